Source: an optimization exercise on an open RTL-to-GDS flow (aim: small area, a short achievable clock period and few clock cycles). Production flows keep margins and buffers that such runs may drop.
In this exercise RTL edits were held to simulation tests only and were not proved equivalent to the original.
Order is by start time. A run may have started before the one above it ended, and the first run may already hold edits.
Some runs may be left out. An edit can pass the tests and still lose a function that they never use.
Power figures rest on the tool's default switching activity, not on a simulated workload.

==> design/flow/run.sh <==
#!/bin/bash
# synth_recipe.tcl (not shown) runs the flow's synth.tcl, then flattens the netlist and writes it again
# the make line also repeats each setting of config.mk as NAME=value (left out here)
make -C /OpenROAD-flow-scripts/flow DESIGN_CONFIG=/design/flow/config.mk WORK_HOME=/design/flow/orfs CLKGATE_MAP_FILE= SYNTH_SCRIPT=/design/flow/synth_recipe.tcl finish
==> design/flow/config.mk <==
export PLATFORM = sky130hd
export DESIGN_NAME = hw6_core
export DESIGN_NICKNAME = hw6_core
export VERILOG_FILES = /design/flow/design.v
export SDC_FILE = /design/flow/constraint.sdc
export NUM_CORES = 4
export LEC_CHECK = 0
export CAP_MARGIN = 20
export CORE_MARGIN = 2
export CORE_UTILIZATION = 45
export PLACE_DENSITY = 0.6
export SLEW_MARGIN = 20
==> design/flow/constraint.sdc <==
create_clock -name core_clock -period 12.0 [get_ports {clk}]
set_input_delay 2.4000 -clock core_clock [delete_from_list [all_inputs] [get_ports {clk}]]
set_output_delay 2.4000 -clock core_clock [all_outputs]
set_load 0.01 [all_outputs]
==> design/flow/design.v <==
module hw6_core (
    input  wire         clk,
    input  wire         rst,             
    input  wire [13:0]  prog_len,        
    output wire [13:0]  imem_addr,
    input  wire [31:0]  imem_rdata,
    output wire         dmem_re,
    output wire         dmem_we,
    output wire [15:0]  dmem_addr,
    output wire [15:0]  dmem_wdata,
    output wire [1:0]   dmem_wstrb,
    input  wire [15:0]  dmem_rdata,
    output wire         ret_valid,
    output wire [13:0]  ret_pc,
    output wire         ret_xw,
    output wire [3:0]   ret_xw_idx,
    output wire [15:0]  ret_xw_data,
    output wire [3:0]   ret_vw_mask,
    output wire [3:0]   ret_vw_idx,
    output wire [63:0]  ret_vw_data,
    output wire [2:0]   ret_cc,
    output wire         ret_unknown,
    output wire [143:0] vtx_pos,         
    output wire [47:0]  vtx_col,         
    output wire [3:0]   gsr,             
    output wire         halted,
    output wire         fault,
    output wire [2:0]   fault_code,
    output wire [17:0]  fault_info
);
    localparam [7:0] OP_ADD_D   = 8'h00, OP_ADD_F   = 8'h01, OP_ADDI_D  = 8'h02,
                     OP_ADDI_F  = 8'h03, OP_VADD    = 8'h04, OP_AND_D   = 8'h05,
                     OP_ANDI_D  = 8'h06, OP_MOV     = 8'h07, OP_MOVI_D  = 8'h08,
                     OP_MOVI_F  = 8'h09, OP_VMOV    = 8'h0A, OP_VMOVI   = 8'h0B,
                     OP_CMP     = 8'h0C, OP_CMPI    = 8'h0D, OP_VCMOV   = 8'h0E,
                     OP_VCMOVI  = 8'h0F, OP_LDB     = 8'h10, OP_LDW     = 8'h11,
                     OP_STB     = 8'h12, OP_STW     = 8'h13, OP_SETVTX  = 8'h20,
                     OP_SETCOL  = 8'h21, OP_ROTATE  = 8'h22, OP_TRANSL  = 8'h23,
                     OP_SCALE   = 8'h24, OP_BEGINP  = 8'h25, OP_FLUSH   = 8'h26,
                     OP_DRAW    = 8'h27, OP_BRN     = 8'h30, OP_BRZ     = 8'h31,
                     OP_BRP     = 8'h32, OP_BRNZ    = 8'h33, OP_BRNP    = 8'h34,
                     OP_BRZP    = 8'h35, OP_BRNZP   = 8'h36, OP_JMP     = 8'h37,
                     OP_JSR     = 8'h38, OP_JSRR    = 8'h39, OP_HALT    = 8'h40;
    localparam [2:0] F_PC = 3'd1, F_VIDX = 3'd3, F_MEM = 3'd4, F_RSV = 3'd5, F_UNPRED = 3'd7;
    localparam [3:0] PC_IDX = 4'd15, LR_IDX = 4'd14;
    localparam [1:0] S_FETCH = 2'd0, S_EXEC = 2'd1, S_LOAD = 2'd2, S_STOP = 2'd3;
    reg  [1:0]   state;
    reg  signed [16:0] pc;               
    reg  [15:0]  xr [0:14];              
    reg  [63:0]  vr [0:15];              
    reg  [2:0]   cc;                     
    reg  [15:0]  vx [0:2];
    reg  [15:0]  vy [0:2];
    reg  [15:0]  vz [0:2];
    reg  [15:0]  cr, cg, cb;             
    reg  [1:0]   cur;
    reg  [3:0]   gsr_r;
    reg          halted_r;
    reg          fault_r;
    reg  [2:0]   fault_code_r;
    reg  [17:0]  fault_info_r;
    reg  [3:0]   ld_d;
    reg          ld_word;
    wire [31:0] iw   = imem_rdata;
    wire [7:0]  op   = iw[31:24];
    wire [3:0]  f_d  = iw[23:20];
    wire [3:0]  f_s1 = iw[19:16];
    wire [3:0]  f_s2 = iw[11:8];
    wire [5:0]  f_vd = iw[21:16];
    wire [5:0]  f_vs1 = iw[13:8];
    wire [5:0]  f_vs2 = iw[5:0];
    wire [1:0]  f_lane = iw[23:22];
    wire [15:0] imm  = iw[15:0];
    wire is_r3    = (op == OP_ADD_D) || (op == OP_ADD_F) || (op == OP_AND_D);
    wire is_ri    = (op == OP_ADDI_D) || (op == OP_ADDI_F) || (op == OP_ANDI_D);
    wire is_mem   = (op == OP_LDB) || (op == OP_LDW) || (op == OP_STB) || (op == OP_STW);
    wire is_load  = (op == OP_LDB) || (op == OP_LDW);
    wire is_store = (op == OP_STB) || (op == OP_STW);
    wire is_movi  = (op == OP_MOVI_D) || (op == OP_MOVI_F);
    wire is_gvec  = (op == OP_SETVTX) || (op == OP_SETCOL) || (op == OP_TRANSL);
    wire known =
        (op <= OP_STW) ||
        ((op >= OP_SETVTX) && (op <= OP_DRAW)) ||
        ((op >= OP_BRN) && (op <= OP_JSRR)) ||
        (op == OP_HALT);
    wire [15:0] rd_d  = (f_d  == PC_IDX) ? 16'd0 : xr[f_d];
    wire [15:0] rd_s1 = (f_s1 == PC_IDX) ? 16'd0 : xr[f_s1];
    wire [15:0] rd_s2 = (f_s2 == PC_IDX) ? 16'd0 : xr[f_s2];
    wire [63:0] rv_vd  = vr[f_vd[3:0]];
    wire [63:0] rv_vs1 = vr[f_vs1[3:0]];
    wire [63:0] rv_vs2 = vr[f_vs2[3:0]];
    reg        exc;
    reg [2:0]  exc_code;
    reg [17:0] exc_info;
    wire signed [17:0] ea = $signed({2'b00, rd_s1}) + $signed({{2{imm[15]}}, imm});
    wire ea_bad = ea[17] ||
                  (((op == OP_LDW) || (op == OP_STW)) ? (ea > 18'sd65534) : (ea > 18'sd65535));
    always @(*) begin
        exc = 1'b0;
        exc_code = 3'd0;
        exc_info = 18'd0;
        if (is_r3) begin
            if (f_d == PC_IDX || f_s1 == PC_IDX || f_s2 == PC_IDX) begin
                exc = 1'b1; exc_code = F_RSV; exc_info = {14'd0, PC_IDX};
            end
        end else if (is_ri || is_mem) begin
            if (f_d == PC_IDX || f_s1 == PC_IDX) begin
                exc = 1'b1; exc_code = F_RSV; exc_info = {14'd0, PC_IDX};
            end else if (is_mem && ea_bad) begin
                exc = 1'b1; exc_code = F_MEM; exc_info = ea;
            end
        end else if (op == OP_MOV || op == OP_CMP) begin
            if (f_s1 == PC_IDX || f_s2 == PC_IDX) begin
                exc = 1'b1; exc_code = F_RSV; exc_info = {14'd0, PC_IDX};
            end
        end else if (is_movi || op == OP_CMPI || op == OP_JMP) begin
            if (f_s1 == PC_IDX) begin
                exc = 1'b1; exc_code = F_RSV; exc_info = {14'd0, PC_IDX};
            end
        end else if (op == OP_JSRR) begin
            if (f_s1 == PC_IDX) begin
                exc = 1'b1; exc_code = F_RSV; exc_info = {14'd0, PC_IDX};
            end else if (f_s1 == LR_IDX) begin
                exc = 1'b1; exc_code = F_UNPRED; exc_info = {14'd0, LR_IDX};
            end
        end else if (op == OP_VADD) begin
            if (f_vd[5:4] != 2'b00) begin
                exc = 1'b1; exc_code = F_VIDX; exc_info = {12'd0, f_vd};
            end else if (f_vs1[5:4] != 2'b00) begin
                exc = 1'b1; exc_code = F_VIDX; exc_info = {12'd0, f_vs1};
            end else if (f_vs2[5:4] != 2'b00) begin
                exc = 1'b1; exc_code = F_VIDX; exc_info = {12'd0, f_vs2};
            end
        end else if (op == OP_VMOV) begin
            if (f_vd[5:4] != 2'b00) begin
                exc = 1'b1; exc_code = F_VIDX; exc_info = {12'd0, f_vd};
            end else if (f_vs1[5:4] != 2'b00) begin
                exc = 1'b1; exc_code = F_VIDX; exc_info = {12'd0, f_vs1};
            end
        end else if (op == OP_VCMOV) begin
            if (f_vd[5:4] != 2'b00) begin
                exc = 1'b1; exc_code = F_VIDX; exc_info = {12'd0, f_vd};
            end else if (f_s2 == PC_IDX) begin
                exc = 1'b1; exc_code = F_RSV; exc_info = {14'd0, PC_IDX};
            end
        end else if (op == OP_VMOVI || op == OP_VCMOVI || is_gvec) begin
            if (f_vd[5:4] != 2'b00) begin
                exc = 1'b1; exc_code = F_VIDX; exc_info = {12'd0, f_vd};
            end
        end
    end
    wire [15:0] sum_rr = rd_s1 + rd_s2;
    wire [15:0] sum_ri = rd_s1 + imm;
    wire [15:0] and_rr = rd_s1 & rd_s2;
    wire [15:0] and_ri = rd_s1 & imm;
    function [2:0] cc_of;                 
        input [15:0] r;
        cc_of = r[15] ? 3'b100 : ((r == 16'd0) ? 3'b010 : 3'b001);
    endfunction
    function [2:0] cc_cmp;                
        input [15:0] a;
        input [15:0] b;
        cc_cmp = ($signed(a) < $signed(b)) ? 3'b100 : ((a == b) ? 3'b010 : 3'b001);
    endfunction
    reg        ex_xw;
    reg [3:0]  ex_xw_idx;
    reg [15:0] ex_xw_data;
    reg        ex_ccw;
    reg [2:0]  ex_cc;
    always @(*) begin
        ex_xw = 1'b0;
        ex_xw_idx = f_d;
        ex_xw_data = 16'd0;
        ex_ccw = 1'b0;
        ex_cc = 3'b000;
        case (op)
            OP_ADD_D, OP_ADD_F: begin
                ex_xw = 1'b1; ex_xw_data = sum_rr; ex_ccw = 1'b1; ex_cc = cc_of(sum_rr);
            end
            OP_ADDI_D, OP_ADDI_F: begin
                ex_xw = 1'b1; ex_xw_data = sum_ri; ex_ccw = 1'b1; ex_cc = cc_of(sum_ri);
            end
            OP_AND_D: begin
                ex_xw = 1'b1; ex_xw_data = and_rr; ex_ccw = 1'b1; ex_cc = cc_of(and_rr);
            end
            OP_ANDI_D: begin
                ex_xw = 1'b1; ex_xw_data = and_ri; ex_ccw = 1'b1; ex_cc = cc_of(and_ri);
            end
            OP_MOV: begin
                ex_xw = 1'b1; ex_xw_idx = f_s1; ex_xw_data = rd_s2; ex_ccw = 1'b1; ex_cc = cc_of(rd_s2);
            end
            OP_MOVI_D, OP_MOVI_F: begin
                ex_xw = 1'b1; ex_xw_idx = f_s1; ex_xw_data = imm; ex_ccw = 1'b1; ex_cc = cc_of(imm);
            end
            OP_CMP: begin
                ex_ccw = 1'b1; ex_cc = cc_cmp(rd_s1, rd_s2);
            end
            OP_CMPI: begin
                ex_ccw = 1'b1; ex_cc = cc_cmp(rd_s1, imm);
            end
            OP_JSR, OP_JSRR: begin
                ex_xw = 1'b1; ex_xw_idx = LR_IDX; ex_xw_data = {pc[13:0] + 14'd1, 2'b00};
            end
            default: ;
        endcase
    end
    reg [3:0]  ex_vw_mask;
    reg [63:0] ex_vw_data;
    always @(*) begin
        ex_vw_mask = 4'b0000;
        ex_vw_data = 64'd0;
        case (op)
            OP_VADD: begin
                ex_vw_mask = 4'b1111;
                ex_vw_data = {rv_vs1[63:48] + rv_vs2[63:48], rv_vs1[47:32] + rv_vs2[47:32],
                              rv_vs1[31:16] + rv_vs2[31:16], rv_vs1[15:0]  + rv_vs2[15:0]};
            end
            OP_VMOV: begin
                ex_vw_mask = 4'b1111; ex_vw_data = rv_vs1;
            end
            OP_VMOVI: begin
                ex_vw_mask = 4'b1111; ex_vw_data = {4{imm}};
            end
            OP_VCMOV: begin
                ex_vw_mask = 4'b0001 << f_lane; ex_vw_data = {4{rd_s2}};
            end
            OP_VCMOVI: begin
                ex_vw_mask = 4'b0001 << f_lane; ex_vw_data = {4{imm}};
            end
            default: ;
        endcase
    end
    reg br_taken;
    always @(*) begin
        case (op)
            OP_BRN:   br_taken = cc[2];
            OP_BRZ:   br_taken = cc[1];
            OP_BRP:   br_taken = cc[0];
            OP_BRNZ:  br_taken = cc[2] | cc[1];
            OP_BRNP:  br_taken = cc[2] | cc[0];
            OP_BRZP:  br_taken = cc[1] | cc[0];
            OP_BRNZP: br_taken = 1'b1;
            OP_JSR:   br_taken = 1'b1;
            default:  br_taken = 1'b0;
        endcase
    end
    wire signed [16:0] pc_inc = pc + 17'sd1;
    reg  signed [16:0] pc_next;
    always @(*) begin
        if (op == OP_JMP || op == OP_JSRR)
            pc_next = {3'b000, rd_s1[15:2]};
        else if (br_taken)
            pc_next = pc_inc + {imm[15], imm};
        else
            pc_next = pc_inc;
    end
    wire [15:0] l0 = rv_vd[15:0];
    wire [15:0] l1 = rv_vd[31:16];
    wire [15:0] l2 = rv_vd[47:32];
    wire [15:0] l3 = rv_vd[63:48];
    wire [15:0] dx = {{4{l1[15]}}, l1[15:4]};
    wire [15:0] dy = {{4{l2[15]}}, l2[15:4]};
    wire pc_oob = pc[16] || (pc[15:0] >= {2'b00, prog_len});
    wire exec_ok = (state == S_EXEC) && !exc;
    wire commit_exec = exec_ok && !is_load;
    wire commit_load = (state == S_LOAD);
    wire [15:0] ld_val = ld_word ? dmem_rdata : {8'd0, dmem_rdata[7:0]};
    integer i;
    always @(posedge clk) begin
        if (rst) begin
            state <= S_FETCH;
            pc <= 17'sd0;
            cc <= 3'b000;
            for (i = 0; i < 15; i = i + 1) xr[i] <= 16'd0;
            for (i = 0; i < 16; i = i + 1) vr[i] <= 64'd0;
            for (i = 0; i < 3; i = i + 1) begin
                vx[i] <= 16'd0; vy[i] <= 16'd0; vz[i] <= 16'd0;
            end
            cr <= 16'd0; cg <= 16'd0; cb <= 16'd0;
            cur <= 2'd0;
            gsr_r <= 4'd0;
            halted_r <= 1'b0;
            fault_r <= 1'b0;
            fault_code_r <= 3'd0;
            fault_info_r <= 18'd0;
            ld_d <= 4'd0;
            ld_word <= 1'b0;
        end else begin
            case (state)
                S_FETCH: begin
                    if (pc_oob) begin
                        fault_r <= 1'b1;
                        fault_code_r <= F_PC;
                        fault_info_r <= {pc[16], pc};
                        state <= S_STOP;
                    end else begin
                        state <= S_EXEC;
                    end
                end
                S_EXEC: begin
                    if (exc) begin
                        fault_r <= 1'b1;
                        fault_code_r <= exc_code;
                        fault_info_r <= exc_info;
                        state <= S_STOP;
                    end else if (is_load) begin
                        ld_d <= f_d;
                        ld_word <= (op == OP_LDW);
                        state <= S_LOAD;
                    end else begin
                        if (ex_xw) xr[ex_xw_idx] <= ex_xw_data;
                        if (ex_ccw) cc <= ex_cc;
                        if (ex_vw_mask[0]) vr[f_vd[3:0]][15:0]  <= ex_vw_data[15:0];
                        if (ex_vw_mask[1]) vr[f_vd[3:0]][31:16] <= ex_vw_data[31:16];
                        if (ex_vw_mask[2]) vr[f_vd[3:0]][47:32] <= ex_vw_data[47:32];
                        if (ex_vw_mask[3]) vr[f_vd[3:0]][63:48] <= ex_vw_data[63:48];
                        case (op)
                            OP_SETVTX: begin
                                vx[cur] <= {4'd0, l1[15:4]};
                                vy[cur] <= {4'd0, l2[15:4]};
                                vz[cur] <= {4'd0, l3[15:4]};
                                cur <= (cur == 2'd2) ? 2'd0 : cur + 2'd1;
                            end
                            OP_SETCOL: begin
                                cr <= {4'd0, l0[15:4]};
                                cg <= {4'd0, l1[15:4]};
                                cb <= {4'd0, l2[15:4]};
                            end
                            OP_TRANSL: begin
                                for (i = 0; i < 3; i = i + 1) begin
                                    vx[i] <= vx[i] + dx;
                                    vy[i] <= vy[i] + dy;
                                end
                            end
                            OP_BEGINP: gsr_r[1:0] <= (f_s1 != 4'd0) ? 2'b10 : 2'b01;
                            OP_FLUSH:  gsr_r[3:2] <= 2'b10;
                            OP_DRAW:   gsr_r[3:2] <= 2'b01;
                            default: ;
                        endcase
                        pc <= pc_next;
                        if (op == OP_HALT) begin
                            halted_r <= 1'b1;
                            state <= S_STOP;
                        end else begin
                            state <= S_FETCH;
                        end
                    end
                end
                S_LOAD: begin
                    xr[ld_d] <= ld_val;
                    cc <= cc_of(ld_val);
                    pc <= pc_inc;
                    state <= S_FETCH;
                end
                default: ;
            endcase
        end
    end
    assign imem_addr  = pc[13:0];
    assign dmem_re    = exec_ok && is_load;
    assign dmem_we    = exec_ok && is_store;
    assign dmem_addr  = ea[15:0];
    assign dmem_wdata = rd_d;
    assign dmem_wstrb = (op == OP_STW) ? 2'b11 : 2'b01;
    assign ret_valid   = commit_exec || commit_load;
    assign ret_pc      = pc[13:0];
    assign ret_xw      = commit_load ? 1'b1 : ex_xw;
    assign ret_xw_idx  = commit_load ? ld_d : ex_xw_idx;
    assign ret_xw_data = commit_load ? ld_val : ex_xw_data;
    assign ret_vw_mask = commit_load ? 4'b0000 : ex_vw_mask;
    assign ret_vw_idx  = f_vd[3:0];
    assign ret_vw_data = ex_vw_data;
    assign ret_cc      = commit_load ? cc_of(ld_val) : (ex_ccw ? ex_cc : cc);
    assign ret_unknown = commit_exec && !known;
    assign vtx_pos = {vz[2], vy[2], vx[2], vz[1], vy[1], vx[1], vz[0], vy[0], vx[0]};
    assign vtx_col = {cb, cg, cr};
    assign gsr     = gsr_r;
    assign halted     = halted_r;
    assign fault      = fault_r;
    assign fault_code = fault_code_r;
    assign fault_info = fault_info_r;
endmodule
==> results_dict.tcl, run 1 <==
set metrics [dict create \
    status "timing/DRC/antenna clean" \
    coreArea_um2 212000 \
    die-area_um2 216000 \
    setup_slack_ns 0.913 \
    grt_overflow 0 \
    num_vias 76100 \
    num_rows 169 \
    cts_tree "done" \
    syn_avg_cell_area_um2 12.2 \
    synthAdderAreaFrac 0.0355 \
    place_area_um2 104000 \
    areaGrowthSynthToFinish_pct 14.3 \
    synth_comb_area_leader "multiplexers" \
    holdBufCountCts 0 \
    avgRoutedWirePerCell_um 34.1 \
    fin_nets 8504 \
    dr.pass1.iters 9 \
    root_buffer "clkbuf_16" \
    ys_seq_area_frac 0.460 \
    synth_mux_area_frac 0.243 \
    crit_path_start_kind "input pin" \
    synth-compound-area-share 0.0912 \
    crit_type "in -> out" \
    final_hold_viol_count 0 \
    route.detailed.drc 0 \
    cts.path.max_buffers 3 \
    synth_area_leaders "edfxtp_1, mux4_2, nor2_1" \
    r2r_slack_ns 4.04 \
    dp_hpwl_um 251000 \
    rsz0062_at_grt "no" \
    critPathMaxFanout 31 \
    grt_util_all_layers 0.344 \
    routed_wl_um 380000 \
    synth-edff-count 1388 \
    power.total_mw 14.6 \
    worstMarginPinSlew_ns 1.25 \
    ios 445 \
    synth_top_cell_by_area "edfxtp_1" \
    synth_simple_gate_area_frac 0.116 \
    drive_gt1_frac 0.202 \
    vias_per_cell 6.83 \
    cts_buffers 172 \
    io_buffers 419 \
    power.leakage_nw 38.6 \
    period_share 0.924 \
    cts_max_level 4 \
    cts.sink_count 1504 \
    dp_cells 10800 \
    ys.flop_type "edfxtp_1" \
    nFillCells 18200 \
    fp.dieW_um 465 \
    grt_pass1_wl_um 537000 \
    post_synth_num_cell_types 97 \
    finish.utilization 0.516 \
    antenna_found_initial 15 \
    yosys_warnings 1 \
    synth.top_cell.area_share 0.435 \
    synth.most_common_cell "nor2_1" \
    max_slew_margin 0.166 \
    whs_ns 0.455 \
    syn_area_um2 95700 \
    start_util 0.452 \
    gp_congestion 0.968 \
    min_period_ns 11.09 \
    ant_nets 0 \
    vdd_drop_max_v 0.000174 \
    ys_ff_latch 1504 \
    cp-end-kind "output port" \
    setup_violations 0 \
    required_ns 9.60 \
    grt_max_degree 92 \
    grt_pass1_vias 73800 \
    synthXorXnorAreaFrac 0.0167 \
    clkSlewWorstSetupHoldPaths_ns 0.06 \
    skew_ns 0.0476 \
    cts_resized 0 \
    slew_viol_final 0 \
    design_area_um2 109000 \
    syn_inst 7872 \
    worst_ep_arrival_time_ns 8.69 \
    setup_tns_ns 0 \
    finalNonFillerCells 11100 \
    cts_setup_buffers 0 \
    drt_iter0_drc 11500 \
    hp-class "reg -> reg" \
    power_density_nw_per_um2 134 \
    place_ws_ns 1.09 \
    fp.dieH_um 465 \
    synth_common_cells "nor2_1, edfxtp_1, mux4_2" \
    maxCapViolations 0 \
    async_reset_ff_frac 0 \
    fmax_ghz 0.0902 \
    clk_latency_ns 0.87 \
]
-- layer usage --
layer | wire length (um) | global-route usage | vias up | share of wire
met2 | 167000 | 0.513 | 5612 | 0.44
met1 | 144000 | 0.468 | 38500 | 0.38
li1 | - | - | 31000 | -
met5 | 87 | 0 | - | 0.00023
met4 | 19100 | 0.153 | 14 | 0.050
met3 | 49900 | 0.0988 | 996 | 0.13
-- where the power goes --
part / switching, mW / internal (mW) / total, mW
combinational: 1.95 / 1.32 / 3.28
sequential: 0.179 / 5.93 / 6.11
clock: 2.30 / 2.95 / 5.25
-- worst max-delay path: stages --
cell,delay [ns]
clkdlybuf4s50_1,0.83
nor2_4,0.43
buf_4,0.47
a221oi_1,0.22
a22oi_1,0.27
nand2_1,0.10
ha_1,0.25
fa_1,0.47
a21o_1,0.18
a21oi_1,0.23
o21bai_1,0.13
a2111oi_0,0.64
o41ai_1,0.29
a211oi_1,0.38
nor2_1,0.10
xor2_1,0.16
a221oi_2,0.46
inv_1,0.12
clkdlybuf4s50_1,0.50
-- cell families after synthesis --
family | Yosys count
fa+ha+maj | 264
simple gates | 2604
other cells | 2
mux | 1215
flops | 1504
compound gates | 1253
xor+xnor | 183
buf+inv | 847
-- cells in the final DEF (no fill, tap or decap), types with 30 or more instances in the layout --
| cell type | count |
|---|---|
| a211oi_1 | 44 |
| clkinv_2 | 30 |
| mux2_2 | 38 |
| o21ai_0 | 181 |
| a221oi_1 | 165 |
| clkbuf_16 | 176 |
| mux2i_1 | 289 |
| edfxtp_1 | 1388 |
| a22oi_1 | 99 |
| xor2_1 | 50 |
| buf_4 | 334 |
| clkbuf_1 | 36 |
| and2_1 | 59 |
| xnor2_1 | 133 |
| nand3_1 | 77 |
| nand2_2 | 40 |
| a22o_1 | 69 |
| nand2_1 | 526 |
| nor2b_1 | 57 |
| nor3_1 | 95 |
| a21o_1 | 55 |
| mux4_2 | 887 |
| a221oi_2 | 38 |
| nand2b_1 | 55 |
| dfxtp_1 | 116 |
| a21oi_1 | 300 |
| nor2_1 | 1513 |
| clkinv_1 | 40 |
| inv_1 | 186 |
| clkdlybuf4s50_1 | 404 |
| ha_1 | 250 |
-- sequential cells by signal (all words and copies together), names as in the netlist --
name	flops
cc	3
pc	17
vr	1024
vy	48
halted_r	1
vx	48
cur	2
vz	36
ld_word	1
state	2
xr	256
cb	12
cr	12
fault_info_r	18
fault_r	1
gsr_r	4
ld_d	4
fault_code_r	3
cg	12
-- final cells by class --
| type | count | area, um^2 | area share |
|---|---|---|---|
| clock inverters | 95 | 851 | 0.00778 |
| repair buffers | 761 | 6930 | 0.0634 |
| diodes | 6 | 15.0 | 0.000137 |
| well taps | 2821 | 3530 | 0.0323 |
| clock buffers | 216 | 4590 | 0.0420 |
| inverters | 193 | 736 | 0.00673 |
| multi-input cells | 5544 | 48700 | 0.445 |
| flip-flops and latches | 1504 | 44000 | 0.402 |
-- final timing paths --
| kind | cells after the start | end | start |
|---|---|---|---|
| setup / recovery | 19 | ret_vw_data[28] | imem_rdata[2] |
| hold reg to reg | 2 | cb[7] | cb[7] |
| hold / removal | 2 | cb[7] | cb[7] |
| setup reg to reg | 14 | vr[14][63] | xr[2][10] |
Testbench counts, summed over its fixed seeds: cycles 138,054.
==> run 2, diff against run 1 <==
==> design/flow/design.v (replaced) <==
module hw6_core (
    input  wire         clk,
    input  wire         rst,             
    input  wire [13:0]  prog_len,        
    output wire [13:0]  imem_addr,
    input  wire [31:0]  imem_rdata,
    output wire         dmem_re,
    output wire         dmem_we,
    output wire [15:0]  dmem_addr,
    output wire [15:0]  dmem_wdata,
    output wire [1:0]   dmem_wstrb,
    input  wire [15:0]  dmem_rdata,
    output wire         ret_valid,
    output wire [13:0]  ret_pc,
    output wire         ret_xw,
    output wire [3:0]   ret_xw_idx,
    output wire [15:0]  ret_xw_data,
    output wire [3:0]   ret_vw_mask,
    output wire [3:0]   ret_vw_idx,
    output wire [63:0]  ret_vw_data,
    output wire [2:0]   ret_cc,
    output wire         ret_unknown,
    output wire [143:0] vtx_pos,         
    output wire [47:0]  vtx_col,         
    output wire [3:0]   gsr,             
    output wire         halted,
    output wire         fault,
    output wire [2:0]   fault_code,
    output wire [17:0]  fault_info
);
    localparam [7:0] OP_ADD_D   = 8'h00, OP_ADD_F   = 8'h01, OP_ADDI_D  = 8'h02,
                     OP_ADDI_F  = 8'h03, OP_VADD    = 8'h04, OP_AND_D   = 8'h05,
                     OP_ANDI_D  = 8'h06, OP_MOV     = 8'h07, OP_MOVI_D  = 8'h08,
                     OP_MOVI_F  = 8'h09, OP_VMOV    = 8'h0A, OP_VMOVI   = 8'h0B,
                     OP_CMP     = 8'h0C, OP_CMPI    = 8'h0D, OP_VCMOV   = 8'h0E,
                     OP_VCMOVI  = 8'h0F, OP_LDB     = 8'h10, OP_LDW     = 8'h11,
                     OP_STB     = 8'h12, OP_STW     = 8'h13, OP_SETVTX  = 8'h20,
                     OP_SETCOL  = 8'h21, OP_ROTATE  = 8'h22, OP_TRANSL  = 8'h23,
                     OP_SCALE   = 8'h24, OP_BEGINP  = 8'h25, OP_FLUSH   = 8'h26,
                     OP_DRAW    = 8'h27, OP_BRN     = 8'h30, OP_BRZ     = 8'h31,
                     OP_BRP     = 8'h32, OP_BRNZ    = 8'h33, OP_BRNP    = 8'h34,
                     OP_BRZP    = 8'h35, OP_BRNZP   = 8'h36, OP_JMP     = 8'h37,
                     OP_JSR     = 8'h38, OP_JSRR    = 8'h39, OP_HALT    = 8'h40;
    localparam [2:0] F_PC = 3'd1, F_VIDX = 3'd3, F_MEM = 3'd4, F_RSV = 3'd5, F_UNPRED = 3'd7;
    localparam [3:0] PC_IDX = 4'd15, LR_IDX = 4'd14;
    function [2:0] cc_of;                 
        input [15:0] r;
        cc_of = r[15] ? 3'b100 : ((r == 16'd0) ? 3'b010 : 3'b001);
    endfunction
    reg  [15:0]  xr [0:14];              
    reg  [63:0]  vr [0:15];              
    reg  [2:0]   cc;                     
    reg  [15:0]  vx [0:2];
    reg  [15:0]  vy [0:2];
    reg  [15:0]  vz [0:2];
    reg  [15:0]  cr, cg, cb;             
    reg  [1:0]   cur;
    reg  [3:0]   gsr_r;
    reg          halted_r;
    reg          fault_r;
    reg  [2:0]   fault_code_r;
    reg  [17:0]  fault_info_r;
    reg          stop;                   
    reg  signed [16:0] fpc;              
    reg  signed [16:0] dpc;              
    reg                dval;
    reg         eval;
    reg  [31:0] eir;
    reg  signed [16:0] epc;
    reg         e_pcbad;
    reg  [1:0]  eph;                     
    reg  [3:0]  e_rb;                    
    reg  [3:0]  e_wi;                    
    reg  [3:0]  e_va;                    
    reg         e_ccw;                   
    reg         m_re, m_we;
    reg  [15:0] m_addr, m_wdata;
    reg  [1:0]  m_wstrb;
    reg         w_valid;
    reg  [13:0] w_pc;
    reg         w_xw;
    reg  [3:0]  w_xi;
    reg  [15:0] w_xd;
    reg  [3:0]  w_vm;
    reg  [3:0]  w_vi;
    reg  [63:0] w_vd;
    reg  [2:0]  w_cc;
    reg         w_unk;
    reg         w_halt;
    reg  [5:0]  w_g;                     
    reg         w_prim;
    wire [31:0] diw  = imem_rdata;
    wire [7:0]  dop  = diw[31:24];
    wire d_condbr = (dop[7:3] == 5'b00110) && (dop[2:0] != 3'd6) && (dop[2:0] != 3'd7);
    wire d_uncond = (dop == OP_BRNZP) || (dop == OP_JSR);
    wire d_load   = (dop == OP_LDB) || (dop == OP_LDW);
    wire d_store  = (dop == OP_STB) || (dop == OP_STW);
    wire d_gvec   = (dop == OP_SETVTX) || (dop == OP_SETCOL) || (dop == OP_TRANSL);
    wire d_pcbad  = dpc[16] || (dpc[15:0] >= {2'b00, prog_len});
    wire signed [16:0] d_target = dpc + 17'sd1 + {diw[15], diw[15:0]};
    wire [7:0]  op    = eir[31:24];
    wire [3:0]  f_d   = eir[23:20];
    wire [3:0]  f_s1  = eir[19:16];
    wire [3:0]  f_s2  = eir[11:8];
    wire [5:0]  f_vd  = eir[21:16];
    wire [5:0]  f_vs1 = eir[13:8];
    wire [5:0]  f_vs2 = eir[5:0];
    wire [1:0]  f_lane = eir[23:22];
    wire [15:0] imm   = eir[15:0];
    wire is_r3    = (op == OP_ADD_D) || (op == OP_ADD_F) || (op == OP_AND_D);
    wire is_ri    = (op == OP_ADDI_D) || (op == OP_ADDI_F) || (op == OP_ANDI_D);
    wire is_mem   = (op == OP_LDB) || (op == OP_LDW) || (op == OP_STB) || (op == OP_STW);
    wire is_load  = (op == OP_LDB) || (op == OP_LDW);
    wire is_store = (op == OP_STB) || (op == OP_STW);
    wire is_movi  = (op == OP_MOVI_D) || (op == OP_MOVI_F);
    wire is_gvec  = (op == OP_SETVTX) || (op == OP_SETCOL) || (op == OP_TRANSL);
    wire is_word  = (op == OP_LDW) || (op == OP_STW);
    wire known =
        (op <= OP_STW) ||
        ((op >= OP_SETVTX) && (op <= OP_DRAW)) ||
        ((op >= OP_BRN) && (op <= OP_JSRR)) ||
        (op == OP_HALT);
    wire [15:0] xa = (f_s1 == PC_IDX) ? 16'd0 : xr[f_s1];
    wire [15:0] xb = (e_rb == PC_IDX) ? 16'd0 : xr[e_rb];
    wire [63:0] va = vr[e_va];
    wire [63:0] vb = vr[f_vs2[3:0]];
    reg        exc;
    reg [2:0]  exc_code;
    reg [17:0] exc_info;
    always @(*) begin
        exc = 1'b0;
        exc_code = 3'd0;
        exc_info = 18'd0;
        if (is_r3) begin
            if (f_d == PC_IDX || f_s1 == PC_IDX || f_s2 == PC_IDX) begin
                exc = 1'b1; exc_code = F_RSV; exc_info = {14'd0, PC_IDX};
            end
        end else if (is_ri || is_mem) begin
            if (f_d == PC_IDX || f_s1 == PC_IDX) begin
                exc = 1'b1; exc_code = F_RSV; exc_info = {14'd0, PC_IDX};
            end
        end else if (op == OP_MOV || op == OP_CMP) begin
            if (f_s1 == PC_IDX || f_s2 == PC_IDX) begin
                exc = 1'b1; exc_code = F_RSV; exc_info = {14'd0, PC_IDX};
            end
        end else if (is_movi || op == OP_CMPI || op == OP_JMP) begin
            if (f_s1 == PC_IDX) begin
                exc = 1'b1; exc_code = F_RSV; exc_info = {14'd0, PC_IDX};
            end
        end else if (op == OP_JSRR) begin
            if (f_s1 == PC_IDX) begin
                exc = 1'b1; exc_code = F_RSV; exc_info = {14'd0, PC_IDX};
            end else if (f_s1 == LR_IDX) begin
                exc = 1'b1; exc_code = F_UNPRED; exc_info = {14'd0, LR_IDX};
            end
        end else if (op == OP_VADD) begin
            if (f_vd[5:4] != 2'b00) begin
                exc = 1'b1; exc_code = F_VIDX; exc_info = {12'd0, f_vd};
            end else if (f_vs1[5:4] != 2'b00) begin
                exc = 1'b1; exc_code = F_VIDX; exc_info = {12'd0, f_vs1};
            end else if (f_vs2[5:4] != 2'b00) begin
                exc = 1'b1; exc_code = F_VIDX; exc_info = {12'd0, f_vs2};
            end
        end else if (op == OP_VMOV) begin
            if (f_vd[5:4] != 2'b00) begin
                exc = 1'b1; exc_code = F_VIDX; exc_info = {12'd0, f_vd};
            end else if (f_vs1[5:4] != 2'b00) begin
                exc = 1'b1; exc_code = F_VIDX; exc_info = {12'd0, f_vs1};
            end
        end else if (op == OP_VCMOV) begin
            if (f_vd[5:4] != 2'b00) begin
                exc = 1'b1; exc_code = F_VIDX; exc_info = {12'd0, f_vd};
            end else if (f_s2 == PC_IDX) begin
                exc = 1'b1; exc_code = F_RSV; exc_info = {14'd0, PC_IDX};
            end
        end else if (op == OP_VMOVI || op == OP_VCMOVI || is_gvec) begin
            if (f_vd[5:4] != 2'b00) begin
                exc = 1'b1; exc_code = F_VIDX; exc_info = {12'd0, f_vd};
            end
        end
    end
    wire signed [17:0] ea = $signed({2'b00, xa}) + $signed({{2{imm[15]}}, imm});
    wire ea_bad = ea[17] || ea[16] || (is_word && (ea[15:0] == 16'hFFFF));
    wire        use_imm = is_ri;
    wire [15:0] opb     = use_imm ? imm : xb;
    wire [15:0] sum     = xa + opb;
    wire [15:0] andv    = xa & opb;
    wire [15:0] cmpb    = (op == OP_CMPI) ? imm : xb;
    wire        lt      = $signed(xa) < $signed(cmpb);
    wire        eq      = (xa == cmpb);
    reg        ex_xw;
    reg [15:0] ex_xd;
    reg        ex_ccw;
    reg [2:0]  ex_cc;
    always @(*) begin
        ex_xw = 1'b0;
        ex_xd = 16'd0;
        ex_ccw = 1'b0;
        ex_cc = 3'b000;
        case (op)
            OP_ADD_D, OP_ADD_F, OP_ADDI_D, OP_ADDI_F: begin
                ex_xw = 1'b1; ex_xd = sum; ex_ccw = 1'b1; ex_cc = cc_of(sum);
            end
            OP_AND_D, OP_ANDI_D: begin
                ex_xw = 1'b1; ex_xd = andv; ex_ccw = 1'b1; ex_cc = cc_of(andv);
            end
            OP_MOV: begin
                ex_xw = 1'b1; ex_xd = xb; ex_ccw = 1'b1; ex_cc = cc_of(xb);
            end
            OP_MOVI_D, OP_MOVI_F: begin
                ex_xw = 1'b1; ex_xd = imm; ex_ccw = 1'b1; ex_cc = cc_of(imm);
            end
            OP_CMP, OP_CMPI: begin
                ex_ccw = 1'b1; ex_cc = lt ? 3'b100 : (eq ? 3'b010 : 3'b001);
            end
            OP_JSR, OP_JSRR: begin
                ex_xw = 1'b1; ex_xd = {epc[13:0] + 14'd1, 2'b00};
            end
            default: ;
        endcase
    end
    reg [3:0]  ex_vm;
    reg [63:0] ex_vd;
    always @(*) begin
        ex_vm = 4'b0000;
        ex_vd = va;
        case (op)
            OP_VADD: begin
                ex_vm = 4'b1111;
                ex_vd = {va[63:48] + vb[63:48], va[47:32] + vb[47:32],
                         va[31:16] + vb[31:16], va[15:0]  + vb[15:0]};
            end
            OP_VMOV: begin
                ex_vm = 4'b1111; ex_vd = va;
            end
            OP_VMOVI: begin
                ex_vm = 4'b1111; ex_vd = {4{imm}};
            end
            OP_VCMOV: begin
                ex_vm = 4'b0001 << f_lane; ex_vd = {4{xb}};
            end
            OP_VCMOVI: begin
                ex_vm = 4'b0001 << f_lane; ex_vd = {4{imm}};
            end
            default: ;
        endcase
    end
    wire e_live    = eval && !stop;
    wire e_fault   = e_live && (e_pcbad || exc || (is_mem && eph == 2'd0 && ea_bad));
    wire e_ok      = e_live && !e_pcbad && !exc;         
    wire e_commit  = e_ok && !is_load && !(is_store && ea_bad);
    wire e_ld_ph0  = e_ok && is_load && (eph == 2'd0) && !ea_bad;
    wire e_ld_done = e_ok && is_load && (eph == 2'd2);
    wire e_redirect = e_commit && (op == OP_JMP || op == OP_JSRR);
    wire signed [16:0] e_target = {3'b000, xa[15:2]};
    wire e_free  = !eval || !(is_load && eph != 2'd2);
    reg d_ccok;
    wire [2:0] cc_fwd = (eval && e_ccw) ? ex_cc : cc;
    always @(*) begin
        case (dop[2:0])
            3'd0: d_ccok = cc_fwd[2];
            3'd1: d_ccok = cc_fwd[1];
            3'd2: d_ccok = cc_fwd[0];
            3'd3: d_ccok = cc_fwd[2] | cc_fwd[1];
            3'd4: d_ccok = cc_fwd[2] | cc_fwd[0];
            3'd5: d_ccok = cc_fwd[1] | cc_fwd[0];
            default: d_ccok = 1'b1;
        endcase
    end
    wire e_ph2  = eval && is_load && (eph == 2'd2);
    wire dgo    = dval && !stop && e_free && !e_redirect && !(e_ph2 && d_condbr);
    wire d_taken = dgo && !d_pcbad && (d_uncond || (d_condbr && d_ccok));
    wire hold   = (dgo && d_load) ||
                  (eval && is_load && eph == 2'd0) ||
                  (eval && is_load && eph == 2'd1 && dval && d_condbr);
    wire [15:0] ld_val = eir[24] ? dmem_rdata : {8'd0, dmem_rdata[7:0]};
    wire [2:0]  ld_cc  = cc_of(ld_val);
    integer i;
    always @(posedge clk) begin
        if (rst) begin
            fpc <= 17'sd0;
            dpc <= 17'sd0;
            dval <= 1'b0;
            eval <= 1'b0;
            eph <= 2'd0;
            stop <= 1'b0;
            m_re <= 1'b0;
            m_we <= 1'b0;
            w_valid <= 1'b0;
            w_halt <= 1'b0;
            w_g <= 6'd0;
        end else begin
            if (e_redirect)   fpc <= e_target;
            else if (d_taken) fpc <= d_target;
            else if (!hold)   fpc <= fpc + 17'sd1;
            dpc <= fpc;
            dval <= !(e_redirect || d_taken);
            if (dgo) begin
                eval <= 1'b1;
                eir <= diw;
                epc <= dpc;
                e_pcbad <= d_pcbad;
                e_rb <= d_store ? diw[23:20] : diw[11:8];
                e_va <= d_gvec ? diw[19:16] : diw[11:8];
                e_ccw <= (dop <= OP_AND_D && dop != OP_VADD) || dop == OP_ANDI_D ||
                         dop == OP_MOV || dop == OP_MOVI_D || dop == OP_MOVI_F ||
                         dop == OP_CMP || dop == OP_CMPI;
                eph <= 2'd0;
            end else if (e_ld_ph0) begin
                eph <= 2'd1;
            end else if (e_ok && is_load && eph == 2'd1) begin
                eph <= 2'd2;
            end else if (e_commit || e_ld_done) begin
                eval <= 1'b0;
            end
            if (e_fault || (e_commit && op == OP_HALT))
                stop <= 1'b1;
            m_re <= e_ld_ph0;
            m_we <= e_commit && is_store;
            if (e_ld_ph0 || (e_commit && is_store)) m_addr <= ea[15:0];
            if (e_commit && is_store) begin
                m_wdata <= xb;
                m_wstrb <= is_word ? 2'b11 : 2'b01;
            end
            w_valid <= e_commit || e_ld_done;
            w_halt  <= e_commit && op == OP_HALT;
            w_g     <= e_commit ? {op == OP_DRAW, op == OP_FLUSH, op == OP_BEGINP,
                                   op == OP_TRANSL, op == OP_SETCOL, op == OP_SETVTX} : 6'd0;
            w_prim  <= (f_s1 != 4'd0);
            w_pc    <= epc[13:0];
            w_xw    <= e_ld_done ? 1'b1 : ex_xw;
            w_xi    <= e_ld_done ? f_d : e_wi;
            w_xd    <= e_ld_done ? ld_val : ex_xd;
            w_vm    <= e_ld_done ? 4'b0000 : ex_vm;
            w_vi    <= f_vd[3:0];
            w_vd    <= ex_vd;
            w_cc    <= e_ld_done ? ld_cc : (ex_ccw ? ex_cc : cc);
            w_unk   <= !known;
        end
        if (dgo)
            e_wi <= (dop == OP_MOV || dop == OP_MOVI_D || dop == OP_MOVI_F) ? diw[19:16] :
                    (dop == OP_JSR || dop == OP_JSRR) ? LR_IDX : diw[23:20];
        if (rst) begin
            cc <= 3'b000;
            for (i = 0; i < 15; i = i + 1) xr[i] <= 16'd0;
            for (i = 0; i < 16; i = i + 1) vr[i] <= 64'd0;
            for (i = 0; i < 3; i = i + 1) begin
                vx[i] <= 16'd0; vy[i] <= 16'd0; vz[i] <= 16'd0;
            end
            cr <= 16'd0; cg <= 16'd0; cb <= 16'd0;
            cur <= 2'd0;
            gsr_r <= 4'd0;
            halted_r <= 1'b0;
            fault_r <= 1'b0;
            fault_code_r <= 3'd0;
            fault_info_r <= 18'd0;
        end else begin
            if (e_commit) begin
                if (ex_xw) xr[e_wi] <= ex_xd;
                if (ex_ccw) cc <= ex_cc;
                if (ex_vm[0]) vr[f_vd[3:0]][15:0]  <= ex_vd[15:0];
                if (ex_vm[1]) vr[f_vd[3:0]][31:16] <= ex_vd[31:16];
                if (ex_vm[2]) vr[f_vd[3:0]][47:32] <= ex_vd[47:32];
                if (ex_vm[3]) vr[f_vd[3:0]][63:48] <= ex_vd[63:48];
            end
            if (e_ld_done) begin
                xr[f_d] <= ld_val;
                cc <= ld_cc;
            end
            if (e_fault) begin
                fault_r <= 1'b1;
                if (e_pcbad) begin
                    fault_code_r <= F_PC;
                    fault_info_r <= {epc[16], epc};
                end else if (exc) begin
                    fault_code_r <= exc_code;
                    fault_info_r <= exc_info;
                end else begin
                    fault_code_r <= F_MEM;
                    fault_info_r <= ea;
                end
            end
            if (w_halt) halted_r <= 1'b1;
            if (w_g[0]) begin
                for (i = 0; i < 3; i = i + 1)
                    if (cur == i) begin
                        vx[i] <= {4'd0, w_vd[31:20]};
                        vy[i] <= {4'd0, w_vd[47:36]};
                        vz[i] <= {4'd0, w_vd[63:52]};
                    end
                cur <= (cur == 2'd2) ? 2'd0 : cur + 2'd1;
            end
            if (w_g[1]) begin
                cr <= {4'd0, w_vd[15:4]};
                cg <= {4'd0, w_vd[31:20]};
                cb <= {4'd0, w_vd[47:36]};
            end
            if (w_g[2]) begin
                for (i = 0; i < 3; i = i + 1) begin
                    vx[i] <= vx[i] + {{4{w_vd[31]}}, w_vd[31:20]};
                    vy[i] <= vy[i] + {{4{w_vd[47]}}, w_vd[47:36]};
                end
            end
            if (w_g[3]) gsr_r[1:0] <= w_prim ? 2'b10 : 2'b01;
            if (w_g[4]) gsr_r[3:2] <= 2'b10;
            if (w_g[5]) gsr_r[3:2] <= 2'b01;
        end
    end
    assign imem_addr  = fpc[13:0];
    assign dmem_re    = m_re;
    assign dmem_we    = m_we;
    assign dmem_addr  = m_addr;
    assign dmem_wdata = m_wdata;
    assign dmem_wstrb = m_wstrb;
    assign ret_valid   = w_valid;
    assign ret_pc      = w_pc;
    assign ret_xw      = w_xw;
    assign ret_xw_idx  = w_xi;
    assign ret_xw_data = w_xd;
    assign ret_vw_mask = w_vm;
    assign ret_vw_idx  = w_vi;
    assign ret_vw_data = w_vd;
    assign ret_cc      = w_cc;
    assign ret_unknown = w_unk;
    assign vtx_pos = {vz[2], vy[2], vx[2], vz[1], vy[1], vx[1], vz[0], vy[0], vx[0]};
    assign vtx_col = {cb, cg, cr};
    assign gsr     = gsr_r;
    assign halted     = halted_r;
    assign fault      = fault_r;
    assign fault_code = fault_code_r;
    assign fault_info = fault_info_r;
endmodule
==> run 2 against run 1 <==
Compared with the run above:
- clock power up 16%
- fmax up 33%
- power up 7.9%
- wire length down 9.6%
- non-clock buffer count down 189
- final area down 0.82%
- critical path depth down 1
- synthesized cell count down 3.0%
- sequential power up 16%
- area after synthesis down 0.80%
==> results_dict.tcl, run 2 <==
set metrics [dict create \
    dp_hpwl_um 245000 \
    hold_path_end "epc[0]" \
    cts_setup_buffers 0 \
    grt_pass1_vias 66200 \
    grt_max_degree 109 \
    setup_violations 0 \
    grt_overflow 0 \
    cts_buffers 189 \
    worstHoldStart "dpc[0]" \
    fmax_ghz 0.120 \
    hp-class "reg -> reg" \
    regToRegEndpoint "vr[1][19]" \
    min_period_ns 8.35 \
    critPathMaxFanout 44 \
    drt_iter0_drc 10000 \
    synth_top_cell_by_area "edfxtp_1" \
    synth.top_cell.area_share 0.470 \
    required_ns 12.45 \
    coreArea_um2 210000 \
    io_buffers 419 \
    crit_type "reg -> reg" \
    synth_common_cells "nor2_1, edfxtp_1, mux4_2" \
    cts_resized 0 \
    r2r_slack_ns 3.65 \
    ys_ff_latch 1753 \
    areaGrowthSynthToFinish_pct 14.2 \
    cts.path.max_buffers 3 \
    hold_depth 0 \
    power_density_nw_per_um2 146 \
    seqPwrFrac 0.447 \
    p_sw_frac 0.278 \
    cp-end-kind "register" \
    p_int_mw 11.4 \
    maxCapViolations 0 \
    async_reset_ff_frac 0 \
    routed_wl_um 343000 \
    ant_nets 0 \
    grt_pass1_wl_um 488000 \
    root_buffer "clkbuf_16" \
    nFillCells 17900 \
    finish.utilization 0.517 \
    cts_max_level 4 \
    synth-edff-count 1488 \
    rsz0062_at_grt "no" \
    dr.pass1.iters 8 \
    synth.most_common_cell "nor2_1" \
    vias_per_cell 6.46 \
    gp_congestion 0.987 \
    num_rows 168 \
    antenna_found_initial 25 \
    setup_tns_ns 0 \
    regArea_um2 50000 \
    max_slew_margin 0.163 \
    holdBufCountCts 0 \
    syn_avg_cell_area_um2 12.4 \
    avgRoutedWirePerCell_um 31.7 \
    worst_ep_arrival_time_ns 8.80 \
    multi_input_comb_area_um2 42600 \
    drive_gt1_frac 0.177 \
    syn_area_um2 95000 \
    rr_worst_depth 18 \
    post_synth_num_cell_types 91 \
    start_util 0.453 \
    largest_reg_flops 1024 \
    fp.dieH_um 463 \
    clockPowerShare 0.385 \
    skew_ns 0.0422 \
    cts_tree "done" \
    ys_seq_area_frac 0.526 \
    ios 445 \
    slew_viol_final 0 \
    clkSlewWorstSetupHoldPaths_ns 0.06 \
    crit_path_start_kind "register" \
    die-area_um2 215000 \
    status "timing/DRC/antenna clean" \
    ys.flop_type "edfxtp_1" \
    syn_inst 7635 \
    final_common_cell "nor2_1" \
    synth_area_leaders "edfxtp_1, mux4_2, nor2_1" \
    clk_latency_ns 0.87 \
    grt_util_all_layers 0.314 \
    final_cell_mix "nor2_1, edfxtp_1, mux4_2" \
    p_switching_mw 4.40 \
    period_share 0.696 \
    yosys_warnings 4 \
    cts.sink_count 1753 \
    num_vias 69900 \
    fin_nets 8147 \
    pwr-share-comb 0.168 \
    fp.dieW_um 463 \
    power.leakage_nw 37.0 \
    vdd_drop_max_v 0.000158 \
    route.detailed.drc 0 \
    worstMarginPinSlew_ns 1.25 \
    final_hold_viol_count 0 \
]
run 2: cell count changes in the layout (fill, tap and decap cells not counted), sizes merged, moves of 36 or more:
cell	previous run	this run
mux2i	289	92
dfxtp	116	265
a22oi	99	36
mux4	887	776
a221oi	203	12
a22o	69	9
edfxtp	1388	1488
buf	357	154
xnor2	133	96
a21oi	302	364
nand2	566	602
nor2	1518	1604
inv	197	140
run 2: cell type report:
class | count | area share
inverter | 132 | 0.00464
tap | 2805 | 0.0323
antenna | 18 | 0.000415
clock buffer | 235 | 0.0460
clock inverter | 119 | 0.0127
multi-input combinational | 5191 | 0.393
timing repair buffer | 572 | 0.0501
sequential | 1753 | 0.461
run 2: per-stage QoR:
stage / cells / hold WS [ns] / setup slack [ns] / power (mW) / cell area (um^2)
CTS: 10800 / 0.437 / 3.72 / 15.8 / 108000
global placement: 10500 / 0.415 / 3.80 / 9.74 / 102000
global route: 10800 / 0.454 / 3.12 / 16.2 / 108000
finish: 10800 / 0.437 / 3.65 / 15.8 / 108000
detailed placement: 10500 / 0.423 / 3.77 / 9.78 / 102000
floorplan: 7658 / 0.401 / 3.50 / 8.79 / 95100
run 2: cells by family after synthesis:
logic type                 Yosys count  share of synthesized area
and+or+nand+nor                   2758                      0.123
xor gates and xnor gates           161                     0.0148
buffers and inverters              714                     0.0308
other                                2                  0.0000791
AOI/OAI and AO/OA                 1087                     0.0728
DFF                               1753                      0.526
muxes                              916                      0.199
adders and majority gates          244                     0.0332
run 2: metal layers:
metal	GRT usage	vias to the layer above	wire, um	part of all wire
li1	-	29300	-	-
met1	0.427	35600	132000	0.39
met2	0.484	4362	156000	0.45
met3	0.0685	682	36900	0.11
met4	0.143	14	17900	0.052
met5	0	-	95	0.00028
run 2: critical path, stage by stage (launching register included):
cell	delay (ns)
dfxtp_4	0.81
buf_4	0.65
mux4_2	0.58
mux4_2	0.51
nor2b_1	0.15
buf_4	0.19
ha_1	0.34
o21ai_0	0.13
o21ai_0	0.32
nand4_1	0.22
and2_1	0.21
o311ai_0	0.64
and4_1	0.31
nand4_1	0.20
nand3_1	0.41
nand2_1	0.16
nand2_4	0.45
buf_4	0.92
o21ai_2	0.53
run 2: power by group through the flow:
stage	logic [mW]	registers, mW	clock network (mW)
after floorplan	1.73	7.06	0
after global placement	2.57	7.17	0
after detailed placement	2.60	7.18	0
after CTS	2.61	7.06	6.11
after global routing	2.79	7.08	6.35
final	2.65	7.06	6.08
run 2: worst max path at each step:
stage	endpoint	from	depth (start not counted)
final	vr[1][19]	register	18
after global routing	vr[0][21]	register	18
after CTS	xr[9][9]	register	17
after detailed placement	xr[9][10]	register	17
after global placement	xr[9][10]	register	17
after floorplan	xr[0][0]	rst	6
Testbench counts for the RTL of run 2, summed over its fixed seeds: cycles 89,042.
==> run 3, diff against run 2 <==
--- a/design/flow/design.v
+++ b/design/flow/design.v
@@ -62,4 +62,5 @@
     reg  [17:0]  fault_info_r;
     reg          stop;                   
+    integer i;
     reg  signed [16:0] fpc;              
     reg  signed [16:0] dpc;              
@@ -72,5 +73,8 @@
     reg  [3:0]  e_rb;                    
     reg  [3:0]  e_wi;                    
-    reg  [3:0]  e_va;                    
+    reg  [15:0] sel_va, sel_vb;          
+    reg  [14:0] sel_xa, sel_xb;          
+    reg  [15:0] vv;                      
+    reg  [14:0] xv;                      
     reg         e_ccw;                   
     reg         m_re, m_we;
@@ -121,8 +125,17 @@
         ((op >= OP_BRN) && (op <= OP_JSRR)) ||
         (op == OP_HALT);
-    wire [15:0] xa = (f_s1 == PC_IDX) ? 16'd0 : xr[f_s1];
-    wire [15:0] xb = (e_rb == PC_IDX) ? 16'd0 : xr[e_rb];
-    wire [63:0] va = vr[e_va];
-    wire [63:0] vb = vr[f_vs2[3:0]];
+    reg [63:0] va, vb;
+    reg [15:0] xa, xb;
+    always @(*) begin
+        va = 64'd0; vb = 64'd0; xa = 16'd0; xb = 16'd0;
+        for (i = 0; i < 16; i = i + 1) begin
+            va = va | ({64{sel_va[i]}} & vr[i]);
+            vb = vb | ({64{sel_vb[i]}} & vr[i]);
+        end
+        for (i = 0; i < 15; i = i + 1) begin
+            xa = xa | ({16{sel_xa[i]}} & xr[i]);
+            xb = xb | ({16{sel_xb[i]}} & xr[i]);
+        end
+    end
     reg        exc;
     reg [2:0]  exc_code;
@@ -252,5 +265,5 @@
     wire e_ld_ph0  = e_ok && is_load && (eph == 2'd0) && !ea_bad;
     wire e_ld_done = e_ok && is_load && (eph == 2'd2);
-    wire e_redirect = e_commit && (op == OP_JMP || op == OP_JSRR);
+    wire e_redirect = e_ok && (op == OP_JMP || op == OP_JSRR);
     wire signed [16:0] e_target = {3'b000, xa[15:2]};
     wire e_free  = !eval || !(is_load && eph != 2'd2);
@@ -276,5 +289,24 @@
     wire [15:0] ld_val = eir[24] ? dmem_rdata : {8'd0, dmem_rdata[7:0]};
     wire [2:0]  ld_cc  = cc_of(ld_val);
-    integer i;
+    wire        is_vcm = (op == OP_VCMOV) || (op == OP_VCMOVI);
+    wire [3:0]  vw_en  = e_ok ? (ex_vm | {4{is_vcm && !vv[f_vd[3:0]]}}) : 4'b0000;
+    wire [63:0] vw_data;
+    genvar g;
+    generate for (g = 0; g < 4; g = g + 1) begin : lanes
+        assign vw_data[16*g +: 16] = (is_vcm && !ex_vm[g]) ? 16'd0 : ex_vd[16*g +: 16];
+    end endgenerate
+    wire        xw_en  = (e_ok && ex_xw) || e_ld_done;
+    wire [3:0]  xw_idx = e_ld_done ? f_d : e_wi;
+    wire [15:0] xw_data = e_ld_done ? ld_val : ex_xd;
+    reg  [15:0] vv_next;
+    reg  [14:0] xv_next;
+    always @(*) begin
+        for (i = 0; i < 16; i = i + 1)
+            vv_next[i] = vv[i] || (vw_en != 4'b0000 && f_vd[3:0] == i);
+        for (i = 0; i < 15; i = i + 1)
+            xv_next[i] = xv[i] || (xw_en && xw_idx == i);
+    end
+    wire [3:0] d_va_idx = d_gvec ? diw[19:16] : diw[11:8];
+    wire [3:0] d_xb_idx = d_store ? diw[23:20] : diw[11:8];
     always @(posedge clk) begin
         if (rst) begin
@@ -302,5 +334,12 @@
                 e_pcbad <= d_pcbad;
                 e_rb <= d_store ? diw[23:20] : diw[11:8];
-                e_va <= d_gvec ? diw[19:16] : diw[11:8];
+                for (i = 0; i < 16; i = i + 1) begin
+                    sel_va[i] <= (d_va_idx == i) && vv_next[i];
+                    sel_vb[i] <= (diw[3:0] == i) && vv_next[i];
+                end
+                for (i = 0; i < 15; i = i + 1) begin
+                    sel_xa[i] <= (diw[19:16] == i) && xv_next[i];
+                    sel_xb[i] <= (d_xb_idx == i) && xv_next[i];
+                end
                 e_ccw <= (dop <= OP_AND_D && dop != OP_VADD) || dop == OP_ANDI_D ||
                          dop == OP_MOV || dop == OP_MOVI_D || dop == OP_MOVI_F ||
@@ -324,6 +363,6 @@
             end
             w_valid <= e_commit || e_ld_done;
-            w_halt  <= e_commit && op == OP_HALT;
-            w_g     <= e_commit ? {op == OP_DRAW, op == OP_FLUSH, op == OP_BEGINP,
+            w_halt  <= e_ok && op == OP_HALT;
+            w_g     <= e_ok ? {op == OP_DRAW, op == OP_FLUSH, op == OP_BEGINP,
                                    op == OP_TRANSL, op == OP_SETCOL, op == OP_SETVTX} : 6'd0;
             w_prim  <= (f_s1 != 4'd0);
@@ -334,5 +373,5 @@
             w_vm    <= e_ld_done ? 4'b0000 : ex_vm;
             w_vi    <= f_vd[3:0];
-            w_vd    <= ex_vd;
+            w_vd    <= vw_data;
             w_cc    <= e_ld_done ? ld_cc : (ex_ccw ? ex_cc : cc);
             w_unk   <= !known;
@@ -343,6 +382,6 @@
         if (rst) begin
             cc <= 3'b000;
-            for (i = 0; i < 15; i = i + 1) xr[i] <= 16'd0;
-            for (i = 0; i < 16; i = i + 1) vr[i] <= 64'd0;
+            vv <= 16'd0;
+            xv <= 15'd0;
             for (i = 0; i < 3; i = i + 1) begin
                 vx[i] <= 16'd0; vy[i] <= 16'd0; vz[i] <= 16'd0;
@@ -356,16 +395,8 @@
             fault_info_r <= 18'd0;
         end else begin
-            if (e_commit) begin
-                if (ex_xw) xr[e_wi] <= ex_xd;
-                if (ex_ccw) cc <= ex_cc;
-                if (ex_vm[0]) vr[f_vd[3:0]][15:0]  <= ex_vd[15:0];
-                if (ex_vm[1]) vr[f_vd[3:0]][31:16] <= ex_vd[31:16];
-                if (ex_vm[2]) vr[f_vd[3:0]][47:32] <= ex_vd[47:32];
-                if (ex_vm[3]) vr[f_vd[3:0]][63:48] <= ex_vd[63:48];
-            end
-            if (e_ld_done) begin
-                xr[f_d] <= ld_val;
-                cc <= ld_cc;
-            end
+            vv <= vv_next;
+            xv <= xv_next;
+            if (e_ok && ex_ccw) cc <= ex_cc;
+            if (e_ld_done) cc <= ld_cc;
             if (e_fault) begin
                 fault_r <= 1'b1;
@@ -407,4 +438,11 @@
         end
     end
+    always @(posedge clk) begin
+        if (xw_en) xr[xw_idx] <= xw_data;
+        if (vw_en[0]) vr[f_vd[3:0]][15:0]  <= vw_data[15:0];
+        if (vw_en[1]) vr[f_vd[3:0]][31:16] <= vw_data[31:16];
+        if (vw_en[2]) vr[f_vd[3:0]][47:32] <= vw_data[47:32];
+        if (vw_en[3]) vr[f_vd[3:0]][63:48] <= vw_data[63:48];
+    end
     assign imem_addr  = fpc[13:0];
     assign dmem_re    = m_re;
==> run 3 against run 2 <==
Compared with the run above:
- global-route usage rose by 3.3 points
- area after synthesis down 11%
- fmax up 32%
- non-clock buffer count rose by 71
- utilization increased by 1.0 points
- cell count decreased by 9.3%
- flip-flop and latch count up 53
- largest cell class unchanged
- first-iteration DRC count rose by 26%
- combinational power is 74% lower
- register-to-register slack better by 2.0 ns
- still clean on timing, DRC and antenna
- clock skew grew 0.0060 ns
==> results_dict.tcl, run 3 <==
set metrics [dict create \
    cp-end-kind "register" \
    p_sw_frac 0.230 \
    status "timing/DRC/antenna clean" \
    max_stage_delay_ns 0.77 \
    cts_tree "done" \
    min_period_ns 6.31 \
    synth_area_leaders "edfxtp_1, dfxtp_1, a221oi_1" \
    clockPowerShare 0.445 \
    cts_buffers 190 \
    coreArea_um2 187000 \
    ios 445 \
    ys_seq_area_frac 0.609 \
    grt_overflow 0 \
    ys.flop_type "edfxtp_1" \
    fin_nets 7458 \
    fmax_ghz 0.158 \
    required_ns 12.74 \
    synth_top_cell_by_area "edfxtp_1" \
    drt_iter0_drc 12600 \
    cts_resized 0 \
    critPathMaxFanout 20 \
    syn_avg_cell_area_um2 12.5 \
    period_share 0.526 \
    skew_ns 0.0482 \
    async_reset_ff_frac 0 \
    place_area_um2 92300 \
    crit_path_start_kind "register" \
    route.detailed.drc 0 \
    seqPwrFrac 0.504 \
    pwr-share-comb 0.051 \
    crit_path_cell_trace "nor4_4 > nand4b_1 > buf_4 > mux2_2 > ha_1 > fa_1 > a211o_1 > a21o_1 > a2111o_1 > a21o_1 > a221oi_1 > o2111a_1 > a21o_1 > a21oi_1 > o311ai_4 > buf_4 > mux2_1 > o22ai_1" \
    setup_slack_ns 5.69 \
    max_slew_margin 0.112 \
    dr.pass1.iters 12 \
    vdd_drop_max_v 0.000139 \
    cts_max_level 4 \
    antenna_found_initial 13 \
    r2r_slack_ns 5.69 \
    dp_cells 9448 \
    nFillCells 15800 \
    cts.sink_count 1806 \
    cts.path.max_buffers 3 \
    worst_ep_arrival_time_ns 7.05 \
    whs_ns 0.423 \
    power.total_mw 13.6 \
    final_common_cell "edfxtp_1" \
    largest_reg_flops 1024 \
    design_area_um2 98800 \
    synth.top_cell.area_share 0.542 \
    yosys_warnings 4 \
    cts_setup_buffers 0 \
    setup_violations 0 \
    drive_gt1_frac 0.102 \
    post_synth_num_cell_types 92 \
    avgRoutedWirePerCell_um 34.9 \
    worstMarginPinSlew_ns 1.32 \
    routed_wl_um 343000 \
    finish.utilization 0.528 \
    crit_slowest_cell "nor4_4" \
    synth-edff-count 1526 \
    fp.dieW_um 437 \
    finalNonFillerCells 9820 \
    ant_nets 0 \
    hold_depth 1 \
    root_buffer "clkbuf_16" \
    rr_worst_depth 18 \
    holdBufCountCts 0 \
    start_util 0.451 \
    synth_common_cells "edfxtp_1, nor2_1, a22oi_1" \
    regToRegEndpoint "fpc[6]" \
    slew_viol_final 0 \
    num_vias 68600 \
    power.leakage_nw 32.5 \
    place_ws_ns 5.87 \
    setup_tns_ns 0 \
    rsz0062_at_grt "no" \
    num_rows 159 \
    grt_pass1_wl_um 479000 \
    p_switching_mw 3.13 \
    clk_latency_ns 0.86 \
    syn_inst 6782 \
    fp.dieH_um 437 \
    gp_congestion 0.966 \
    synth.most_common_cell "edfxtp_1" \
    hp-class "reg -> reg" \
    crit_top_cell "a21o_1" \
    ys_ff_latch 1806 \
    power_density_nw_per_um2 138 \
    clkSlewWorstSetupHoldPaths_ns 0.07 \
    regToRegStartpoint "eir[29]" \
    final_hold_viol_count 0 \
    p_int_mw 10.5 \
    die-area_um2 191000 \
    io_buffers 419 \
    grt_max_degree 87 \
    areaGrowthSynthToFinish_pct 16.9 \
    hold_path_end "gsr_r[3]" \
    dp_hpwl_um 207000 \
    crit_type "reg -> reg" \
    maxCapViolations 0 \
    grt_util_all_layers 0.347 \
    final_cell_mix "edfxtp_1, a22oi_1, nand2_1" \
    syn_area_um2 84500 \
    grt_pass1_vias 65900 \
    vias_per_cell 6.99 \
    worstHoldStart "w_g[5]" \
]
[run 3: cell count changes after synthesis, moves of 179 or more]
cell      before  now
nor2_1      1604  469
mux4_2       776    5
a22oi_1       36  462
a221oi_1      12  403
a22o_1         9  390
nand2_1      602  423
[run 3: cell families (layout without fill, tap and decap cells)]
family,Yosys count,in the layout,synth area share
compound gates,2207,2207,0.197
xor+xnor,192,192,0.0199
fa+ha+maj,244,244,0.0373
buf+inv,591,1102,0.0295
flops,1806,1806,0.609
mux,110,110,0.0142
other cells,2,34,0.0000889
simple gates,1630,1630,0.0937
[run 3: final cells by class]
| class | count | area [um^2] | area share |
|---|---|---|---|
| flip-flops and latches | 1806 | 51400 | 0.521 |
| well taps | 2495 | 3120 | 0.0316 |
| multi-input cells | 4408 | 31300 | 0.317 |
| diodes | 9 | 22.5 | 0.000228 |
| clock buffers | 237 | 5130 | 0.0519 |
| clock inverters | 121 | 1290 | 0.0130 |
| repair buffers | 643 | 6120 | 0.0620 |
| inverters | 101 | 387 | 0.00391 |
[run 3: worst max-delay path by stage]
stage                              start  endpoint  cells past startpoint
final                            eir[29]    fpc[6]                     18
after global routing             eir[29]   fpc[13]                     18
after CTS                        eir[29]    fpc[6]                     18
after detailed placement         eir[29]   fpc[13]                     18
after global placement           eir[29]   fpc[13]                     18
after floorplan           imem_rdata[25]     e_ccw                      6
[run 3: power by group through the flow]
stage,sequential (mW),combinational (mW),clock (mW)
after CTS,6.85,0.656,6.10
final,6.86,0.687,6.05
after floorplan,6.95,0.372,0
after detailed placement,6.98,0.653,0
after global placement,6.98,0.651,0
after global routing,6.85,0.705,6.35
[run 3: layer usage]
metal,vias to the layer above,part of all wire,GRT usage
met1,33300,0.36,0.441
met2,5829,0.44,0.528
li1,28000,-,-
met3,1527,0.13,0.0944
met5,-,0.00034,0
met4,16,0.076,0.209
[run 3: worst max-delay path: cells and delay by family (launching register included)]
kind                     cells  cell delay, ns
AO/OA/AOI/OAI               10            2.51
adder cells (fa/ha/maj)      2            0.75
buffers and inverters        2            0.67
flip-flops                   1            0.54
multiplexers                 2            0.65
AND/OR/NAND/NOR              2            1.07
Testbench counts for the RTL of run 3, summed over its fixed seeds: cycles 89,042.
==> run 4, diff against run 3 <==
--- a/design/flow/design.v
+++ b/design/flow/design.v
@@ -66,4 +66,12 @@
     reg  signed [16:0] dpc;              
     reg                dval;
+    reg                fp_pred;          
+    reg  [3:0]   bt_v;
+    reg  [13:0]  bt_pc [0:3];
+    reg  [13:0]  bt_tg [0:3];
+    reg  [1:0]   bt_ptr;
+    reg  [13:0]  ras;
+    reg          e_pred;                 
+    reg  [13:0]  e_pnext;
     reg         eval;
     reg  [31:0] eir;
@@ -265,5 +273,6 @@
     wire e_ld_ph0  = e_ok && is_load && (eph == 2'd0) && !ea_bad;
     wire e_ld_done = e_ok && is_load && (eph == 2'd2);
-    wire e_redirect = e_ok && (op == OP_JMP || op == OP_JSRR);
+    wire e_redirect = e_ok && (op == OP_JSRR ||
+                               (op == OP_JMP && !(e_pred && e_pnext == xa[15:2])));
     wire signed [16:0] e_target = {3'b000, xa[15:2]};
     wire e_free  = !eval || !(is_load && eph != 2'd2);
@@ -283,5 +292,22 @@
     wire e_ph2  = eval && is_load && (eph == 2'd2);
     wire dgo    = dval && !stop && e_free && !e_redirect && !(e_ph2 && d_condbr);
-    wire d_taken = dgo && !d_pcbad && (d_uncond || (d_condbr && d_ccok));
+    wire d_jmp   = (dop == OP_JMP);
+    wire d_act   = d_uncond || (d_condbr && d_ccok);      
+    wire d_taken = dgo && !d_pcbad && (fp_pred ? (d_condbr && !d_ccok) : (d_act || d_jmp));
+    wire signed [16:0] dpc_inc = dpc + 17'sd1;
+    wire signed [16:0] d_next  = fp_pred ? dpc_inc : d_jmp ? {3'b000, ras} : d_target;
+    wire d_alloc = dgo && !d_pcbad && !fp_pred && d_act && (d_target[16:14] == 3'b000);
+    reg        p_hit;
+    reg [13:0] p_tgt;
+    always @(*) begin
+        p_hit = 1'b0;
+        p_tgt = 14'd0;
+        for (i = 0; i < 4; i = i + 1)
+            if (bt_v[i] && bt_pc[i] == fpc[13:0]) begin
+                p_hit = 1'b1;
+                p_tgt = p_tgt | bt_tg[i];
+            end
+        if (fpc[16:14] != 3'b000) p_hit = 1'b0;
+    end
     wire hold   = (dgo && d_load) ||
                   (eval && is_load && eph == 2'd0) ||
@@ -314,4 +340,8 @@
             dpc <= 17'sd0;
             dval <= 1'b0;
+            fp_pred <= 1'b0;
+            bt_v <= 4'd0;
+            bt_ptr <= 2'd0;
+            ras <= 14'd0;
             eval <= 1'b0;
             eph <= 2'd0;
@@ -324,8 +354,20 @@
         end else begin
             if (e_redirect)   fpc <= e_target;
-            else if (d_taken) fpc <= d_target;
-            else if (!hold)   fpc <= fpc + 17'sd1;
+            else if (d_taken) fpc <= d_next;
+            else if (!hold)   fpc <= p_hit ? {3'b000, p_tgt} : fpc + 17'sd1;
+            if (e_redirect || d_taken) fp_pred <= 1'b0;
+            else if (!hold)            fp_pred <= p_hit;
             dpc <= fpc;
             dval <= !(e_redirect || d_taken);
+            if (d_alloc) begin
+                bt_v[bt_ptr] <= 1'b1;
+                bt_pc[bt_ptr] <= dpc[13:0];
+                bt_tg[bt_ptr] <= d_target[13:0];
+                bt_ptr <= bt_ptr + 2'd1;
+            end
+            if (e_ok && op == OP_JSRR)
+                ras <= epc[13:0] + 14'd1;
+            else if (dgo && dop == OP_JSR)
+                ras <= dpc_inc[13:0];
             if (dgo) begin
                 eval <= 1'b1;
@@ -346,4 +388,6 @@
                          dop == OP_CMP || dop == OP_CMPI;
                 eph <= 2'd0;
+                e_pred <= !fp_pred && d_jmp;
+                e_pnext <= ras;
             end else if (e_ld_ph0) begin
                 eph <= 2'd1;
--- a/design/flow/config.mk
+++ b/design/flow/config.mk
@@ -8,5 +8,6 @@
 export CAP_MARGIN = 20
 export CORE_MARGIN = 2
-export CORE_UTILIZATION = 45
-export PLACE_DENSITY = 0.6
+export CORE_UTILIZATION = 60
+export PLACE_DENSITY = 0.7
+export SETUP_SLACK_MARGIN = 5
 export SLEW_MARGIN = 20
==> run 4 against run 3 <==
Compared with the run above:
- via count is 9.2% higher
- fmax down 9.1%
- register-to-register slack lost 0.63 ns
- critical path depth down 2
- clock power up 4.0%
- setup slack got worse by 0.63 ns
- count of clock-buffer cells in the layout rose by 6
- flip-flop and latch count grew 148
- non-clock buffer count rose by 63
- power rose by 6.3%
==> results_dict.tcl, run 4 <==
set metrics [dict create \
    status "timing/DRC/antenna clean" \
    worst_ep_arrival_time_ns 7.48 \
    setup_tns_ns 0 \
    synth.most_common_cell "edfxtp_1" \
    grt_overflow 0 \
    grt_max_degree 156 \
    cts.path.max_buffers 3 \
    syn_inst 7509 \
    synth_area_leaders "edfxtp_1, dfxtp_1, a22oi_1" \
    synth_top_cell_by_area "edfxtp_1" \
    place_area_um2 98700 \
    cts_buffers 196 \
    vias_per_cell 7.42 \
    holdBufCountCts 0 \
    pwr-share-comb 0.052 \
    start_util 0.606 \
    slew_viol_final 0 \
    critPathMaxFanout 20 \
    ios 445 \
    synth.top_cell.area_share 0.545 \
    grt_util_all_layers 0.438 \
    vdd_drop_max_v 0.000161 \
    fp.dieH_um 394 \
    cts_max_level 4 \
    synthXorXnorAreaFrac 0.0263 \
    yosys_warnings 4 \
    dr.pass1.iters 15 \
    avgRoutedWirePerCell_um 34.8 \
    io_buffers 419 \
    hold_depth 1 \
    design_area_um2 106000 \
    power_density_nw_per_um2 137 \
    rr_worst_depth 16 \
    synth_comb_area_leader "compound AO/OA/AOI/OAI gates" \
    period_share 0.578 \
    seqPwrFrac 0.513 \
    synth_simple_gate_area_frac 0.0985 \
    final_common_cell "edfxtp_1" \
    maxCapViolations 0 \
    fin_nets 8209 \
    coreArea_um2 150000 \
    synth-compound-area-share 0.186 \
    required_ns 12.54 \
    p_int_mw 11.2 \
    p_switching_mw 3.29 \
    synth_common_cells "edfxtp_1, a22oi_1, nor2_1" \
    hp-class "reg -> reg" \
    p_sw_frac 0.228 \
    power.leakage_nw 34.6 \
    num_rows 142 \
    largest_reg_flops 1024 \
    setup_violations 0 \
    cp-end-kind "register" \
    fp.dieW_um 394 \
    grt_pass1_vias 70800 \
    areaGrowthSynthToFinish_pct 16.0 \
    crit_type "reg -> reg" \
    ys_ff_latch 1954 \
    dp_hpwl_um 205000 \
    synthAdderAreaFrac 0.0353 \
    max_slew_margin 0.158 \
    synth-edff-count 1653 \
    drt_iter0_drc 13800 \
    antenna_found_initial 17 \
    syn_avg_cell_area_um2 12.1 \
    rsz0062_at_grt "no" \
    gp_congestion 0.993 \
    final_cell_mix "edfxtp_1, a22oi_1, nand2_1" \
    drive_gt1_frac 0.101 \
    skew_ns 0.0598 \
    cts.sink_count 1954 \
    die-area_um2 155000 \
    cts_tree "done" \
    grt_pass1_wl_um 493000 \
    final_hold_viol_count 0 \
    syn_area_um2 91100 \
    fmax_ghz 0.144 \
    crit_path_start_kind "register" \
    synth_mux_area_frac 0.0123 \
    min_period_ns 6.94 \
    post_synth_num_cell_types 90 \
    worstMarginPinSlew_ns 1.25 \
    routed_wl_um 351000 \
    async_reset_ff_frac 0 \
    ys.flop_type "edfxtp_1" \
    num_vias 74900 \
    clkSlewWorstSetupHoldPaths_ns 0.06 \
    clockPowerShare 0.436 \
    ys_seq_area_frac 0.611 \
    ant_nets 0 \
    clk_latency_ns 0.86 \
    root_buffer "clkbuf_16" \
    route.detailed.drc 0 \
]
run 4: power groups by stage:
stage	clock [mW]	combinational [mW]	sequential, mW
6_report	6.29	0.744	7.41
5_1_grt	6.56	0.759	7.40
4_1_cts	6.28	0.701	7.40
3_5_place_dp	0	0.695	7.55
2_1_floorplan	0	0.394	7.51
3_3_place_gp	0	0.689	7.55
run 4: final timing paths:
path | from | to | slack, ns
setup reg to reg | sel_xb[11] | bt_tg[3][8] | 5.06
hold / removal | w_g[5] | gsr_r[3] | 0.44
hold reg to reg | w_g[5] | gsr_r[3] | 0.44
setup / recovery | sel_xb[11] | bt_tg[3][8] | 5.06
run 4: logic make-up after synthesis:
| family | after synthesis |
|---|---|
| AOI/OAI and AO/OA | 2309 |
| DFF | 1954 |
| and+or+nand+nor | 1918 |
| buffers and inverters | 701 |
| xor gates and xnor gates | 273 |
| adders and majority gates | 249 |
| muxes | 103 |
| other | 2 |
run 4: stage by stage:
step           power [mW]  setup WS (ns)  instances  utilization  hold WS, ns
2_1_floorplan        7.91           4.73       7532            -        0.401
3_3_place_gp         8.24           4.11       9685        0.656        0.429
3_5_place_dp         8.24           4.09       9689        0.657        0.426
4_1_cts              14.4           5.01      10100        0.701        0.443
5_1_grt              14.7           4.95      10100        0.703        0.464
6_report             14.4           5.06      10100        0.703        0.441
run 4: worst max-delay path, stage by stage, from the launching register on:
cell,delay [ns]
edfxtp_1,0.81
a222oi_1,0.45
and3_1,0.21
nand4_1,0.47
mux2_2,0.48
ha_1,0.38
and4_1,0.27
o41a_1,0.48
or4_1,0.51
a2111oi_1,0.36
and4_1,0.31
nand3_1,0.17
a31o_2,0.25
nand4_1,0.25
or4b_4,0.61
nor3b_4,0.38
buf_8,0.25
run 4: cell type report:
cell class / count / area [um^2]
Antenna cell: 17 / 42.5
Sequential cell: 1954 / 55700
Inverter: 161 / 612
Timing Repair Buffer: 706 / 6720
Tap cell: 2016 / 2520
Clock buffer: 243 / 5280
Clock inverter: 123 / 1310
Multi-Input combinational cell: 4877 / 33500
Fill cell: 10500 / 44700
run 4: repair_timing:
action,CTS,global route
resized for setup,3,7
setup buffers,9,12
setup endpoints to repair,86,128
pin swaps,4,2
hold endpoints to repair,0,0
run 4: metal layers:
metal	vias up	global-route usage	share of wire
met2	6923	0.655	0.43
met5	-	0	0.00026
met1	35800	0.564	0.34
met3	1752	0.128	0.15
met4	14	0.274	0.078
li1	30400	-	-
Testbench counts for the RTL of run 4, summed over its fixed seeds: cycles 80,287.
==> run 5, diff against run 4 <==
==> design/flow/design.v (replaced) <==
module hw6_core (
    input  wire         clk,
    input  wire         rst,             
    input  wire [13:0]  prog_len,        
    output wire [13:0]  imem_addr,
    input  wire [31:0]  imem_rdata,
    output wire         dmem_re,
    output wire         dmem_we,
    output wire [15:0]  dmem_addr,
    output wire [15:0]  dmem_wdata,
    output wire [1:0]   dmem_wstrb,
    input  wire [15:0]  dmem_rdata,
    output wire         ret_valid,
    output wire [13:0]  ret_pc,
    output wire         ret_xw,
    output wire [3:0]   ret_xw_idx,
    output wire [15:0]  ret_xw_data,
    output wire [3:0]   ret_vw_mask,
    output wire [3:0]   ret_vw_idx,
    output wire [63:0]  ret_vw_data,
    output wire [2:0]   ret_cc,
    output wire         ret_unknown,
    output wire [143:0] vtx_pos,         
    output wire [47:0]  vtx_col,         
    output wire [3:0]   gsr,             
    output wire         halted,
    output wire         fault,
    output wire [2:0]   fault_code,
    output wire [17:0]  fault_info
);
    localparam [7:0] OP_ADD_D   = 8'h00, OP_ADD_F   = 8'h01, OP_ADDI_D  = 8'h02,
                     OP_ADDI_F  = 8'h03, OP_VADD    = 8'h04, OP_AND_D   = 8'h05,
                     OP_ANDI_D  = 8'h06, OP_MOV     = 8'h07, OP_MOVI_D  = 8'h08,
                     OP_MOVI_F  = 8'h09, OP_VMOV    = 8'h0A, OP_VMOVI   = 8'h0B,
                     OP_CMP     = 8'h0C, OP_CMPI    = 8'h0D, OP_VCMOV   = 8'h0E,
                     OP_VCMOVI  = 8'h0F, OP_LDB     = 8'h10, OP_LDW     = 8'h11,
                     OP_STB     = 8'h12, OP_STW     = 8'h13, OP_SETVTX  = 8'h20,
                     OP_SETCOL  = 8'h21, OP_ROTATE  = 8'h22, OP_TRANSL  = 8'h23,
                     OP_SCALE   = 8'h24, OP_BEGINP  = 8'h25, OP_FLUSH   = 8'h26,
                     OP_DRAW    = 8'h27, OP_BRN     = 8'h30, OP_BRZ     = 8'h31,
                     OP_BRP     = 8'h32, OP_BRNZ    = 8'h33, OP_BRNP    = 8'h34,
                     OP_BRZP    = 8'h35, OP_BRNZP   = 8'h36, OP_JMP     = 8'h37,
                     OP_JSR     = 8'h38, OP_JSRR    = 8'h39, OP_HALT    = 8'h40;
    localparam [2:0] F_PC = 3'd1, F_VIDX = 3'd3, F_MEM = 3'd4, F_RSV = 3'd5, F_UNPRED = 3'd7;
    localparam [3:0] PC_IDX = 4'd15, LR_IDX = 4'd14;
    function [2:0] cc_of;                 
        input [15:0] r;
        cc_of = r[15] ? 3'b100 : ((r == 16'd0) ? 3'b010 : 3'b001);
    endfunction
    function field_fault;
        input [31:0] w;
        reg [7:0] o;
        reg r_d, r_s1, r_s2, v_d, v_s1, v_s2;
        begin
            o = w[31:24];
            r_d  = (w[23:20] == PC_IDX);
            r_s1 = (w[19:16] == PC_IDX);
            r_s2 = (w[11:8] == PC_IDX);
            v_d  = (w[21:20] != 2'b00);
            v_s1 = (w[13:12] != 2'b00);
            v_s2 = (w[5:4] != 2'b00);
            case (o)
                OP_ADD_D, OP_ADD_F, OP_AND_D:             field_fault = r_d | r_s1 | r_s2;
                OP_ADDI_D, OP_ADDI_F, OP_ANDI_D,
                OP_LDB, OP_LDW, OP_STB, OP_STW:           field_fault = r_d | r_s1;
                OP_MOV, OP_CMP:                           field_fault = r_s1 | r_s2;
                OP_MOVI_D, OP_MOVI_F, OP_CMPI, OP_JMP:    field_fault = r_s1;
                OP_JSRR:                                  field_fault = (w[19:17] == 3'b111);
                OP_VADD:                                  field_fault = v_d | v_s1 | v_s2;
                OP_VMOV:                                  field_fault = v_d | v_s1;
                OP_VCMOV:                                 field_fault = v_d | r_s2;
                OP_VMOVI, OP_VCMOVI, OP_SETVTX, OP_SETCOL,
                OP_TRANSL:                                field_fault = v_d;
                default:                                  field_fault = 1'b0;
            endcase
        end
    endfunction
    function ccok;                        
        input [2:0] o;
        input [2:0] c;
        case (o)
            3'd0:    ccok = c[2];
            3'd1:    ccok = c[1];
            3'd2:    ccok = c[0];
            3'd3:    ccok = c[2] | c[1];
            3'd4:    ccok = c[2] | c[0];
            3'd5:    ccok = c[1] | c[0];
            default: ccok = 1'b1;
        endcase
    endfunction
    reg  [15:0]  xr [0:14];              
    reg  [63:0]  vr [0:15];              
    reg  [2:0]   cc;                     
    reg  [15:0]  vx [0:2];
    reg  [15:0]  vy [0:2];
    reg  [15:0]  vz [0:2];
    reg  [15:0]  cr, cg, cb;             
    reg  [1:0]   cur;
    reg  [3:0]   gsr_r;
    reg          halted_r;
    reg          fault_r;
    reg  [2:0]   fault_code_r;
    reg  [17:0]  fault_info_r;
    reg          stop;                   
    reg  [15:0]  vv;                     
    reg  [14:0]  xv;                     
    integer i;
    reg  signed [16:0] fpc;              
    reg  signed [16:0] dpc;              
    reg                dval;
    reg                fp_pred;          
    reg  [3:0]   bt_v;
    reg  [13:0]  bt_pc [0:3];
    reg  [13:0]  bt_tg [0:3];
    reg  [1:0]   bt_ptr;
    reg  [13:0]  ras;                    
    reg         eval;
    reg  [31:0] eir;
    reg  signed [16:0] epc;
    reg         e_pcbad;
    reg         e_excf;                  
    reg  [1:0]  eph;                     
    reg  [3:0]  e_wi;                    
    reg  [15:0] sel_va, sel_vb;          
    reg  [14:0] sel_xa, sel_xb;          
    reg         e_ccw;                   
    reg         e_useimm;                
    reg         e_ld;                    
    reg         e_pdir;                  
    reg         e_fpp;                   
    reg         e_pred;                  
    reg         m_re, m_we;
    reg  [15:0] m_addr, m_wdata;
    reg  [1:0]  m_wstrb;
    reg         w_valid;
    reg  [13:0] w_pc;
    reg         w_xw;
    reg  [3:0]  w_xi;
    reg  [15:0] w_xd;
    reg  [3:0]  w_vm;
    reg  [3:0]  w_vi;
    reg  [63:0] w_vd;
    reg  [2:0]  w_cc;
    reg         w_unk;
    reg         w_halt;
    reg  [5:0]  w_g;                     
    reg         w_prim;
    wire [7:0]  op    = eir[31:24];
    wire [3:0]  f_d   = eir[23:20];
    wire [3:0]  f_s1  = eir[19:16];
    wire [3:0]  f_s2  = eir[11:8];
    wire [5:0]  f_vd  = eir[21:16];
    wire [5:0]  f_vs1 = eir[13:8];
    wire [5:0]  f_vs2 = eir[5:0];
    wire [1:0]  f_lane = eir[23:22];
    wire [15:0] imm   = eir[15:0];
    wire is_r3    = (op == OP_ADD_D) || (op == OP_ADD_F) || (op == OP_AND_D);
    wire is_ri    = (op == OP_ADDI_D) || (op == OP_ADDI_F) || (op == OP_ANDI_D);
    wire is_mem   = (op == OP_LDB) || (op == OP_LDW) || (op == OP_STB) || (op == OP_STW);
    wire is_store = (op == OP_STB) || (op == OP_STW);
    wire is_movi  = (op == OP_MOVI_D) || (op == OP_MOVI_F);
    wire is_gvec  = (op == OP_SETVTX) || (op == OP_SETCOL) || (op == OP_TRANSL);
    wire is_word  = (op == OP_LDW) || (op == OP_STW);
    wire is_br    = ((op[7:3] == 5'b00110) && (op[2:0] != 3'd7)) || (op == OP_JSR);
    wire known =
        (op <= OP_STW) ||
        ((op >= OP_SETVTX) && (op <= OP_DRAW)) ||
        ((op >= OP_BRN) && (op <= OP_JSRR)) ||
        (op == OP_HALT);
    reg [63:0] va, vb;
    reg [15:0] xa, xb;
    always @(*) begin
        va = 64'd0; vb = 64'd0; xa = 16'd0; xb = 16'd0;
        for (i = 0; i < 16; i = i + 1) begin
            va = va | ({64{sel_va[i]}} & vr[i]);
            vb = vb | ({64{sel_vb[i]}} & vr[i]);
        end
        for (i = 0; i < 15; i = i + 1) begin
            xa = xa | ({16{sel_xa[i]}} & xr[i]);
            xb = xb | ({16{sel_xb[i]}} & xr[i]);
        end
    end
    reg [2:0]  exc_code;
    reg [17:0] exc_info;
    always @(*) begin
        exc_code = F_RSV;
        exc_info = {14'd0, PC_IDX};
        if (op == OP_JSRR && f_s1 == LR_IDX) begin
            exc_code = F_UNPRED; exc_info = {14'd0, LR_IDX};
        end else if (op == OP_VADD || op == OP_VMOV || op == OP_VMOVI || op == OP_VCMOV ||
                     op == OP_VCMOVI || is_gvec) begin
            if (f_vd[5:4] != 2'b00) begin
                exc_code = F_VIDX; exc_info = {12'd0, f_vd};
            end else if ((op == OP_VADD || op == OP_VMOV) && f_vs1[5:4] != 2'b00) begin
                exc_code = F_VIDX; exc_info = {12'd0, f_vs1};
            end else if (op == OP_VADD && f_vs2[5:4] != 2'b00) begin
                exc_code = F_VIDX; exc_info = {12'd0, f_vs2};
            end
        end
    end
    wire signed [17:0] ea = $signed({2'b00, xa}) + $signed({{2{imm[15]}}, imm});
    wire ea_bad = ea[17] || ea[16] || (is_word && (ea[15:0] == 16'hFFFF));
    wire [15:0] opb  = e_useimm ? imm : xb;
    wire [15:0] sum  = xa + opb;
    wire [15:0] andv = xa & opb;
    wire        lt   = $signed(xa) < $signed(opb);
    wire        eq   = (xa == opb);
    reg        ex_xw;
    reg [15:0] ex_xd;
    reg [2:0]  ex_cc;
    always @(*) begin
        ex_xw = 1'b0;
        ex_xd = 16'd0;
        ex_cc = 3'b000;
        case (op)
            OP_ADD_D, OP_ADD_F, OP_ADDI_D, OP_ADDI_F: begin
                ex_xw = 1'b1; ex_xd = sum; ex_cc = cc_of(sum);
            end
            OP_AND_D, OP_ANDI_D: begin
                ex_xw = 1'b1; ex_xd = andv; ex_cc = cc_of(andv);
            end
            OP_MOV: begin
                ex_xw = 1'b1; ex_xd = xb; ex_cc = cc_of(xb);
            end
            OP_MOVI_D, OP_MOVI_F: begin
                ex_xw = 1'b1; ex_xd = imm; ex_cc = cc_of(imm);
            end
            OP_CMP, OP_CMPI: begin
                ex_cc = lt ? 3'b100 : (eq ? 3'b010 : 3'b001);
            end
            OP_JSR, OP_JSRR: begin
                ex_xw = 1'b1; ex_xd = {epc_inc[13:0], 2'b00};
            end
            default: ;
        endcase
    end
    reg [3:0]  ex_vm;
    reg [63:0] ex_vd;
    always @(*) begin
        ex_vm = 4'b0000;
        ex_vd = va;
        case (op)
            OP_VADD: begin
                ex_vm = 4'b1111;
                ex_vd = {va[63:48] + vb[63:48], va[47:32] + vb[47:32],
                         va[31:16] + vb[31:16], va[15:0]  + vb[15:0]};
            end
            OP_VMOV: begin
                ex_vm = 4'b1111; ex_vd = va;
            end
            OP_VMOVI: begin
                ex_vm = 4'b1111; ex_vd = {4{imm}};
            end
            OP_VCMOV: begin
                ex_vm = 4'b0001 << f_lane; ex_vd = {4{xb}};
            end
            OP_VCMOVI: begin
                ex_vm = 4'b0001 << f_lane; ex_vd = {4{imm}};
            end
            default: ;
        endcase
    end
    wire e_live    = eval && !stop;
    wire e_ok      = e_live && !e_pcbad && !e_excf;      
    wire e_fault   = e_live && (e_pcbad || e_excf || (is_mem && eph == 2'd0 && ea_bad));
    wire e_commit  = e_ok && !e_ld && !(is_store && ea_bad);
    wire e_ld_ph0  = e_ok && e_ld && (eph == 2'd0) && !ea_bad;
    wire e_ld_done = e_ok && e_ld && (eph == 2'd2);
    wire e_tk      = (op == OP_JSR) || ccok(op[2:0], cc);
    wire e_brmiss  = e_ok && is_br && (e_tk != e_pdir);
    wire e_jmpmiss = e_ok && (op == OP_JSRR ||
                              (op == OP_JMP && !(e_pred && fpc == {3'b000, xa[15:2]})));
    wire signed [16:0] epc_inc = epc + 17'sd1;
    wire signed [16:0] e_tgt   = epc_inc + {imm[15], imm};
    wire e_redirect = e_brmiss || e_jmpmiss;
    wire signed [16:0] e_rtgt = !e_brmiss ? {3'b000, xa[15:2]} :
                                e_tk ? e_tgt : epc_inc;
    wire e_alloc   = e_ok && is_br && e_tk && !e_fpp && (e_tgt[16:14] == 3'b000);
    wire e_free    = !eval || !(e_ld && eph != 2'd2);
    wire [31:0] diw  = imem_rdata;
    wire [7:0]  dop  = diw[31:24];
    wire d_condbr = (dop[7:3] == 5'b00110) && (dop[2:0] != 3'd6) && (dop[2:0] != 3'd7);
    wire d_uncond = (dop == OP_BRNZP) || (dop == OP_JSR);
    wire d_jmp    = (dop == OP_JMP);
    wire d_load   = (dop == OP_LDB) || (dop == OP_LDW);
    wire d_store  = (dop == OP_STB) || (dop == OP_STW);
    wire d_gvec   = (dop == OP_SETVTX) || (dop == OP_SETCOL) || (dop == OP_TRANSL);
    wire d_pcbad  = dpc[16] || (dpc[15:0] >= {2'b00, prog_len});
    wire signed [16:0] d_target = dpc + 17'sd1 + {diw[15], diw[15:0]};
    wire signed [16:0] dpc_inc  = dpc + 17'sd1;
    wire d_late  = eval && (e_ccw || e_ld);               
    wire d_ccok  = ccok(dop[2:0], cc);
    wire d_rtk   = d_uncond || (d_condbr && !d_late && d_ccok);
    wire d_rnt   = d_condbr && !d_late && !d_ccok;
    wire d_pdir  = fp_pred ? !d_rnt : d_rtk;
    wire dgo     = dval && !stop && e_free;               
    wire e_take  = dgo && !e_redirect;
    wire d_redir = dgo && !d_pcbad && (fp_pred ? d_rnt : (d_rtk || d_jmp));
    wire signed [16:0] d_next = fp_pred ? dpc_inc : d_jmp ? {3'b000, ras} : d_target;
    wire hold    = (dgo && d_load) || (eval && e_ld && eph == 2'd0);
    reg        p_hit;
    reg [13:0] p_tgt;
    always @(*) begin
        p_hit = 1'b0;
        p_tgt = 14'd0;
        for (i = 0; i < 4; i = i + 1)
            if (bt_v[i] && bt_pc[i] == fpc[13:0]) begin
                p_hit = 1'b1;
                p_tgt = p_tgt | bt_tg[i];
            end
        if (fpc[16:14] != 3'b000) p_hit = 1'b0;
    end
    wire [15:0] ld_val = eir[24] ? dmem_rdata : {8'd0, dmem_rdata[7:0]};
    wire [2:0]  ld_cc  = cc_of(ld_val);
    wire        is_vcm = (op == OP_VCMOV) || (op == OP_VCMOVI);
    wire [3:0]  vw_en  = e_ok ? (ex_vm | {4{is_vcm && !vv[f_vd[3:0]]}}) : 4'b0000;
    wire [63:0] vw_data;
    genvar g;
    generate for (g = 0; g < 4; g = g + 1) begin : lanes
        assign vw_data[16*g +: 16] = (is_vcm && !ex_vm[g]) ? 16'd0 : ex_vd[16*g +: 16];
    end endgenerate
    wire        xw_en   = (e_ok && ex_xw) || e_ld_done;
    wire [3:0]  xw_idx  = e_ld_done ? f_d : e_wi;
    wire [15:0] xw_data = e_ld_done ? ld_val : ex_xd;
    reg  [15:0] vv_next;
    reg  [14:0] xv_next;
    always @(*) begin
        for (i = 0; i < 16; i = i + 1)
            vv_next[i] = vv[i] || (vw_en != 4'b0000 && f_vd[3:0] == i);
        for (i = 0; i < 15; i = i + 1)
            xv_next[i] = xv[i] || (xw_en && xw_idx == i);
    end
    wire [3:0] d_va_idx = d_gvec ? diw[19:16] : diw[11:8];
    wire [3:0] d_xb_idx = d_store ? diw[23:20] : diw[11:8];
    always @(posedge clk) begin
        if (rst) begin
            fpc <= 17'sd0;
            dpc <= 17'sd0;
            dval <= 1'b0;
            fp_pred <= 1'b0;
            bt_v <= 4'd0;
            bt_ptr <= 2'd0;
            ras <= 14'd0;
            eval <= 1'b0;
            eph <= 2'd0;
            stop <= 1'b0;
            m_re <= 1'b0;
            m_we <= 1'b0;
            w_valid <= 1'b0;
            w_halt <= 1'b0;
            w_g <= 6'd0;
        end else begin
            if (e_redirect)   fpc <= e_rtgt;
            else if (d_redir) fpc <= d_next;
            else if (!hold)   fpc <= p_hit ? {3'b000, p_tgt} : fpc + 17'sd1;
            if (e_redirect || d_redir) fp_pred <= 1'b0;
            else if (!hold)            fp_pred <= p_hit;
            dpc <= fpc;
            dval <= !(e_redirect || d_redir);
            if (e_alloc) begin
                bt_v[bt_ptr] <= 1'b1;
                bt_pc[bt_ptr] <= epc[13:0];
                bt_tg[bt_ptr] <= e_tgt[13:0];
                bt_ptr <= bt_ptr + 2'd1;
            end
            if (e_ok && op == OP_JSRR)
                ras <= epc_inc[13:0];
            else if (e_take && dop == OP_JSR)
                ras <= dpc_inc[13:0];
            if (e_take) begin
                eval <= 1'b1;
                eph <= 2'd0;
            end else if (e_ld_ph0) begin
                eph <= 2'd1;
            end else if (e_ok && e_ld && eph == 2'd1) begin
                eph <= 2'd2;
            end else if (e_commit || e_ld_done) begin
                eval <= 1'b0;
            end
            if (e_fault || (e_commit && op == OP_HALT))
                stop <= 1'b1;
            m_re <= e_ld_ph0;
            m_we <= e_commit && is_store;
            w_valid <= e_commit || e_ld_done;
            w_halt  <= e_ok && op == OP_HALT;
            w_g     <= e_ok ? {op == OP_DRAW, op == OP_FLUSH, op == OP_BEGINP,
                               op == OP_TRANSL, op == OP_SETCOL, op == OP_SETVTX} : 6'd0;
        end
        if (dgo) begin
            eir <= diw;
            epc <= dpc;
            e_pcbad <= d_pcbad;
            e_excf <= field_fault(diw);
            for (i = 0; i < 16; i = i + 1) begin
                sel_va[i] <= (d_va_idx == i) && vv_next[i];
                sel_vb[i] <= (diw[3:0] == i) && vv_next[i];
            end
            for (i = 0; i < 15; i = i + 1) begin
                sel_xa[i] <= (diw[19:16] == i) && xv_next[i];
                sel_xb[i] <= (d_xb_idx == i) && xv_next[i];
            end
            e_wi <= (dop == OP_MOV || dop == OP_MOVI_D || dop == OP_MOVI_F) ? diw[19:16] :
                    (dop == OP_JSR || dop == OP_JSRR) ? LR_IDX : diw[23:20];
            e_ccw <= (dop <= OP_AND_D && dop != OP_VADD) || dop == OP_ANDI_D ||
                     dop == OP_MOV || dop == OP_MOVI_D || dop == OP_MOVI_F ||
                     dop == OP_CMP || dop == OP_CMPI;
            e_useimm <= dop == OP_ADDI_D || dop == OP_ADDI_F || dop == OP_ANDI_D ||
                        dop == OP_CMPI;
            e_ld <= d_load;
            e_pdir <= d_pdir;
            e_fpp <= fp_pred;
            e_pred <= !fp_pred && d_jmp;
        end
        if (e_ok && is_mem) m_addr <= ea[15:0];
        if (e_ok && is_store) begin
            m_wdata <= xb;
            m_wstrb <= is_word ? 2'b11 : 2'b01;
        end
        w_prim  <= (f_s1 != 4'd0);
        w_pc    <= epc[13:0];
        w_xw    <= e_ld_done ? 1'b1 : ex_xw;
        w_xi    <= e_ld_done ? f_d : e_wi;
        w_xd    <= e_ld_done ? ld_val : ex_xd;
        w_vm    <= e_ld_done ? 4'b0000 : ex_vm;
        w_vi    <= f_vd[3:0];
        w_vd    <= vw_data;
        w_cc    <= e_ld_done ? ld_cc : (e_ccw ? ex_cc : cc);
        w_unk   <= !known;
        if (xw_en) xr[xw_idx] <= xw_data;
        if (vw_en[0]) vr[f_vd[3:0]][15:0]  <= vw_data[15:0];
        if (vw_en[1]) vr[f_vd[3:0]][31:16] <= vw_data[31:16];
        if (vw_en[2]) vr[f_vd[3:0]][47:32] <= vw_data[47:32];
        if (vw_en[3]) vr[f_vd[3:0]][63:48] <= vw_data[63:48];
        if (rst) begin
            cc <= 3'b000;
            vv <= 16'd0;
            xv <= 15'd0;
            for (i = 0; i < 3; i = i + 1) begin
                vx[i] <= 16'd0; vy[i] <= 16'd0; vz[i] <= 16'd0;
            end
            cr <= 16'd0; cg <= 16'd0; cb <= 16'd0;
            cur <= 2'd0;
            gsr_r <= 4'd0;
            halted_r <= 1'b0;
            fault_r <= 1'b0;
            fault_code_r <= 3'd0;
            fault_info_r <= 18'd0;
        end else begin
            vv <= vv_next;
            xv <= xv_next;
            if (e_ok && e_ccw) cc <= ex_cc;
            if (e_ld_done) cc <= ld_cc;
            if (e_fault) begin
                fault_r <= 1'b1;
                if (e_pcbad) begin
                    fault_code_r <= F_PC;
                    fault_info_r <= {epc[16], epc};
                end else if (e_excf) begin
                    fault_code_r <= exc_code;
                    fault_info_r <= exc_info;
                end else begin
                    fault_code_r <= F_MEM;
                    fault_info_r <= ea;
                end
            end
            if (w_halt) halted_r <= 1'b1;
            if (w_g[0]) begin
                for (i = 0; i < 3; i = i + 1)
                    if (cur == i) begin
                        vx[i] <= {4'd0, w_vd[31:20]};
                        vy[i] <= {4'd0, w_vd[47:36]};
                        vz[i] <= {4'd0, w_vd[63:52]};
                    end
                cur <= (cur == 2'd2) ? 2'd0 : cur + 2'd1;
            end
            if (w_g[1]) begin
                cr <= {4'd0, w_vd[15:4]};
                cg <= {4'd0, w_vd[31:20]};
                cb <= {4'd0, w_vd[47:36]};
            end
            if (w_g[2]) begin
                for (i = 0; i < 3; i = i + 1) begin
                    vx[i] <= vx[i] + {{4{w_vd[31]}}, w_vd[31:20]};
                    vy[i] <= vy[i] + {{4{w_vd[47]}}, w_vd[47:36]};
                end
            end
            if (w_g[3]) gsr_r[1:0] <= w_prim ? 2'b10 : 2'b01;
            if (w_g[4]) gsr_r[3:2] <= 2'b10;
            if (w_g[5]) gsr_r[3:2] <= 2'b01;
        end
    end
    assign imem_addr  = fpc[13:0];
    assign dmem_re    = m_re;
    assign dmem_we    = m_we;
    assign dmem_addr  = m_addr;
    assign dmem_wdata = m_wdata;
    assign dmem_wstrb = m_wstrb;
    assign ret_valid   = w_valid;
    assign ret_pc      = w_pc;
    assign ret_xw      = w_xw;
    assign ret_xw_idx  = w_xi;
    assign ret_xw_data = w_xd;
    assign ret_vw_mask = w_vm;
    assign ret_vw_idx  = w_vi;
    assign ret_vw_data = w_vd;
    assign ret_cc      = w_cc;
    assign ret_unknown = w_unk;
    assign vtx_pos = {vz[2], vy[2], vx[2], vz[1], vy[1], vx[1], vz[0], vy[0], vx[0]};
    assign vtx_col = {cb, cg, cr};
    assign gsr     = gsr_r;
    assign halted     = halted_r;
    assign fault      = fault_r;
    assign fault_code = fault_code_r;
    assign fault_info = fault_info_r;
endmodule
==> design/flow/flow/run.sh (new file) <==
#!/bin/bash
set -euo pipefail
bash standard.sh synth > synth.log 2>&1
bash standard.sh SETUP_SLACK_MARGIN=7.5 \
  "BUFFER_PORTS_ARGS=-buffer_cell sky130_fd_sc_hd__buf_1" \
  finish > layout.log 2>&1
==> design/flow/standard.sh (new file) <==
#!/bin/bash
# synth_recipe.tcl (not shown) runs the flow's synth.tcl, then flattens the netlist and writes it again
# the make line also repeats each setting of config.mk as NAME=value (left out here)
make -C /OpenROAD-flow-scripts/flow DESIGN_CONFIG=/design/flow/config.mk WORK_HOME=/design/flow/orfs CLKGATE_MAP_FILE= SYNTH_SCRIPT=/design/flow/synth_recipe.tcl "${@:-finish}"
--- a/design/flow/config.mk
+++ b/design/flow/config.mk
@@ -8,6 +8,5 @@
 export CAP_MARGIN = 20
 export CORE_MARGIN = 2
-export CORE_UTILIZATION = 60
-export PLACE_DENSITY = 0.7
-export SETUP_SLACK_MARGIN = 5
+export CORE_UTILIZATION = 50
+export PLACE_DENSITY = 0.6
 export SLEW_MARGIN = 20
removed: design/flow/run.sh
==> run 5 against run 4 <==
Compared with the run above:
- still clean on timing, DRC and antenna
- via count is 3.3% higher
- critical path depth shrank 7
- sequential power rose by 0.5%
- count of clock-buffer cells in the layout grew 20
- setup slack gained 2.4 ns
- die area up 20%
- first-iteration DRC count is 3.3% higher
- wire length is 11% higher
- area after synthesis fell by 0.20%
- flip-flop and latch count decreased by 9
- clock skew is 0.020 ns lower
- combinational power rose by 140%
- critical path type unchanged
- largest power group unchanged
==> results_dict.tcl, run 5 <==
set metrics [dict create \
    synth_area_leaders "edfxtp_1, dfxtp_1, a221oi_1" \
    maxCapViolations 0 \
    power.leakage_nw 36.2 \
    antenna_found_initial 25 \
    slew_viol_final 0 \
    yosys_warnings 4 \
    num_vias 77400 \
    cts.sink_count 1945 \
    drive_gt1_frac 0.156 \
    nFillCells 14400 \
    dr.pass1.iters 22 \
    final_common_cell "edfxtp_1" \
    vias_per_cell 7.19 \
    grt_pass1_vias 72100 \
    multi_input_comb_area_um2 36100 \
    synth_top_cell_by_area "edfxtp_1" \
    final_cell_mix "edfxtp_1, nor2_1, nand2_1" \
    grt_util_all_layers 0.396 \
    dp_hpwl_um 217000 \
    period_share 0.379 \
    ios 445 \
    avgRoutedWirePerCell_um 36.1 \
    skew_ns 0.0396 \
    crit_path_start_kind "register" \
    gp_congestion 0.981 \
    fmax_ghz 0.220 \
    root_buffer "clkbuf_16" \
    post_synth_num_cell_types 95 \
    num_rows 156 \
    vdd_drop_max_v 0.000126 \
    required_ns 12.61 \
    cts_max_level 4 \
    clk_latency_ns 0.89 \
    ys_seq_area_frac 0.597 \
    fin_nets 8518 \
    synth.most_common_cell "edfxtp_1" \
    cts.path.max_buffers 3 \
    crit_path_cell_trace "and2_1 > nand2_1 > nor2_1 > buf_4 > nor3_2 > buf_4 > a221o_1 > a21oi_1 > nor3_4" \
    synth-edff-count 1532 \
    setup_violations 0 \
    hold_depth 0 \
    io_buffers 419 \
    crit_top_cell "buf_4" \
    critPathMaxFanout 27 \
    dp_cells 10100 \
    synth_common_cells "edfxtp_1, nor2_1, nand2_1" \
    syn_avg_cell_area_um2 12.0 \
    place_ws_ns 6.09 \
    syn_inst 7549 \
    fp.dieH_um 430 \
    crit_slowest_cell "a221o_1" \
    start_util 0.503 \
    ys_ff_latch 1945 \
    drt_iter0_drc 14200 \
    coreArea_um2 181000 \
    ant_nets 0 \
    regArea_um2 54300 \
    crit_type "reg -> reg" \
    grt_overflow 0 \
    status "timing/DRC/antenna clean" \
    async_reset_ff_frac 0 \
    areaGrowthSynthToFinish_pct 19.6 \
    whs_ns 0.438 \
    worst_ep_arrival_time_ns 5.16 \
    min_period_ns 4.55 \
    cp-end-kind "register" \
    synth.top_cell.area_share 0.506 \
    setup_slack_ns 7.45 \
    fp.dieW_um 430 \
    power_density_nw_per_um2 147 \
    finalNonFillerCells 10800 \
    rsz0062_at_grt "yes" \
    clkSlewWorstSetupHoldPaths_ns 0.07 \
    grt_pass1_wl_um 527000 \
    hp-class "reg -> reg" \
    die-area_um2 185000 \
    max_slew_margin 0.0760 \
    route.detailed.drc 0 \
    worstMarginPinSlew_ns 1.39 \
    final_hold_viol_count 0 \
    cts_tree "done" \
    grt_max_degree 86 \
    setup_tns_ns 0 \
    routed_wl_um 388000 \
    max_stage_delay_ns 1.14 \
    holdBufCountCts 0 \
    rr_worst_depth 9 \
    largest_reg_flops 1024 \
    ys.flop_type "edfxtp_1" \
    cts_buffers 200 \
    syn_area_um2 90900 \
]
run 5: final timing paths:
| check | slack, ns | start | end |
|---|---|---|---|
| max | 7.45 | eir[27] | vr[8][11] |
| min | 0.44 | epc[6] | w_pc[6] |
| max reg2reg | 7.45 | eir[27] | vr[8][11] |
| min reg2reg | 0.44 | epc[6] | w_pc[6] |
run 5: cell families (layout without fill, tap and decap cells):
family / after synthesis / count (layout) / synth area share
AO/OA/AOI/OAI: 2390 / 2394 / 0.198
flip-flops: 1945 / 1945 / 0.597
AND/OR/NAND/NOR: 1905 / 1905 / 0.101
buffers and inverters: 698 / 1488 / 0.0310
XOR/XNOR: 268 / 268 / 0.0260
adder cells (fa/ha/maj): 266 / 266 / 0.0378
multiplexers: 75 / 75 / 0.00922
other: 2 / 47 / 0.0000826
run 5: cell type report:
type                    count  area share
multi-input cells        4933       0.332
clock inverters           117      0.0145
inverters                 154     0.00543
repair buffers            954      0.0686
diodes                     22    0.000506
flip-flops and latches   1945       0.499
clock buffers             263      0.0519
well taps                2370      0.0273
run 5: power by group:
part           switching, mW  total, mW  leakage [nW]  internal (mW)
combinational           1.16       1.76          16.7          0.603
sequential             0.124       7.45          16.0           7.32
clock                   2.80       6.80          3.49           3.99
total                   4.09       16.0          36.2           11.9
run 5: worst max-delay path, delay by kind of cell, from the launching register on:
kind,cells,cell delay [ns]
simple gates,5,1.46
compound gates,2,1.35
flops,1,0.63
buf+inv,2,0.82
run 5: per-layer routing:
layer / global-route usage / share of wire / wire (um) / vias up
li1: - / - / - / 31300
met1: 0.510 / 0.36 / 138000 / 37600
met2: 0.591 / 0.43 / 166000 / 6740
met3: 0.108 / 0.14 / 53900 / 1748
met4: 0.255 / 0.078 / 30400 / 21
met5: 0.00104 / 0.00048 / 185 / -
run 5: repair_timing:
item,in CTS,in global routing
setup buffers,122,112
endpoints found under the setup margin,1091,907
cloned,23,18
pin swaps,60,101
resized for setup,228,200
run 5: through the flow:
step	instance area (um^2)	power, mW	util
floorplan	91300	8.38	-
CTS	106000	15.8	0.588
detailed placement	96300	8.99	0.533
global placement	96300	8.98	0.533
global route	109000	16.3	0.601
finish	109000	16.0	0.601
Testbench counts for the RTL of run 5, summed over its fixed seeds: cycles 81,954.

## static timing again, ports no longer ideal
In the flow no input, the clock included, has a driving cell. The finished layouts below were timed again as built, in two steps.
Step 1, drivers: a clkbuf_16 drives clk and a buf_2 each remaining input, both assumed.
Step 2 adds t to the input delays and takes it off the output delays; t is the mean of the earliest and latest rising clock arrival at the registers after step 1. Input paths then give back, and output paths get back, about the clock's delay inside the block.
Three values: ideal, step 1, step 2; two values: the first two.
| run | shift t [ns] | slack for setup (ns) | worst hold slack (ns) | slew at the worst register clock pin (ns) | worst slew at a driven data input, ns |
|---|---|---|---|---|---|
| run 1 | 0.940 | 0.913 / 0.886 / 0.886 | 0.455 / 0.455 / 0.455 | 0.08 / 0.08 | 0.14 |
| run 2 | 0.940 | 3.650 / 3.650 / 3.650 | 0.437 / 0.437 / 0.437 | 0.07 / 0.07 | 0.22 |
| run 3 | 0.923 | 5.690 / 5.690 / 5.690 | 0.423 / 0.423 / 0.423 | 0.07 / 0.07 | 0.15 |
| run 4 | 0.918 | 5.060 / 5.060 / 4.296 | 0.441 / 0.441 / 0.441 | 0.07 / 0.07 | 0.17 |
| run 5 | 0.967 | 7.447 / 7.447 / 6.556 | 0.438 / 0.438 / 0.438 | 0.07 / 0.07 | 0.23 |
After both steps setup and hold are still met in every run listed. The setup slack of run 5, which loses most, moves by 0.000 ns with the drivers and by -0.891 ns with both steps.
